This design comes from an exercise in tuning for small area, a short achievable clock period and few clock cycles on the open sky130 flow, not from production work.
In this exercise RTL edits were held to simulation tests only and were not proved equivalent to the original.
Order is by start time. A run may have started before the one above it ended, and the first run may already hold edits.
Some runs may be left out. An edit can pass the tests and still lose a function that they never use.
Power and IR drop assume default switching activity.

File: design/flow/design.v
module rs_dec16 (
    input  wire       clk,
    input  wire       rst,
    input  wire       in_valid,
    input  wire [7:0] in_data,
    input  wire       in_last,
    output wire       in_ready,
    output reg        corr_valid,
    output reg  [7:0] corr_pos,
    output reg  [7:0] corr_val,
    output reg        done,
    output reg  [3:0] done_nerr,
    output reg        done_fail
);
    localparam NR = 16;    
    localparam T  = 8;     
    localparam [1:0] ST_IN    = 2'd0,
                     ST_BM    = 2'd1,
                     ST_OMEGA = 2'd2,
                     ST_CHIEN = 2'd3;
    function [7:0] gf_mul;
        input [7:0] a;
        input [7:0] b;
        integer k;
        reg [7:0] p, aa;
        begin
            p  = 8'h00;
            aa = a;
            for (k = 0; k < 8; k = k + 1) begin
                if (b[k]) p = p ^ aa;
                aa = {aa[6:0], 1'b0} ^ (aa[7] ? 8'h1d : 8'h00);
            end
            gf_mul = p;
        end
    endfunction
    function [7:0] gf_inv;
        input [7:0] a;
        reg [7:0] a2, a4, a8, a16, a32, a64, a128;
        begin
            a2     = gf_mul(a,   a);
            a4     = gf_mul(a2,  a2);
            a8     = gf_mul(a4,  a4);
            a16    = gf_mul(a8,  a8);
            a32    = gf_mul(a16, a16);
            a64    = gf_mul(a32, a32);
            a128   = gf_mul(a64, a64);
            gf_inv = gf_mul(gf_mul(gf_mul(a2, a4), gf_mul(a8, a16)),
                            gf_mul(gf_mul(a32, a64), a128));
        end
    endfunction
    function [7:0] alpha_pos;
        input integer i;
        case (i)
            1: alpha_pos = 8'h02;  2: alpha_pos = 8'h04;  3: alpha_pos = 8'h08;
            4: alpha_pos = 8'h10;  5: alpha_pos = 8'h20;  6: alpha_pos = 8'h40;
            7: alpha_pos = 8'h80;  8: alpha_pos = 8'h1d;  9: alpha_pos = 8'h3a;
           10: alpha_pos = 8'h74; 11: alpha_pos = 8'he8; 12: alpha_pos = 8'hcd;
           13: alpha_pos = 8'h87; 14: alpha_pos = 8'h13; 15: alpha_pos = 8'h26;
           16: alpha_pos = 8'h4c;
           default: alpha_pos = 8'h01;
        endcase
    endfunction
    function [7:0] alpha_neg;
        input integer i;
        case (i)
            1: alpha_neg = 8'h8e; 2: alpha_neg = 8'h47; 3: alpha_neg = 8'had;
            4: alpha_neg = 8'hd8; 5: alpha_neg = 8'h6c; 6: alpha_neg = 8'h36;
            7: alpha_neg = 8'h1b; 8: alpha_neg = 8'h83;
            default: alpha_neg = 8'h01;
        endcase
    endfunction
    reg [1:0]        state;
    reg [7:0]        cnt;                  
    reg [7:0]        npos;                 
    reg [NR*8-1:0]   syn;                  
    reg [17*8-1:0]   lam;                  
    reg [17*8-1:0]   bb;                   
    reg [7:0]        gamma;
    reg [4:0]        len;                  
    reg [3:0]        r;                    
    reg [9*8-1:0]    lt;                   
    reg [8*8-1:0]    ot;                   
    reg [7:0]        e;                    
    reg [3:0]        roots;
    reg              bad;
    assign in_ready = (state == ST_IN);
    integer j, i, idx;
    reg [7:0] delta;
    always @* begin
        delta = 8'h00;
        for (j = 0; j <= NR; j = j + 1) begin
            idx = r + 1 - j;
            if (idx >= 1 && idx <= NR)
                delta = delta ^ gf_mul(lam[8*j +: 8], syn[8*(idx-1) +: 8]);
        end
    end
    reg [17*8-1:0] lam_next;
    always @* begin
        for (j = 0; j <= NR; j = j + 1) begin
            if (j == 0)
                lam_next[8*j +: 8] = gf_mul(gamma, lam[8*j +: 8]);
            else
                lam_next[8*j +: 8] = gf_mul(gamma, lam[8*j +: 8]) ^
                                     gf_mul(delta, bb[8*(j-1) +: 8]);
        end
    end
    reg [8*8-1:0] omega;
    always @* begin
        for (i = 0; i < T; i = i + 1) begin
            omega[8*i +: 8] = 8'h00;
            for (j = 0; j <= i; j = j + 1)
                omega[8*i +: 8] = omega[8*i +: 8] ^
                                  gf_mul(lam[8*j +: 8], syn[8*(i-j) +: 8]);
        end
    end
    reg [7:0] lam_sum, lam_odd, om_sum;
    always @* begin
        lam_sum = 8'h00;
        lam_odd = 8'h00;
        om_sum  = 8'h00;
        for (j = 0; j <= T; j = j + 1) begin
            lam_sum = lam_sum ^ lt[8*j +: 8];
            if (j % 2 == 1)
                lam_odd = lam_odd ^ lt[8*j +: 8];
        end
        for (i = 0; i < T; i = i + 1)
            om_sum = om_sum ^ ot[8*i +: 8];
    end
    wire       is_root  = (lam_sum == 8'h00);
    wire [7:0] err_val  = gf_mul(om_sum, gf_inv(lam_odd));    
    wire [3:0] roots_nx = roots + (is_root ? 4'd1 : 4'd0);
    wire       bad_nx   = bad | (is_root & (lam_odd == 8'h00));
    always @(posedge clk) begin
        corr_valid <= 1'b0;
        done       <= 1'b0;
        if (rst) begin
            state     <= ST_IN;
            cnt       <= 8'd0;
            syn       <= {NR*8{1'b0}};
            done_nerr <= 4'd0;
            done_fail <= 1'b0;
            corr_pos  <= 8'd0;
            corr_val  <= 8'd0;
        end else begin
            case (state)
            ST_IN: begin
                if (in_valid) begin
                    for (i = 0; i < NR; i = i + 1)
                        syn[8*i +: 8] <= gf_mul(syn[8*i +: 8], alpha_pos(i + 1)) ^ in_data;
                    cnt <= cnt + 8'd1;
                    if (in_last) begin
                        npos  <= cnt;
                        lam   <= {{16*8{1'b0}}, 8'h01};
                        bb    <= {{16*8{1'b0}}, 8'h01};
                        gamma <= 8'h01;
                        len   <= 5'd0;
                        r     <= 4'd0;
                        state <= ST_BM;
                    end
                end
            end
            ST_BM: begin
                lam <= lam_next;
                if (delta != 8'h00 && {len, 1'b0} <= {1'b0, r}) begin
                    bb    <= lam;
                    len   <= {1'b0, r} + 5'd1 - len;
                    gamma <= delta;
                end else begin
                    bb    <= {bb[16*8-1:0], 8'h00};
                end
                r <= r + 4'd1;
                if (r == NR - 1)
                    state <= ST_OMEGA;
            end
            ST_OMEGA: begin
                if (len > T) begin
                    done      <= 1'b1;
                    done_fail <= 1'b1;
                    done_nerr <= 4'd0;
                    cnt       <= 8'd0;
                    syn       <= {NR*8{1'b0}};
                    state     <= ST_IN;
                end else begin
                    lt    <= lam[9*8-1:0];
                    ot    <= omega;
                    e     <= 8'd0;
                    roots <= 4'd0;
                    bad   <= 1'b0;
                    state <= ST_CHIEN;
                end
            end
            ST_CHIEN: begin
                if (is_root) begin
                    corr_valid <= 1'b1;
                    corr_pos   <= npos - e;
                    corr_val   <= err_val;
                end
                roots <= roots_nx;
                bad   <= bad_nx;
                for (j = 0; j <= T; j = j + 1)
                    lt[8*j +: 8] <= gf_mul(lt[8*j +: 8], alpha_neg(j));
                for (i = 0; i < T; i = i + 1)
                    ot[8*i +: 8] <= gf_mul(ot[8*i +: 8], alpha_neg(i + 1));
                e <= e + 8'd1;
                if (e == npos) begin
                    done      <= 1'b1;
                    if (bad_nx || {1'b0, roots_nx} != len) begin
                        done_fail <= 1'b1;
                        done_nerr <= 4'd0;
                    end else begin
                        done_fail <= 1'b0;
                        done_nerr <= len[3:0];
                    end
                    cnt   <= 8'd0;
                    syn   <= {NR*8{1'b0}};
                    state <= ST_IN;
                end
            end
            endcase
        end
    end
endmodule
File: design/flow/config.mk
export PLATFORM = sky130hd
export DESIGN_NAME = rs_dec16
export DESIGN_NICKNAME = rs_dec16
export VERILOG_FILES = /design/flow/design.v
export SDC_FILE = /design/flow/constraint.sdc
export NUM_CORES = 4
export LEC_CHECK = 0
export CAP_MARGIN = 20
export CORE_MARGIN = 2
export CORE_UTILIZATION = 40
export SLEW_MARGIN = 20
File: design/flow/run.sh
#!/bin/bash
# synth_recipe.tcl (not shown) runs the flow's synth.tcl, then flattens the netlist and writes it again
# the make line also repeats each setting of config.mk as NAME=value (left out here)
make -C /OpenROAD-flow-scripts/flow DESIGN_CONFIG=/design/flow/config.mk WORK_HOME=/design/flow/orfs CLKGATE_MAP_FILE= SYNTH_SCRIPT=/design/flow/synth_recipe.tcl finish
File: design/flow/constraint.sdc
create_clock -name core_clock -period 15.0 [get_ports {clk}]
set_input_delay 3.0000 -clock core_clock [delete_from_list [all_inputs] [get_ports {clk}]]
set_output_delay 3.0000 -clock core_clock [all_outputs]
set_load 0.01 [all_outputs]
==> results of run 1 <==
routing by layer:
| layer | track usage, % | vias up | share of wire, % |
|---|---|---|---|
| met2 | 50.8 | 9708 | 40 |
| met4 | 23.4 | 26 | 8.3 |
| li1 | - | 60300 | - |
| met5 | 0 | - | 0.062 |
| met3 | 9.27 | 2661 | 13 |
| met1 | 45.6 | 64400 | 38 |
cell families (layout without fill, tap and decap cells):
| kind of cell | count (synthesis) | after routing | share of synthesized area, % |
|---|---|---|---|
| buf+inv | 1867 | 1115 | 5.24 |
| compound gates | 2131 | 2131 | 9.69 |
| fa+ha+maj | 67 | 67 | 0.628 |
| xor+xnor | 6720 | 6720 | 44.4 |
| simple gates | 7541 | 7541 | 22.5 |
| other cells | 0 | 23 | 0 |
| flops | 599 | 599 | 12.1 |
| mux | 598 | 598 | 5.52 |
what timing repair did:
action / CTS / global route
resized for setup: 4 / 62
setup buffers: 0 / 32
pin swaps: 0 / 18
endpoints found under the setup margin: 2 / 8
cell type report:
type	count	area, um^2
Tap cell	4536	5680
Multi-Input combinational cell	17100	114000
Sequential cell	599	16500
Antenna cell	23	57.6
Fill cell	34800	193000
Clock buffer	99	2160
Clock inverter	54	594
Inverter	132	500
Timing Repair Buffer	830	6490
layout by cell type, fill, tap and decap left out, types with 33 or more instances in the layout:
master,count
and3_1,51
and2_1,183
nor3_1,74
nand2_1,5589
nor2_1,928
buf_4,776
edfxtp_1,438
clkdlybuf4s50_1,34
o211ai_1,47
xnor2_2,87
a22oi_1,263
nand3_1,218
nand2b_1,122
mux4_2,101
o21ai_0,644
nor2b_1,216
ha_1,62
a21oi_1,606
xor2_1,1176
mux2_2,173
inv_1,112
mux2i_1,321
a21boi_0,38
xor2_2,58
xnor2_1,5286
a31oi_1,38
dfxtp_1,117
a211oi_2,33
clkbuf_16,83
a211oi_1,62
xnor3_1,44
o22ai_1,62
through the flow:
step / hold WS, ps / cell area, um^2 / setup slack, ps / instances
2_1_floorplan: 424 / 136000 / 30.9 / 19500
3_3_place_gp: 439 / 143000 / -85.4 / 23100
3_5_place_dp: 452 / 143000 / -123 / 23100
4_1_cts: 475 / 145000 / 39.2 / 23300
5_1_grt: 476 / 146000 / -62.6 / 23300
6_report: 465 / 146000 / 618 / 23300
flip-flops by register name, indices dropped and copies added, names as in the netlist, 64 cells and up:
register  flops
lam         136
lt           72
syn         128
ot           64
bb          128
path summary, 6_finish.rpt:
path | start | endpoint | depth (start not counted)
min | cnt[7] | npos[7] | 0
max | lt[15] | corr_val[4] | 56
min reg2reg | cnt[7] | npos[7] | 0
max reg2reg | lt[15] | corr_val[4] | 56
cell usage after synthesis, drive strengths merged (161+ instances only):
| master | count |
|---|---|
| a21oi | 611 |
| a22oi | 263 |
| and2 | 185 |
| buf | 437 |
| clkbuf | 1298 |
| dfxtp | 161 |
| edfxtp | 438 |
| mux2 | 173 |
| mux2i | 324 |
| nand2 | 5600 |
| nand3 | 220 |
| nor2 | 937 |
| nor2b | 216 |
| o21ai | 675 |
| xnor2 | 5393 |
| xor2 | 1263 |
worst max-delay path, delay by kind of cell (launching register included):
kind | cells | cell delay, ps
AOI/OAI and AO/OA | 5 | 1170
DFF | 1 | 430
adders and majority gates | 3 | 680
muxes | 2 | 450
xor gates and xnor gates | 29 | 8720
and+or+nand+nor | 8 | 1370
buffers and inverters | 9 | 1390
==> impl_metrics.yaml, run 1 <==
detailed_routing:
  vias_per_cell: 5.87
  drt-initial-drc-count: 20300
  first_pass_iters: 8
  vias: 137000
  wire_per_inst_um: 27.1
  ant_nets: 0
  drcViolationCount: 0
  drt-total-wl_um: 632000
status:
  outcome: "timing/DRC/antenna clean"
critical_path:
  endpoint_kind: "flip-flop"
  worstPathRequired_ps: 15630
  start_kind: "flip-flop"
  crit_slowest_cell: "xnor3_2"
  max_stage_delay_ps: 590
  cp_common_cell: "xnor2_2"
  rrSetupSlack_ps: 620
  path_class: "flip-flop to flip-flop"
  crit_arrival_ps: 15010
  path_max_fanout: 16
yosys:
  ys_ff_latch: 599
  synth_area_leaders: "xnor2_1 (35%), nand2_1 (15%), edfxtp_1 (9.7%)"
  syn-num-nets: 19600
  syn_avg_cell_area_um2: 6.96
  syn-instance-count: 19500
  synth_top_area_share_pct: 34.5
  ys.warnings.count: 1
  yosysSeqAreaShare_pct: 12.1
  yosys.cell_types.count: 111
  yosysTopAreaCell: "xnor2_1"
  synth-async-reset-ratio_pct: 0
  synth_ff_type: "edfxtp_1"
  synth_edf_count: 438
  netlist_area_um2: 136000
sta:
  tightest_slew_ps: 1270
  skew_ps: 48.8
  slew_headroom_pct: 15.0
  hold_viol_final: 0
  fmax_mhz: 69.5
  setup_tns_ps: 0
  layout_min_cycle_time_ps: 14380
  final.period_utilization_pct: 95.9
  finalSetupViolations: 0
  finalMaxSlewViolations: 0
cells_and_area:
  syn2layout_area_growth_pct: 7.61
  fin_util_pct: 43.1
  fin_nets: 18800
  drive_gt1_share_pct: 8.49
floorplan:
  ioPinCount: 36
  core_region_area_um2: 339000
  die_y_um: 587
  fp-row-count: 214
  start_util_pct: 40.1
  die_x_um: 587
  die-area_um2: 344000
placement:
  portBuffers: 35
  gp_congestion: 1.03
  dp_hpwl_um: 421000
cts:
  cts_max_level: 3
  ctsHoldBuffers: 0
  clock_latency_ps: 770
  clock_path_buffers: 3
  clk_pin_slew_worst_paths_ps: 60
  cts_tree: "done"
  numClockSinks: 599
  cts_buffers: 83
  clock-root-buffer: "clkbuf_16"
grt:
  grt_antenna_before_repair: 27
  grt_use_total_pct: 35.1
  grt_pass1_vias: 125000
  grt_overflow: 0
  grt_max_degree: 102
  grt_pass1_wl_um: 905000
flow_run:
  maxCapViolCount: 0
min_path:
  hp-class: "flip-flop to flip-flop"
Testbench counts, summed over its fixed seeds: cycles 77,186.
Power of run 1 is left out: the tool's default activity adds up to more than one toggle a clock period on the data nets, which glitch-free logic cannot reach.
==> run 2: changes to the inputs <==
==> design/flow/design.v (replaced) <==
module rs_dec16 (
    input  wire       clk,
    input  wire       rst,
    input  wire       in_valid,
    input  wire [7:0] in_data,
    input  wire       in_last,
    output wire       in_ready,
    output reg        corr_valid,
    output reg  [7:0] corr_pos,
    output reg  [7:0] corr_val,
    output reg        done,
    output reg  [3:0] done_nerr,
    output reg        done_fail
);
    function [3:0] m16;
        input [3:0] a;
        input [3:0] b;
        integer k;
        reg [3:0] p, aa;
        begin
            p  = 4'h0;
            aa = a;
            for (k = 0; k < 4; k = k + 1) begin
                if (b[k]) p = p ^ aa;
                aa = {aa[2:0], 1'b0} ^ (aa[3] ? 4'h3 : 4'h0);
            end
            m16 = p;
        end
    endfunction
    function [7:0] cm;
        input [7:0] a;
        input [7:0] b;
        reg [3:0] hh, ll, mm;
        begin
            hh = m16(a[7:4], b[7:4]);
            ll = m16(a[3:0], b[3:0]);
            mm = m16(a[7:4] ^ a[3:0], b[7:4] ^ b[3:0]);
            cm = {mm ^ ll, ll ^ m16(hh, 4'h8)};
        end
    endfunction
    function [3:0] inv16;
        input [3:0] a;
        case (a)
            4'd0: inv16 = 4'h0;  4'd1: inv16 = 4'h1;  4'd2: inv16 = 4'h9;  4'd3: inv16 = 4'he;
            4'd4: inv16 = 4'hd;  4'd5: inv16 = 4'hb;  4'd6: inv16 = 4'h7;  4'd7: inv16 = 4'h6;
            4'd8: inv16 = 4'hf;  4'd9: inv16 = 4'h2;  4'd10: inv16 = 4'hc; 4'd11: inv16 = 4'h5;
            4'd12: inv16 = 4'ha; 4'd13: inv16 = 4'h4; 4'd14: inv16 = 4'h3; default: inv16 = 4'h8;
        endcase
    endfunction
    function [7:0] cinv;
        input [7:0] a;
        reg [3:0] h, l, d, di;
        begin
            h = a[7:4];
            l = a[3:0];
            d = m16(m16(h, h), 4'h8) ^ m16(h, l) ^ m16(l, l);
            di = inv16(d);
            cinv = {m16(h, di), m16(h ^ l, di)};
        end
    endfunction
    function [7:0] to_c;
        input [7:0] a;
        begin
            to_c = (a[0] ? 8'h01 : 8'h00) ^ (a[1] ? 8'h21 : 8'h00) ^
                   (a[2] ? 8'h47 : 8'h00) ^ (a[3] ? 8'h2b : 8'h00) ^
                   (a[4] ? 8'h3d : 8'h00) ^ (a[5] ? 8'hc8 : 8'h00) ^
                   (a[6] ? 8'h4f : 8'h00) ^ (a[7] ? 8'h13 : 8'h00);
        end
    endfunction
    function [7:0] from_c;
        input [7:0] a;
        begin
            from_c = (a[0] ? 8'h01 : 8'h00) ^ (a[1] ? 8'h4e : 8'h00) ^
                     (a[2] ? 8'h99 : 8'h00) ^ (a[3] ? 8'h44 : 8'h00) ^
                     (a[4] ? 8'hcf : 8'h00) ^ (a[5] ? 8'h03 : 8'h00) ^
                     (a[6] ? 8'hd2 : 8'h00) ^ (a[7] ? 8'hb6 : 8'h00);
        end
    endfunction
    function [7:0] apos;
        input integer i;
        case (i)
            1: apos = 8'h21;  2: apos = 8'h47;  3: apos = 8'h2b;  4: apos = 8'h3d;
            5: apos = 8'hc8;  6: apos = 8'h4f;  7: apos = 8'h13;  8: apos = 8'h50;
            9: apos = 8'hff; 10: apos = 8'hfd; 11: apos = 8'hbf; 12: apos = 8'h31;
           13: apos = 8'h74; 14: apos = 8'h1d; 15: apos = 8'hae; 16: apos = 8'h23;
           default: apos = 8'h01;
        endcase
    endfunction
    function [7:0] aneg;
        input integer i;
        case (i)
            1: aneg = 8'h5e; 2: aneg = 8'h28; 3: aneg = 8'hb6; 4: aneg = 8'h4a;
            5: aneg = 8'heb; 6: aneg = 8'h93; 7: aneg = 8'h36; 8: aneg = 8'h33;
            default: aneg = 8'h01;
        endcase
    endfunction
    integer k;
    reg          in_rdy;
    reg          iv, il;
    reg  [7:0]   id;
    reg  [7:0]   cnt;                  
    reg  [127:0] syn;                  
    assign in_ready = in_rdy;
    wire [7:0] idc = to_c(id);
    reg  [127:0] syn_nx;
    always @* begin
        for (k = 0; k < 16; k = k + 1)
            syn_nx[8*k +: 8] = (cnt == 8'd0 ? 8'h00 : cm(syn[8*k +: 8], apos(k + 1))) ^ idc;
    end
    localparam [2:0] B_IDLE = 3'd0, B_SETUP = 3'd1, B_LOOP = 3'd2, B_DRAIN = 3'd3,
                     B_OMEGA = 3'd4, B_OMDR = 3'd5, B_WAIT = 3'd6;
    reg  [2:0]   bst;
    reg  [127:0] sb;                   
    reg  [71:0]  lam;                  
    reg  [71:0]  bb;                   
    reg  [7:0]   gam, acc, c1, c2;
    reg  [3:0]   br;                   
    reg  [3:0]   bl;                   
    reg  [3:0]   bj;                   
    reg  [3:0]   oi;                   
    reg  [7:0]   bnpos;                
    reg          bfail, bzero;
    reg          mv, mclr, mwr;
    reg  [7:0]   mop;
    reg  [3:0]   midx, mwi;
    reg          cbusy;
    reg  [71:0]  cl;                   
    reg  [63:0]  co;                   
    reg  [7:0]   cpos;
    reg  [3:0]   cL, cr;
    reg          cb;
    reg          p1v, p1imm, p1fail, p1root, p1last;
    reg  [7:0]   p1pos, p1lo, p1os;
    reg          p2corr, p2done, p2fail;
    reg  [3:0]   p2nerr;
    reg  [7:0]   p2pos, p2inv, p2os;
    wire bm_idle = (bst == B_IDLE);
    wire ch_idle = !cbusy && !p1v;
    wire ch_take = (bst == B_WAIT) && ch_idle;
    wire take = in_valid && in_rdy;
    wire proc = iv && (!il || bm_idle);
    wire hand = iv && il && bm_idle;
    wire v_nx = take || (iv && !proc);
    wire l_nx = take ? in_last : il;
    wire bm_idle_nx = (bm_idle && !hand) || ch_take;
    always @(posedge clk) begin
        if (rst) begin
            in_rdy <= 1'b1;
            iv     <= 1'b0;
            cnt    <= 8'd0;
        end else begin
            in_rdy <= !(v_nx && l_nx) || bm_idle_nx;
            iv     <= v_nx;
            if (take) begin
                id <= in_data;
                il <= in_last;
            end
            if (proc) begin
                syn <= syn_nx;
                cnt <= il ? 8'd0 : cnt + 8'd1;
            end
        end
    end
    reg  [7:0] lam_j, bb_j, lam_new, s_m;
    always @* begin
        lam_j = 8'h00;
        bb_j  = 8'h00;
        for (k = 0; k < 9; k = k + 1)
            if (bj == k) begin
                lam_j = lam[8*k +: 8];
                bb_j  = bb[8*k +: 8];
            end
        s_m = 8'h00;
        for (k = 0; k < 16; k = k + 1)
            if (midx == k) s_m = sb[8*k +: 8];
    end
    always @* lam_new = cm(c1, lam_j) ^ cm(c2, bb_j);
    wire [7:0] acc_nx = (mclr ? 8'h00 : acc) ^ cm(mop, s_m);
    wire       dnz    = (acc != 8'h00);
    wire       lchg   = dnz && ({bl, 1'b0} <= {1'b0, br});
    wire [4:0] bl_nx  = lchg ? {1'b0, br} + 5'd1 - {1'b0, bl} : {1'b0, bl};
    always @(posedge clk) begin
        if (rst) begin
            bst <= B_IDLE;
            mv  <= 1'b0;
            mwr <= 1'b0;
        end else begin
            mv  <= 1'b0;
            mwr <= 1'b0;
            if (mv) begin
                acc <= acc_nx;
                if (mwr)
                    for (k = 0; k < 8; k = k + 1)
                        if (mwi == k) bb[8*k +: 8] <= acc_nx;
            end
            case (bst)
            B_IDLE: begin
                if (hand) begin
                    sb    <= syn_nx;
                    acc   <= syn_nx[7:0];
                    lam   <= {64'h0, 8'h01};
                    bb    <= {64'h0, 8'h01};
                    gam   <= 8'h01;
                    bl    <= 4'd0;
                    br    <= 4'd0;
                    bnpos <= cnt;
                    bst   <= B_SETUP;
                end
            end
            B_SETUP: begin
                bfail <= 1'b0;
                bzero <= 1'b0;
                if (br == 4'd0 && sb == 128'h0) begin
                    bzero <= 1'b1;
                    bst   <= B_WAIT;
                end else if (bl_nx > 5'd8) begin
                    bfail <= 1'b1;
                    bst   <= B_WAIT;
                end else begin
                    if (lchg) begin
                        lam <= {bb[63:0], 8'h00};
                        bb  <= lam;
                        c1  <= acc;
                        c2  <= gam;
                        gam <= acc;
                    end else begin
                        bb  <= {bb[63:0], 8'h00};
                        c1  <= gam;
                        c2  <= acc;
                    end
                    bl  <= bl_nx[3:0];
                    bj  <= bl_nx[3:0];
                    bst <= B_LOOP;
                end
            end
            B_LOOP: begin
                for (k = 0; k < 9; k = k + 1)
                    if (bj == k) lam[8*k +: 8] <= lam_new;
                mop  <= lam_new;
                midx <= br + 4'd1 - bj;      
                mclr <= (bj == bl);
                mv   <= (br != 4'd15);
                bj   <= bj - 4'd1;
                if (bj == 4'd0) begin
                    if (br == 4'd15 && bl == 4'd0) begin
                        bzero <= 1'b1;
                        bst   <= B_WAIT;
                    end else if (br == 4'd15) begin
                        bb  <= 72'h0;
                        oi  <= 4'd0;
                        bj  <= 4'd0;
                        bst <= B_OMEGA;
                    end else begin
                        bst <= B_DRAIN;
                    end
                end
            end
            B_DRAIN: begin
                br  <= br + 4'd1;
                bst <= B_SETUP;
            end
            B_OMEGA: begin
                mop  <= lam_j;
                midx <= oi - bj;
                mclr <= (bj == 4'd0);
                mwr  <= (bj == oi);
                mwi  <= oi;
                mv   <= 1'b1;
                if (bj == oi) begin
                    bj <= 4'd0;
                    oi <= oi + 4'd1;
                    if (oi + 4'd1 == bl) bst <= B_OMDR;
                end else begin
                    bj <= bj + 4'd1;
                end
            end
            B_OMDR: begin
                bst <= B_WAIT;
            end
            B_WAIT: begin
                if (ch_take) bst <= B_IDLE;
            end
            default: bst <= B_IDLE;
            endcase
        end
    end
    reg [7:0] lam_sum, lam_odd, om_sum;
    always @* begin
        lam_sum = 8'h00;
        lam_odd = 8'h00;
        om_sum  = 8'h00;
        for (k = 0; k < 9; k = k + 1) begin
            lam_sum = lam_sum ^ cl[8*k +: 8];
            if (k % 2 == 1) lam_odd = lam_odd ^ cl[8*k +: 8];
        end
        for (k = 0; k < 8; k = k + 1)
            om_sum = om_sum ^ co[8*k +: 8];
    end
    wire [3:0] r2   = cr + {3'd0, p1root};
    wire       bad2 = cb || (p1root && p1lo == 8'h00);
    wire       fin  = p1v && (p1imm || p1last || bad2 || (p1root && r2 == cL));
    always @(posedge clk) begin
        if (rst) begin
            cbusy  <= 1'b0;
            p1v    <= 1'b0;
            p2corr <= 1'b0;
            p2done <= 1'b0;
            cr     <= 4'd0;
            cb     <= 1'b0;
        end else begin
            if (ch_take) begin
                cl     <= lam;
                co     <= bb[63:0];
                cpos   <= bnpos;
                cL     <= bl;
                cr     <= 4'd0;
                cb     <= 1'b0;
                cbusy  <= !(bfail || bzero);
                p1v    <= bfail || bzero;
                p1imm  <= 1'b1;
                p1fail <= bfail;
            end else begin
                p1v   <= cbusy && !fin;
                p1imm <= 1'b0;
                if (cbusy) begin
                    for (k = 1; k < 9; k = k + 1)
                        cl[8*k +: 8] <= cm(cl[8*k +: 8], aneg(k));
                    for (k = 0; k < 8; k = k + 1)
                        co[8*k +: 8] <= cm(co[8*k +: 8], aneg(k + 1));
                    cpos <= cpos - 8'd1;
                    if (fin || cpos == 8'd0) cbusy <= 1'b0;
                end
                if (p1v && !p1imm) begin
                    cr <= fin ? 4'd0 : r2;
                    cb <= fin ? 1'b0 : bad2;
                end
            end
            p1root <= (lam_sum == 8'h00);
            p1last <= (cpos == 8'd0);
            p1pos  <= cpos;
            p1lo   <= lam_odd;
            p1os   <= om_sum;
            p2corr <= p1v && !p1imm && p1root;
            p2done <= fin;
            p2fail <= p1imm ? p1fail : (bad2 || r2 != cL);
            p2nerr <= p1imm ? 4'd0 : cL;
            p2pos  <= p1pos;
            p2inv  <= cinv(p1lo);
            p2os   <= p1os;
        end
    end
    always @(posedge clk) begin
        if (rst) begin
            corr_valid <= 1'b0;
            done       <= 1'b0;
        end else begin
            corr_valid <= p2corr;
            done       <= p2done;
        end
        corr_pos  <= p2pos;
        corr_val  <= from_c(cm(p2os, p2inv));
        done_nerr <= p2nerr;
        done_fail <= p2fail;
    end
endmodule
==> run 2 against run 1 <==
  * Critical endpoint is now lam[1]
  * Worst hold slack worse by 130 ps
  * Critical path depth shrank 44
  * Non-clock buffer count decreased by 736
==> impl_metrics.yaml, run 2 <==
cts:
  cts_setup_buffers: 0
  cts_max_level: 3
  clk_pin_slew_worst_paths_ps: 60
  clock_latency_ps: 680
  cts_resized: 0
  numClockSinks: 736
  clock-root-buffer: "clkbuf_16"
  clock_path_buffers: 3
  cts_buffers: 86
  cts_tree: "done"
  ctsHoldBuffers: 0
cells_and_area:
  mostFrequentLayoutCells: "xnor2_1 (764), edfxtp_1 (689), nand2_1 (574), nor2_1 (380), a21oi_1 (341)"
  fin_nets: 4427
  syn2layout_area_growth_pct: 9.82
  stdcell_area_um2: 50200
  fin_util_pct: 44.1
  antenna_cells: 0
  nFillCells: 10800
  drive_gt1_share_pct: 6.56
  top_regs: "sb: 128 flops, syn: 128 flops"
  final_common_cell: "xnor2_1"
yosys:
  synth-async-reset-ratio_pct: 0
  ys_ff_latch: 736
  synth_top_area_share_pct: 45.3
  synth_edf_count: 689
  synth_compound_area_share_pct: 11.5
  ys.warnings.count: 1
  synth_mux_area_share_pct: 1.75
  yosys.area_share.xor_xnor_pct: 21.9
  syn-instance-count: 4450
  yosysMostFrequentCell: "xnor2_1"
  synth_ff_type: "edfxtp_1"
  syn-num-nets: 4506
  yosys.cell_types.count: 101
  synth_fa_ha_area_share_pct: 1.25
  yosysSeqAreaShare_pct: 47.3
  yosysTopAreaCell: "edfxtp_1"
  yosys.area_share.simple_pct: 13.0
  netlist_area_um2: 45700
  synth_comb_area_leader: "XOR/XNOR gates"
  syn_avg_cell_area_um2: 10.3
  synthTopCellsByCount: "xnor2_1 (773), edfxtp_1 (689), nand2_1 (575)"
  synth_area_leaders: "edfxtp_1 (45%), xnor2_1 (15%), xor2_1 (5.2%)"
floorplan:
  start_util_pct: 40.1
  die_y_um: 342
  die_x_um: 342
  ioPinCount: 36
  die-area_um2: 117000
  fp-row-count: 124
  core_region_area_um2: 114000
sta:
  fmax_mhz: 183
  setup_tns_ps: 0
  finalHoldWorstSlack_ps: 340
  rsz0062_at_grt: "false"
  final.period_utilization_pct: 36.3
  layout_min_cycle_time_ps: 5450
  slew_headroom_pct: 20.1
  finalSetupViolations: 0
  hold_viol_final: 0
  tightest_slew_ps: 1180
  finalMaxSlewViolations: 0
  skew_ps: 28.7
grt:
  grt_pass1_wl_um: 204000
  grt_pass1_vias: 31900
  grt_max_degree: 94
  grt_overflow: 0
  grt_antenna_before_repair: 1
  grt_use_total_pct: 23.0
critical_path:
  path_class: "flip-flop to flip-flop"
  start_kind: "flip-flop"
  worstPathRequired_ps: 15300
  reg2reg_to: "lam[1]"
  path_max_fanout: 66
  crit_family: "compound AO/OA/AOI/OAI gates"
  crit_arrival_ps: 5760
  path_cells: "inv_1 -> ha_2 -> buf_4 -> o21ai_0 -> a211oi_1 -> o21ai_1 -> nand3_1 -> o21ai_0 -> a211oi_1 -> xnor3_1 -> xnor2_1 -> mux2i_2"
  max_stage_delay_ps: 1010
  rrSetupSlack_ps: 9550
  endpoint_kind: "flip-flop"
  reg2reg_from: "bj[1]"
  crit_slowest_cell: "mux2i_2"
  startpoint: "bj[1]"
  r2r_cells: 12
  critPathBufInv: 2
placement:
  placed_area_um2: 47400
  dp_hpwl_um: 95400
  portBuffers: 35
  gp_congestion: 0.956
detailed_routing:
  drt-total-wl_um: 136000
  vias: 32900
  drt-initial-drc-count: 3925
  drcViolationCount: 0
  ant_nets: 0
  first_pass_iters: 7
  vias_per_cell: 5.52
  wire_per_inst_um: 22.9
status:
  outcome: "timing/DRC/antenna clean"
pwr:
  pwr-share-seq_pct: 29.1
  clock_power_share_pct: 18.8
  powerDensity_nw_per_um2: 220
  peakVddDrop_uv: 468
  switching_power_w: 0.00503
  p_leak_nw: 17.3
  p_int_w: 0.00603
  p_sw_share_pct: 45.5
  combPwrFrac_pct: 52.1
  report.power.total_w: 0.0111
min_path:
  whs_path_depth: 0
  hp-class: "flip-flop to flip-flop"
  holdPathEnd: "corr_pos[1]"
  min-delay-start: "p2pos[1]"
flow_run:
  maxCapViolCount: 0
## run 2: worst max path at each step
stage / end / slack, ps / cells past startpoint
floorplan: bnpos[0] / 5300 / 3
global placement: co[57] / 9370 / 5
detailed placement: co[58] / 9360 / 5
CTS: lam[1] / 9590 / 12
global route: lam[1] / 9220 / 12
finish: lam[1] / 9550 / 12
## run 2: layout make-up
class	instances	area [um^2]	share of cell area, %
clock buffers	116	2410	4.80
clock inverters	37	394	0.785
inverters	82	314	0.626
multi-input cells	3371	22800	45.4
flip-flops and latches	736	21600	43.1
well taps	1512	1890	3.77
repair buffers	94	788	1.57
## run 2: per-stage QoR
stage               setup WS, ps  std cells
floorplan                   5300       4450
global placement            9370       5795
detailed placement          9360       5795
CTS                         9590       5948
global route                9220       5948
finish                      9550       5948
## run 2: cell families (layout without fill, tap and decap cells)
group,count (synthesis),after routing
compound gates,845,845
xor+xnor,1085,1085
fa+ha+maj,44,44
buf+inv,343,329
flops,736,736
mux,68,68
simple gates,1329,1329
## run 2: power groups by stage
stage / clock (W) / sequential [W] / combinational, W
after floorplan: 0 / 0.00297 / 0.00376
after global placement: 0 / 0.00324 / 0.00560
after detailed placement: 0 / 0.00324 / 0.00564
after CTS: 0.00212 / 0.00320 / 0.00568
after global routing: 0.00219 / 0.00323 / 0.00606
final: 0.00208 / 0.00322 / 0.00576
## run 2: worst register-to-register path, cell delays in order, from the launching register on
cell,delay (ps)
edfxtp_1,540
inv_1,250
ha_2,210
buf_4,480
o21ai_0,290
a211oi_1,450
o21ai_1,410
nand3_1,190
o21ai_0,100
a211oi_1,400
xnor3_1,450
xnor2_1,290
mux2i_2,1010
## run 2: routing by layer
| layer | track usage [%] | routed length [um] | up-vias |
|---|---|---|---|
| met1 | 30.4 | 56900 | 15900 |
| met5 | 0 | 0 | - |
| met2 | 37.7 | 64000 | 1306 |
| li1 | - | - | 15400 |
| met3 | 2.97 | 8580 | 286 |
| met4 | 10.3 | 6530 | 0 |
Testbench counts for the RTL of run 2, summed over its fixed seeds: cycles 42,913.
==> run 3: changes to the inputs <==
--- a/design/flow/design.v
+++ b/design/flow/design.v
@@ -12,6 +12,49 @@
     output reg  [3:0] done_nerr,
     output reg        done_fail
 );
+    function [7:0] gf_mulc;
+        input [7:0] a;
+        input [7:0] b;
+        integer k;
+        reg [7:0] p, aa;
+        begin
+            p  = 8'h00;
+            aa = a;
+            for (k = 0; k < 8; k = k + 1) begin
+                if (b[k]) p = p ^ aa;
+                aa = {aa[6:0], 1'b0} ^ (aa[7] ? 8'h1d : 8'h00);
+            end
+            gf_mulc = p;
+        end
+    endfunction
+    function [6:0] clm4;
+        input [3:0] a;
+        input [3:0] b;
+        integer k;
+        reg [6:0] p;
+        begin
+            p = 7'h00;
+            for (k = 0; k < 4; k = k + 1)
+                if (b[k]) p = p ^ ({3'b000, a} << k);
+            clm4 = p;
+        end
+    endfunction
+    function [7:0] gf_mul;
+        input [7:0] a;
+        input [7:0] b;
+        integer k;
+        reg [6:0] hh, ll, mm;
+        reg [14:0] p;
+        begin
+            hh = clm4(a[7:4], b[7:4]);
+            ll = clm4(a[3:0], b[3:0]);
+            mm = clm4(a[7:4] ^ a[3:0], b[7:4] ^ b[3:0]) ^ hh ^ ll;
+            p  = {hh, 8'h00} ^ {4'h0, mm, 4'h0} ^ {8'h00, ll};
+            for (k = 14; k >= 8; k = k - 1)
+                if (p[k]) p = p ^ (15'h011d << (k - 8));
+            gf_mul = p[7:0];
+        end
+    endfunction
     function [3:0] m16;
         input [3:0] a;
         input [3:0] b;
@@ -79,18 +122,18 @@
     function [7:0] apos;
         input integer i;
         case (i)
-            1: apos = 8'h21;  2: apos = 8'h47;  3: apos = 8'h2b;  4: apos = 8'h3d;
-            5: apos = 8'hc8;  6: apos = 8'h4f;  7: apos = 8'h13;  8: apos = 8'h50;
-            9: apos = 8'hff; 10: apos = 8'hfd; 11: apos = 8'hbf; 12: apos = 8'h31;
-           13: apos = 8'h74; 14: apos = 8'h1d; 15: apos = 8'hae; 16: apos = 8'h23;
+            1: apos = 8'h02;  2: apos = 8'h04;  3: apos = 8'h08;  4: apos = 8'h10;
+            5: apos = 8'h20;  6: apos = 8'h40;  7: apos = 8'h80;  8: apos = 8'h1d;
+            9: apos = 8'h3a; 10: apos = 8'h74; 11: apos = 8'he8; 12: apos = 8'hcd;
+           13: apos = 8'h87; 14: apos = 8'h13; 15: apos = 8'h26; 16: apos = 8'h4c;
            default: apos = 8'h01;
         endcase
     endfunction
     function [7:0] aneg;
         input integer i;
         case (i)
-            1: aneg = 8'h5e; 2: aneg = 8'h28; 3: aneg = 8'hb6; 4: aneg = 8'h4a;
-            5: aneg = 8'heb; 6: aneg = 8'h93; 7: aneg = 8'h36; 8: aneg = 8'h33;
+            1: aneg = 8'h8e; 2: aneg = 8'h47; 3: aneg = 8'had; 4: aneg = 8'hd8;
+            5: aneg = 8'h6c; 6: aneg = 8'h36; 7: aneg = 8'h1b; 8: aneg = 8'h83;
             default: aneg = 8'h01;
         endcase
     endfunction
@@ -101,39 +144,49 @@
     reg  [7:0]   cnt;                  
     reg  [127:0] syn;                  
     assign in_ready = in_rdy;
-    wire [7:0] idc = to_c(id);
     reg  [127:0] syn_nx;
     always @* begin
         for (k = 0; k < 16; k = k + 1)
-            syn_nx[8*k +: 8] = (cnt == 8'd0 ? 8'h00 : cm(syn[8*k +: 8], apos(k + 1))) ^ idc;
+            syn_nx[8*k +: 8] = (cnt == 8'd0 ? 8'h00 : gf_mulc(syn[8*k +: 8], apos(k + 1))) ^ id;
     end
     localparam [2:0] B_IDLE = 3'd0, B_SETUP = 3'd1, B_LOOP = 3'd2, B_DRAIN = 3'd3,
                      B_OMEGA = 3'd4, B_OMDR = 3'd5, B_WAIT = 3'd6;
     reg  [2:0]   bst;
     reg  [127:0] sb;                   
-    reg  [71:0]  lam;                  
-    reg  [71:0]  bb;                   
-    reg  [7:0]   gam, acc, c1, c2;
+    reg  [63:0]  lam;                  
+    reg  [63:0]  bb;                   
+    reg          b0;                   
+    reg  [7:0]   dlc;                  
+    reg  [7:0]   ginv;                 
+    reg          gok;                  
+    reg  [7:0]   acc;                  
+    reg  [7:0]   cc;                   
+    reg          lcr;                  
     reg  [3:0]   br;                   
     reg  [3:0]   bl;                   
+    reg  [3:0]   bw;                   
     reg  [3:0]   bj;                   
     reg  [3:0]   oi;                   
+    reg  [3:0]   sidx;                 
+    reg  [7:0]   rp, rq;               
     reg  [7:0]   bnpos;                
     reg          bfail, bzero;
     reg          mv, mclr, mwr;
-    reg  [7:0]   mop;
-    reg  [3:0]   midx, mwi;
+    reg  [7:0]   mop, ms;
+    reg  [2:0]   mwi;
     reg          cbusy;
-    reg  [71:0]  cl;                   
+    reg  [63:0]  cl;                   
     reg  [63:0]  co;                   
     reg  [7:0]   cpos;
     reg  [3:0]   cL, cr;
     reg          cb;
     reg          p1v, p1imm, p1fail, p1root, p1last;
-    reg  [7:0]   p1pos, p1lo, p1os;
+    reg  [7:0]   p1lo, p1os;
     reg          p2corr, p2done, p2fail;
     reg  [3:0]   p2nerr;
-    reg  [7:0]   p2pos, p2inv, p2os;
+    reg  [7:0]   p2inv, p2os;
+    wire       f_inv  = p1v && !p1imm && p1root;
+    wire [7:0] inv_o  = cinv(f_inv ? p1lo : to_c(dlc));
     wire bm_idle = (bst == B_IDLE);
     wire ch_idle = !cbusy && !p1v;
     wire ch_take = (bst == B_WAIT) && ch_idle;
@@ -161,25 +214,31 @@
             end
         end
     end
-    reg  [7:0] lam_j, bb_j, lam_new, s_m;
+    reg  [7:0] rd_lam, rd_bb, s_m;
     always @* begin
-        lam_j = 8'h00;
-        bb_j  = 8'h00;
-        for (k = 0; k < 9; k = k + 1)
+        rd_lam = 8'h01;
+        rd_bb  = {7'd0, b0};
+        for (k = 1; k < 9; k = k + 1)
             if (bj == k) begin
-                lam_j = lam[8*k +: 8];
-                bb_j  = bb[8*k +: 8];
+                rd_lam = lam[8*(k-1) +: 8];
+                rd_bb  = bb[8*(k-1) +: 8];
             end
         s_m = 8'h00;
         for (k = 0; k < 16; k = k + 1)
-            if (midx == k) s_m = sb[8*k +: 8];
+            if (sidx == k) s_m = sb[8*k +: 8];
     end
-    always @* lam_new = cm(c1, lam_j) ^ cm(c2, bb_j);
-    wire [7:0] acc_nx = (mclr ? 8'h00 : acc) ^ cm(mop, s_m);
+    wire       setup   = (bst == B_SETUP);
+    wire [7:0] m1      = gf_mul(setup ? acc : cc, setup ? ginv : rq);
+    wire [7:0] lam_new = rp ^ m1;
+    wire [7:0] acc_nx = (mclr ? 8'h00 : acc) ^ gf_mul(mop, ms);
     wire       dnz    = (acc != 8'h00);
     wire       lchg   = dnz && ({bl, 1'b0} <= {1'b0, br});
     wire [4:0] bl_nx  = lchg ? {1'b0, br} + 5'd1 - {1'b0, bl} : {1'b0, bl};
     always @(posedge clk) begin
+        if (!f_inv) begin
+            ginv <= from_c(inv_o);
+            gok  <= 1'b1;
+        end
         if (rst) begin
             bst <= B_IDLE;
             mv  <= 1'b0;
@@ -198,11 +257,15 @@
                 if (hand) begin
                     sb    <= syn_nx;
                     acc   <= syn_nx[7:0];
-                    lam   <= {64'h0, 8'h01};
-                    bb    <= {64'h0, 8'h01};
-                    gam   <= 8'h01;
+                    lam   <= 64'h0;
+                    bb    <= 64'h0;
+                    b0    <= 1'b1;
+                    dlc   <= 8'h01;
+                    ginv  <= 8'h01;
+                    gok   <= 1'b1;
                     bl    <= 4'd0;
                     br    <= 4'd0;
+                    sidx  <= 4'd1;
                     bnpos <= cnt;
                     bst   <= B_SETUP;
                 end
@@ -213,65 +276,85 @@
                 if (br == 4'd0 && sb == 128'h0) begin
                     bzero <= 1'b1;
                     bst   <= B_WAIT;
+                end else if (!gok) begin
                 end else if (bl_nx > 5'd8) begin
                     bfail <= 1'b1;
                     bst   <= B_WAIT;
                 end else begin
+                    cc  <= m1;
+                    lcr <= lchg;
                     if (lchg) begin
-                        lam <= {bb[63:0], 8'h00};
+                        lam <= {bb[55:0], 7'd0, b0};
                         bb  <= lam;
-                        c1  <= acc;
-                        c2  <= gam;
-                        gam <= acc;
+                        b0  <= 1'b1;
+                        dlc <= acc;
+                        gok <= 1'b0;
                     end else begin
-                        bb  <= {bb[63:0], 8'h00};
-                        c1  <= gam;
-                        c2  <= acc;
+                        bb  <= {bb[55:0], 7'd0, b0};
+                        b0  <= 1'b0;
                     end
+                    rp  <= lam[7:0];
+                    rq  <= {7'd0, b0};
+                    bw  <= 4'd1;
+                    bj  <= 4'd2;
+                    acc <= s_m;
                     bl  <= bl_nx[3:0];
-                    bj  <= bl_nx[3:0];
-                    bst <= B_LOOP;
+                    br  <= br + 4'd1;
+                    if (bl_nx == 5'd0) begin
+                        sidx <= br + 4'd2;
+                        if (br == 4'd15) begin
+                            bzero <= 1'b1;
+                            bst   <= B_WAIT;
+                        end
+                    end else begin
+                        sidx <= br;
+                        bst  <= B_LOOP;
+                    end
                 end
             end
             B_LOOP: begin
-                for (k = 0; k < 9; k = k + 1)
-                    if (bj == k) lam[8*k +: 8] <= lam_new;
+                for (k = 1; k < 9; k = k + 1)
+                    if (bw == k) lam[8*(k-1) +: 8] <= lam_new;
                 mop  <= lam_new;
-                midx <= br + 4'd1 - bj;      
-                mclr <= (bj == bl);
-                mv   <= (br != 4'd15);
-                bj   <= bj - 4'd1;
-                if (bj == 4'd0) begin
-                    if (br == 4'd15 && bl == 4'd0) begin
-                        bzero <= 1'b1;
-                        bst   <= B_WAIT;
-                    end else if (br == 4'd15) begin
-                        bb  <= 72'h0;
-                        oi  <= 4'd0;
-                        bj  <= 4'd0;
-                        bst <= B_OMEGA;
+                ms   <= s_m;
+                mclr <= 1'b0;
+                mv   <= (br != 4'd0);
+                rp   <= lcr ? rd_bb : rd_lam;
+                rq   <= lcr ? rd_lam : rd_bb;
+                bw   <= bw + 4'd1;
+                bj   <= bj + 4'd1;
+                sidx <= sidx - 4'd1;
+                if (bw == bl) begin
+                    if (br == 4'd0) begin
+                        bb   <= 64'h0;
+                        oi   <= 4'd0;
+                        bj   <= 4'd0;
+                        sidx <= 4'd0;
+                        bst  <= B_OMEGA;
                     end else begin
-                        bst <= B_DRAIN;
+                        bst  <= B_DRAIN;
                     end
                 end
             end
             B_DRAIN: begin
-                br  <= br + 4'd1;
-                bst <= B_SETUP;
+                sidx <= br + 4'd1;
+                bst  <= B_SETUP;
             end
             B_OMEGA: begin
-                mop  <= lam_j;
-                midx <= oi - bj;
+                mop  <= rd_lam;
+                ms   <= s_m;
                 mclr <= (bj == 4'd0);
                 mwr  <= (bj == oi);
-                mwi  <= oi;
+                mwi  <= oi[2:0];
                 mv   <= 1'b1;
                 if (bj == oi) begin
-                    bj <= 4'd0;
-                    oi <= oi + 4'd1;
+                    bj   <= 4'd0;
+                    oi   <= oi + 4'd1;
+                    sidx <= oi + 4'd1;
                     if (oi + 4'd1 == bl) bst <= B_OMDR;
                 end else begin
-                    bj <= bj + 4'd1;
+                    bj   <= bj + 4'd1;
+                    sidx <= sidx - 4'd1;
                 end
             end
             B_OMDR: begin
@@ -286,20 +369,30 @@
     end
     reg [7:0] lam_sum, lam_odd, om_sum;
     always @* begin
-        lam_sum = 8'h00;
+        lam_sum = 8'h01;
         lam_odd = 8'h00;
         om_sum  = 8'h00;
-        for (k = 0; k < 9; k = k + 1) begin
+        for (k = 0; k < 8; k = k + 1) begin
             lam_sum = lam_sum ^ cl[8*k +: 8];
-            if (k % 2 == 1) lam_odd = lam_odd ^ cl[8*k +: 8];
-        end
-        for (k = 0; k < 8; k = k + 1)
+            if (k % 2 == 0) lam_odd = lam_odd ^ cl[8*k +: 8];
             om_sum = om_sum ^ co[8*k +: 8];
+        end
     end
     wire [3:0] r2   = cr + {3'd0, p1root};
     wire       bad2 = cb || (p1root && p1lo == 8'h00);
     wire       fin  = p1v && (p1imm || p1last || bad2 || (p1root && r2 == cL));
     always @(posedge clk) begin
+        if (ch_take) begin
+            cl <= lam;
+            co <= bb;
+        end else begin
+            for (k = 0; k < 8; k = k + 1) begin
+                cl[8*k +: 8] <= gf_mulc(cl[8*k +: 8], aneg(k + 1));
+                co[8*k +: 8] <= gf_mulc(co[8*k +: 8], aneg(k + 1));
+            end
+        end
+    end
+    always @(posedge clk) begin
         if (rst) begin
             cbusy  <= 1'b0;
             p1v    <= 1'b0;
@@ -309,8 +402,6 @@
             cb     <= 1'b0;
         end else begin
             if (ch_take) begin
-                cl     <= lam;
-                co     <= bb[63:0];
                 cpos   <= bnpos;
                 cL     <= bl;
                 cr     <= 4'd0;
@@ -322,14 +413,8 @@
             end else begin
                 p1v   <= cbusy && !fin;
                 p1imm <= 1'b0;
-                if (cbusy) begin
-                    for (k = 1; k < 9; k = k + 1)
-                        cl[8*k +: 8] <= cm(cl[8*k +: 8], aneg(k));
-                    for (k = 0; k < 8; k = k + 1)
-                        co[8*k +: 8] <= cm(co[8*k +: 8], aneg(k + 1));
-                    cpos <= cpos - 8'd1;
-                    if (fin || cpos == 8'd0) cbusy <= 1'b0;
-                end
+                cpos <= cpos - 8'd1;
+                if (cbusy && (fin || cpos == 8'd0)) cbusy <= 1'b0;
                 if (p1v && !p1imm) begin
                     cr <= fin ? 4'd0 : r2;
                     cb <= fin ? 1'b0 : bad2;
@@ -337,15 +422,13 @@
             end
             p1root <= (lam_sum == 8'h00);
             p1last <= (cpos == 8'd0);
-            p1pos  <= cpos;
-            p1lo   <= lam_odd;
-            p1os   <= om_sum;
+            p1lo   <= to_c(lam_odd);
+            p1os   <= to_c(om_sum);
             p2corr <= p1v && !p1imm && p1root;
             p2done <= fin;
             p2fail <= p1imm ? p1fail : (bad2 || r2 != cL);
             p2nerr <= p1imm ? 4'd0 : cL;
-            p2pos  <= p1pos;
-            p2inv  <= cinv(p1lo);
+            p2inv  <= inv_o;
             p2os   <= p1os;
         end
     end
@@ -357,7 +440,7 @@
             corr_valid <= p2corr;
             done       <= p2done;
         end
-        corr_pos  <= p2pos;
+        corr_pos  <= cpos + 8'd2;
         corr_val  <= from_c(cm(p2os, p2inv));
         done_nerr <= p2nerr;
         done_fail <= p2fail;
==> run 3 against run 2 <==
  * Wire length shrank 15%
  * Utilization rose by 0.32 points
  * Die area is 10% lower
  * Clock skew grew 5.3 ps
  * Worst hold slack gained 36 ps
  * Count of clock-buffer cells in the layout down 7
  * Via count decreased by 11%
  * Fmax is 13% lower
  * Global-route usage is 1.1 points lower
==> impl_metrics.yaml, run 3 <==
critical_path:
  path_max_fanout: 28
  crit_family: "XOR/XNOR gates"
  crit_slowest_cell: "and3b_1"
  path_cells: "and3b_1 -> nand2_1 -> and2_1 -> inv_1 -> ha_1 -> xor2_1 -> a211o_1 -> a21bo_2 -> o21ai_1 -> xnor3_2 -> inv_1 -> ha_1 -> a21boi_1 -> a311o_1 -> a21oi_1 -> xor2_1 -> xnor3_1 -> xor2_2 -> xnor2_2 -> xnor2_1 -> a21oi_1"
  endpoint_kind: "flip-flop"
  start_kind: "flip-flop"
  critPathBufInv: 2
  max_stage_delay_ps: 970
  path_class: "flip-flop to flip-flop"
  crit_arrival_ps: 6770
  worstPathRequired_ps: 15510
sta:
  hold_viol_final: 0
  fmax_mhz: 160
  rsz0062_at_grt: "false"
  final.period_utilization_pct: 41.7
  layout_min_cycle_time_ps: 6260
  finalMaxSlewViolations: 0
  setup_tns_ps: 0
  slew_headroom_pct: 23.8
  tightest_slew_ps: 1140
  skew_ps: 34.0
  finalSetupViolations: 0
cts:
  cts_max_level: 3
  cts_tree: "done"
  clock_latency_ps: 650
  cts_resized: 0
  numClockSinks: 726
  clock-root-buffer: "clkbuf_16"
  clk_pin_slew_worst_paths_ps: 60
  ctsHoldBuffers: 0
  cts_buffers: 80
  clock_path_buffers: 3
  cts_setup_buffers: 0
cells_and_area:
  stdcell_area_um2: 45200
  mostFrequentLayoutCells: "xnor2_1 (678), edfxtp_1 (542), nand2_1 (515), nor2_1 (370), xor2_1 (291)"
  syn2layout_area_growth_pct: 10.1
  fin_nets: 4018
  nFillCells: 9550
  top_regs: "sb: 128 flops, syn: 128 flops"
  final_common_cell: "xnor2_1"
  antenna_cells: 0
  multi_input_area_um2: 20100
  seqCellArea_um2: 20000
  drive_gt1_share_pct: 5.27
  instances_no_fill: 5390
floorplan:
  die_y_um: 324
  ioPinCount: 36
  die_x_um: 324
  fp-row-count: 117
  die-area_um2: 105000
  start_util_pct: 40.3
  core_region_area_um2: 102000
placement:
  portBuffers: 35
  dp.cells: 5246
  gp_congestion: 0.925
  dp_hpwl_um: 81200
  placed_area_um2: 42600
grt:
  grt_max_degree: 91
  grt_overflow: 0
  grt_use_total_pct: 21.8
  grt_pass1_wl_um: 174000
  grt_pass1_vias: 27900
  grt_antenna_before_repair: 0
detailed_routing:
  drcViolationCount: 0
  vias: 29300
  drt-initial-drc-count: 3087
  ant_nets: 0
  vias_per_cell: 5.44
  first_pass_iters: 6
  drt-total-wl_um: 115000
  wire_per_inst_um: 21.4
yosys:
  synth_area_leaders: "edfxtp_1 (40%), xnor2_1 (15%), dfxtp_1 (9.0%)"
  synth_top_area_share_pct: 39.7
  synth_edf_count: 542
  yosysMostFrequentCell: "xnor2_1"
  syn_avg_cell_area_um2: 10.2
  syn-num-nets: 4083
  synthTopCellsByCount: "xnor2_1 (686), edfxtp_1 (542), nand2_1 (517)"
  ys.warnings.count: 1
  synth_ff_type: "edfxtp_1"
  netlist_area_um2: 41000
  synth-async-reset-ratio_pct: 0
  syn-instance-count: 4025
  yosysTopAreaCell: "edfxtp_1"
  yosysSeqAreaShare_pct: 48.7
  ys_ff_latch: 726
  yosys.cell_types.count: 93
flow_run:
  maxCapViolCount: 0
status:
  outcome: "timing/DRC/antenna clean"
min_path:
  hp-class: "flip-flop to flip-flop"
## run 3: cell types whose count changed after synthesis, moves of 30 or more
cell,previous run,this run
edfxtp_1,689,542
dfxtp_1,47,184
a21oi_1,341,225
xnor2_1,773,686
nand2_1,575,517
mux2i_1,41,98
buf_2,55,8
clkbuf_1,162,192
## run 3: cells by family (layout without fill, tap and decap cells)
kind of cell	after synthesis	count (layout)	synth area share, %
compound gates	718	718	10.9
xor+xnor	996	996	21.8
fa+ha+maj	46	46	1.42
buf+inv	275	272	2.58
flops	726	726	48.7
mux	103	103	2.53
simple gates	1161	1161	12.2
## run 3: final cells by class
type                            instances  area share (%)
Multi-Input combinational cell       3024            44.6
Sequential cell                       726            44.2
Clock buffer                          109            4.88
Tap cell                             1368            3.79
Timing Repair Buffer                   72            1.39
Clock inverter                         35           0.648
Inverter                               56           0.488
## run 3: path summary, 6_finish.rpt
path | slack [ps] | from | end | depth (start not counted)
worst max-delay path | 8740 | p1imm | ginv[6] | 21
worst min-delay path | 380 | p2nerr[2] | done_nerr[2] | 0
worst max register to register | 8740 | p1imm | ginv[6] | 21
worst min register to register | 380 | p2nerr[2] | done_nerr[2] | 0
## run 3: metal layers
layer  GRT usage (%)  share of wire [%]
met4            6.73                2.6
met3            4.99                8.9
met2            32.5                 43
met1            31.4                 45
met5               0                  0
## run 3: metrics by stage
step | utilization (%) | setup slack, ps | hold slack, ps
global placement | 41.9 | 8830 | 336
finish | 44.4 | 8740 | 376
floorplan | - | 5620 | 323
CTS | 44.4 | 8750 | 369
global route | 44.4 | 8320 | 382
detailed placement | 41.9 | 8790 | 355
Testbench counts for the RTL of run 3, summed over its fixed seeds: cycles 42,291.
Power of run 3 is left out: the tool's default activity adds up to more than one toggle a clock period on the data nets, which glitch-free logic cannot reach.
==> run 4: changes to the inputs <==
--- a/design/flow/design.v
+++ b/design/flow/design.v
@@ -90,15 +90,21 @@
             4'd12: inv16 = 4'ha; 4'd13: inv16 = 4'h4; 4'd14: inv16 = 4'h3; default: inv16 = 4'h8;
         endcase
     endfunction
-    function [7:0] cinv;
+    function [11:0] cinv_a;
         input [7:0] a;
-        reg [3:0] h, l, d, di;
+        reg [3:0] h, l;
         begin
             h = a[7:4];
             l = a[3:0];
-            d = m16(m16(h, h), 4'h8) ^ m16(h, l) ^ m16(l, l);
-            di = inv16(d);
-            cinv = {m16(h, di), m16(h ^ l, di)};
+            cinv_a = {h, h ^ l, m16(m16(h, h), 4'h8) ^ m16(h, l) ^ m16(l, l)};
+        end
+    endfunction
+    function [7:0] cinv_b;
+        input [11:0] x;
+        reg [3:0] di;
+        begin
+            di = inv16(x[3:0]);
+            cinv_b = {m16(x[11:8], di), m16(x[7:4], di)};
         end
     endfunction
     function [7:0] to_c;
@@ -152,6 +158,7 @@
     localparam [2:0] B_IDLE = 3'd0, B_SETUP = 3'd1, B_LOOP = 3'd2, B_DRAIN = 3'd3,
                      B_OMEGA = 3'd4, B_OMDR = 3'd5, B_WAIT = 3'd6;
     reg  [2:0]   bst;
+    reg          sq;                   
     reg  [127:0] sb;                   
     reg  [63:0]  lam;                  
     reg  [63:0]  bb;                   
@@ -159,11 +166,17 @@
     reg  [7:0]   dlc;                  
     reg  [7:0]   ginv;                 
     reg          gok;                  
+    reg  [11:0]  ba;                   
+    reg          baok;                 
     reg  [7:0]   acc;                  
     reg  [7:0]   cc;                   
     reg          lcr;                  
     reg  [3:0]   br;                   
     reg  [3:0]   bl;                   
+    reg  [3:0]   blc;                  
+    reg          ble;                  
+    reg          bov;                  
+    reg          sbz;                  
     reg  [3:0]   bw;                   
     reg  [3:0]   bj;                   
     reg  [3:0]   oi;                   
@@ -181,12 +194,13 @@
     reg  [3:0]   cL, cr;
     reg          cb;
     reg          p1v, p1imm, p1fail, p1root, p1last;
-    reg  [7:0]   p1lo, p1os;
+    reg  [11:0]  p1lo;                 
+    reg  [7:0]   p1os;
     reg          p2corr, p2done, p2fail;
     reg  [3:0]   p2nerr;
     reg  [7:0]   p2inv, p2os;
     wire       f_inv  = p1v && !p1imm && p1root;
-    wire [7:0] inv_o  = cinv(f_inv ? p1lo : to_c(dlc));
+    wire [7:0] inv_o  = cinv_b(f_inv ? p1lo : ba);
     wire bm_idle = (bst == B_IDLE);
     wire ch_idle = !cbusy && !p1v;
     wire ch_take = (bst == B_WAIT) && ch_idle;
@@ -197,21 +211,20 @@
     wire l_nx = take ? in_last : il;
     wire bm_idle_nx = (bm_idle && !hand) || ch_take;
     always @(posedge clk) begin
+        in_rdy <= !(v_nx && l_nx) || bm_idle_nx;
+        iv     <= v_nx;
+        if (take) begin
+            id <= in_data;
+            il <= in_last;
+        end
+        if (proc) begin
+            syn <= syn_nx;
+            cnt <= il ? 8'd0 : cnt + 8'd1;
+        end
         if (rst) begin
             in_rdy <= 1'b1;
             iv     <= 1'b0;
             cnt    <= 8'd0;
-        end else begin
-            in_rdy <= !(v_nx && l_nx) || bm_idle_nx;
-            iv     <= v_nx;
-            if (take) begin
-                id <= in_data;
-                il <= in_last;
-            end
-            if (proc) begin
-                syn <= syn_nx;
-                cnt <= il ? 8'd0 : cnt + 8'd1;
-            end
         end
     end
     reg  [7:0] rd_lam, rd_bb, s_m;
@@ -227,25 +240,24 @@
         for (k = 0; k < 16; k = k + 1)
             if (sidx == k) s_m = sb[8*k +: 8];
     end
-    wire       setup   = (bst == B_SETUP);
-    wire [7:0] m1      = gf_mul(setup ? acc : cc, setup ? ginv : rq);
+    wire [7:0] m1      = gf_mul(sq ? acc : cc, sq ? from_c(ginv) : rq);
     wire [7:0] lam_new = rp ^ m1;
     wire [7:0] acc_nx = (mclr ? 8'h00 : acc) ^ gf_mul(mop, ms);
     wire       dnz    = (acc != 8'h00);
-    wire       lchg   = dnz && ({bl, 1'b0} <= {1'b0, br});
-    wire [4:0] bl_nx  = lchg ? {1'b0, br} + 5'd1 - {1'b0, bl} : {1'b0, bl};
+    wire       lchg   = dnz && ble;
+    wire [3:0] bl_nx  = lchg ? blc : bl;
     always @(posedge clk) begin
-        if (!f_inv) begin
-            ginv <= from_c(inv_o);
+        sbz  <= (sb == 128'h0);
+        ba   <= cinv_a(dlc);
+        baok <= 1'b1;
+        if (!f_inv && baok) begin
+            ginv <= inv_o;
             gok  <= 1'b1;
         end
-        if (rst) begin
-            bst <= B_IDLE;
-            mv  <= 1'b0;
-            mwr <= 1'b0;
-        end else begin
+        begin
             mv  <= 1'b0;
             mwr <= 1'b0;
+            sq  <= 1'b0;
             if (mv) begin
                 acc <= acc_nx;
                 if (mwr)
@@ -263,21 +275,27 @@
                     dlc   <= 8'h01;
                     ginv  <= 8'h01;
                     gok   <= 1'b1;
+                    baok  <= 1'b0;
                     bl    <= 4'd0;
                     br    <= 4'd0;
+                    blc   <= 4'd1;
+                    ble   <= 1'b1;
+                    bov   <= 1'b0;
                     sidx  <= 4'd1;
                     bnpos <= cnt;
                     bst   <= B_SETUP;
+                    sq    <= 1'b1;
                 end
             end
             B_SETUP: begin
                 bfail <= 1'b0;
                 bzero <= 1'b0;
-                if (br == 4'd0 && sb == 128'h0) begin
+                if (br == 4'd1 && sbz) begin
                     bzero <= 1'b1;
                     bst   <= B_WAIT;
                 end else if (!gok) begin
-                end else if (bl_nx > 5'd8) begin
+                    sq    <= 1'b1;
+                end else if (lchg && bov) begin
                     bfail <= 1'b1;
                     bst   <= B_WAIT;
                 end else begin
@@ -287,8 +305,9 @@
                         lam <= {bb[55:0], 7'd0, b0};
                         bb  <= lam;
                         b0  <= 1'b1;
-                        dlc <= acc;
-                        gok <= 1'b0;
+                        dlc  <= to_c(acc);
+                        gok  <= 1'b0;
+                        baok <= 1'b0;
                     end else begin
                         bb  <= {bb[55:0], 7'd0, b0};
                         b0  <= 1'b0;
@@ -298,13 +317,24 @@
                     bw  <= 4'd1;
                     bj  <= 4'd2;
                     acc <= s_m;
-                    bl  <= bl_nx[3:0];
+                    bl  <= bl_nx;
                     br  <= br + 4'd1;
-                    if (bl_nx == 5'd0) begin
+                    if (lchg) begin
+                        blc <= bl + 4'd1;
+                        ble <= (blc <= bl);
+                        bov <= (bl >= 4'd8);
+                    end else begin
+                        blc <= blc + 4'd1;
+                        ble <= (bl <= blc);
+                        bov <= (blc >= 4'd8);
+                    end
+                    if (!lchg && bl == 4'd0) begin
                         sidx <= br + 4'd2;
                         if (br == 4'd15) begin
                             bzero <= 1'b1;
                             bst   <= B_WAIT;
+                        end else begin
+                            sq    <= 1'b1;
                         end
                     end else begin
                         sidx <= br;
@@ -339,6 +369,7 @@
             B_DRAIN: begin
                 sidx <= br + 4'd1;
                 bst  <= B_SETUP;
+                sq   <= 1'b1;
             end
             B_OMEGA: begin
                 mop  <= rd_lam;
@@ -366,6 +397,12 @@
             default: bst <= B_IDLE;
             endcase
         end
+        if (rst) begin
+            bst <= B_IDLE;
+            sq  <= 1'b0;
+            mv  <= 1'b0;
+            mwr <= 1'b0;
+        end
     end
     reg [7:0] lam_sum, lam_odd, om_sum;
     always @* begin
@@ -379,7 +416,7 @@
         end
     end
     wire [3:0] r2   = cr + {3'd0, p1root};
-    wire       bad2 = cb || (p1root && p1lo == 8'h00);
+    wire       bad2 = cb || (p1root && p1lo[11:4] == 8'h00);
     wire       fin  = p1v && (p1imm || p1last || bad2 || (p1root && r2 == cL));
     always @(posedge clk) begin
         if (ch_take) begin
@@ -393,14 +430,7 @@
         end
     end
     always @(posedge clk) begin
-        if (rst) begin
-            cbusy  <= 1'b0;
-            p1v    <= 1'b0;
-            p2corr <= 1'b0;
-            p2done <= 1'b0;
-            cr     <= 4'd0;
-            cb     <= 1'b0;
-        end else begin
+        begin
             if (ch_take) begin
                 cpos   <= bnpos;
                 cL     <= bl;
@@ -422,7 +452,7 @@
             end
             p1root <= (lam_sum == 8'h00);
             p1last <= (cpos == 8'd0);
-            p1lo   <= to_c(lam_odd);
+            p1lo   <= cinv_a(to_c(lam_odd));
             p1os   <= to_c(om_sum);
             p2corr <= p1v && !p1imm && p1root;
             p2done <= fin;
@@ -431,14 +461,19 @@
             p2inv  <= inv_o;
             p2os   <= p1os;
         end
+        if (rst) begin
+            cbusy  <= 1'b0;
+            p1v    <= 1'b0;
+            p2corr <= 1'b0;
+            p2done <= 1'b0;
+        end
     end
     always @(posedge clk) begin
+        corr_valid <= p2corr;
+        done       <= p2done;
         if (rst) begin
             corr_valid <= 1'b0;
             done       <= 1'b0;
-        end else begin
-            corr_valid <= p2corr;
-            done       <= p2done;
         end
         corr_pos  <= cpos + 8'd2;
         corr_val  <= from_c(cm(p2os, p2inv));
==> run 4 against run 3 <==
  * Still clean on timing, DRC and antenna
  * Final cell count increased by 1.8%
  * Worst hold slack lost 51 ps
  * Synthesized cell count increased by 2.6%
  * Critical path depth decreased by 20
  * Fmax is 38% higher
  * Final area grew 1.0%
  * Sequential share of layout area decreased by 1.9 points
  * Via count grew 2.8%
  * Global-route usage up 0.12 points
  * Utilization rose by 0.32 points
  * Register-to-register slack better by 2000 ps
  * Area after synthesis up 0.44%
  * Critical path type is now flip-flop to output pin
==> impl_metrics.yaml, run 4 <==
status:
  outcome: "timing/DRC/antenna clean"
cts:
  cts_buffers: 84
  clock_path_buffers: 3
  cts_max_level: 3
  clk_pin_slew_worst_paths_ps: 50
  ctsHoldBuffers: 0
  clock-root-buffer: "clkbuf_16"
  numClockSinks: 751
  cts_resized: 0
  cts_tree: "done"
  clock_latency_ps: 670
  cts_setup_buffers: 0
floorplan:
  die_y_um: 325
  die_x_um: 325
  core_region_area_um2: 102000
  ioPinCount: 36
  die-area_um2: 106000
  start_util_pct: 40.4
  fp-row-count: 117
sta:
  fmax_mhz: 221
  finalSetupViolations: 0
  finalMaxSlewViolations: 0
  setup_tns_ps: 0
  slew_headroom_pct: 12.9
  skew_ps: 41.8
  hold_viol_final: 0
  finalWorstSetupSlack_ps: 10480
  tightest_slew_ps: 1300
  finalHoldWorstSlack_ps: 325
  rsz0062_at_grt: "false"
  layout_min_cycle_time_ps: 4520
  final.period_utilization_pct: 30.1
flow_run:
  maxCapViolCount: 0
yosys:
  syn-num-nets: 4190
  yosysMostFrequentCell: "xnor2_1"
  netlist_area_um2: 41200
  synth-async-reset-ratio_pct: 0
  yosys.cell_types.count: 79
  yosysTopAreaCell: "edfxtp_1"
  synth_edf_count: 427
  synthTopCellsByCount: "xnor2_1 (678), nand2_1 (542), edfxtp_1 (427)"
  ys_ff_latch: 751
  synth_area_leaders: "edfxtp_1 (31%), dfxtp_1 (16%), xnor2_1 (14%)"
  ys.warnings.count: 1
  syn-instance-count: 4131
  synth_ff_type: "edfxtp_1"
  synth_top_area_share_pct: 31.1
  yosysSeqAreaShare_pct: 46.9
  syn_avg_cell_area_um2: 9.98
grt:
  grt_max_degree: 88
  grt_pass1_vias: 28500
  grt_pass1_wl_um: 179000
  grt_antenna_before_repair: 1
  grt_overflow: 0
  grt_use_total_pct: 22.0
critical_path:
  crit_slowest_cell: "clkdlybuf4s50_1"
  crit_family: "buffers and inverters"
  max_stage_delay_ps: 540
  start_kind: "flip-flop"
  crit_arrival_ps: 1520
  endpoint_kind: "output pin"
  path_max_fanout: 2
  worstPathRequired_ps: 12000
  path_class: "flip-flop to output pin"
  path_cells: "clkdlybuf4s50_1"
  critPathBufInv: 1
cells_and_area:
  drive_gt1_share_pct: 5.15
  mostFrequentLayoutCells: "xnor2_1 (678), nand2_1 (540), edfxtp_1 (427), nor2_1 (355), dfxtp_1 (324)"
  nFillCells: 9724
  syn2layout_area_growth_pct: 10.7
  antenna_cells: 0
  fin_nets: 4113
  top_regs: "sb: 128 flops, syn: 128 flops"
  final_common_cell: "xnor2_1"
detailed_routing:
  vias_per_cell: 5.49
  drcViolationCount: 0
  drt-total-wl_um: 119000
  ant_nets: 0
  drt-initial-drc-count: 3633
  first_pass_iters: 7
  wire_per_inst_um: 21.6
  vias: 30100
placement:
  gp_congestion: 0.940
  pre_cts_slack_ps: 10380
  portBuffers: 35
  dp_hpwl_um: 83300
min_path:
  hp-class: "flip-flop to flip-flop"
-- run 4: changes by cell type after synthesis, sizes merged, moves of 24 or more --
| cell | delta |
|---|---|
| edfxtp | -115 |
| nand2 | +24 |
| mux2i | -48 |
| a21oi | -44 |
| dfxtp | +140 |
| o21ai | +28 |
| o22ai | +47 |
| xnor3 | +29 |
-- run 4: worst paths after layout --
check,from,slack [ps],endpoint,cells after the start
max reg2reg,sq,10760,lam[6],9
max,in_rdy,10480,in_ready,1
min,p1os[1],320,p2os[1],0
min reg2reg,p1os[1],320,p2os[1],0
-- run 4: cell type report --
type	instances	area (um^2)	area share, %
tap	1368	1710	3.75
inverter	64	248	0.543
clock inverter	41	524	1.15
sequential	751	19300	42.3
multi-input combinational	3080	20800	45.6
timing repair buffer	73	636	1.39
clock buffer	111	2380	5.21
-- run 4: kinds of logic (layout without fill, tap and decap cells) --
logic type | Yosys count | after routing | synth area share (%)
and+or+nand+nor | 1176 | 1176 | 12.3
xor gates and xnor gates | 1013 | 1013 | 23.0
AOI/OAI and AO/OA | 782 | 782 | 12.0
DFF | 751 | 751 | 46.9
buffers and inverters | 300 | 289 | 2.77
muxes | 62 | 62 | 1.69
adders and majority gates | 47 | 47 | 1.43
-- run 4: stage by stage --
step / instances / util (%) / instance area (um^2)
3_3_place_gp: 5336 / 41.9 / 42700
3_5_place_dp: 5336 / 41.9 / 42700
6_report: 5488 / 44.7 / 45600
4_1_cts: 5488 / 44.7 / 45600
2_1_floorplan: 4131 / - / 41200
5_1_grt: 5488 / 44.7 / 45600
-- run 4: routing by layer --
layer	track usage (%)	routed length [um]	vias to the layer above
met1	32.3	54000	14500
met5	0	0	-
met3	4.02	10600	211
met2	32.6	50600	1309
li1	-	-	14100
met4	6.80	3360	0
Testbench counts for the RTL of run 4, summed over its fixed seeds: cycles 42,291.
Power of run 4 is left out for the same reason.
==> run 5: changes to the inputs <==
--- a/design/flow/design.v
+++ b/design/flow/design.v
@@ -186,7 +186,6 @@
     reg          bfail, bzero;
     reg          mv, mclr, mwr;
     reg  [7:0]   mop, ms;
-    reg  [2:0]   mwi;
     reg          cbusy;
     reg  [63:0]  cl;                   
     reg  [63:0]  co;                   
@@ -198,12 +197,15 @@
     reg  [7:0]   p1os;
     reg          p2corr, p2done, p2fail;
     reg  [3:0]   p2nerr;
-    reg  [7:0]   p2inv, p2os;
+    reg  [7:0]   p2inv, p2os, p2pos;
     wire       f_inv  = p1v && !p1imm && p1root;
     wire [7:0] inv_o  = cinv_b(f_inv ? p1lo : ba);
+    wire [3:0] r2   = cr + {3'd0, p1root};
+    wire       bad2 = cb || (p1root && p1lo[11:4] == 8'h00);
+    wire       fin  = p1v && (p1imm || p1last || bad2 || (p1root && r2 == cL));
     wire bm_idle = (bst == B_IDLE);
     wire ch_idle = !cbusy && !p1v;
-    wire ch_take = (bst == B_WAIT) && ch_idle;
+    wire ch_take = (bst == B_WAIT) && (ch_idle || fin);
     wire take = in_valid && in_rdy;
     wire proc = iv && (!il || bm_idle);
     wire hand = iv && il && bm_idle;
@@ -261,8 +263,7 @@
             if (mv) begin
                 acc <= acc_nx;
                 if (mwr)
-                    for (k = 0; k < 8; k = k + 1)
-                        if (mwi == k) bb[8*k +: 8] <= acc_nx;
+                    bb <= {bb[55:0], acc_nx};    
             end
             case (bst)
             B_IDLE: begin
@@ -357,9 +358,9 @@
                 if (bw == bl) begin
                     if (br == 4'd0) begin
                         bb   <= 64'h0;
-                        oi   <= 4'd0;
+                        oi   <= bl - 4'd1;
                         bj   <= 4'd0;
-                        sidx <= 4'd0;
+                        sidx <= bl - 4'd1;
                         bst  <= B_OMEGA;
                     end else begin
                         bst  <= B_DRAIN;
@@ -376,13 +377,12 @@
                 ms   <= s_m;
                 mclr <= (bj == 4'd0);
                 mwr  <= (bj == oi);
-                mwi  <= oi[2:0];
                 mv   <= 1'b1;
                 if (bj == oi) begin
                     bj   <= 4'd0;
-                    oi   <= oi + 4'd1;
-                    sidx <= oi + 4'd1;
-                    if (oi + 4'd1 == bl) bst <= B_OMDR;
+                    oi   <= oi - 4'd1;
+                    sidx <= oi - 4'd1;
+                    if (oi == 4'd0) bst <= B_OMDR;
                 end else begin
                     bj   <= bj + 4'd1;
                     sidx <= sidx - 4'd1;
@@ -415,9 +415,6 @@
             om_sum = om_sum ^ co[8*k +: 8];
         end
     end
-    wire [3:0] r2   = cr + {3'd0, p1root};
-    wire       bad2 = cb || (p1root && p1lo[11:4] == 8'h00);
-    wire       fin  = p1v && (p1imm || p1last || bad2 || (p1root && r2 == cL));
     always @(posedge clk) begin
         if (ch_take) begin
             cl <= lam;
@@ -459,6 +456,7 @@
             p2fail <= p1imm ? p1fail : (bad2 || r2 != cL);
             p2nerr <= p1imm ? 4'd0 : cL;
             p2inv  <= inv_o;
+            p2pos  <= cpos + 8'd1;           
             p2os   <= p1os;
         end
         if (rst) begin
@@ -475,7 +473,7 @@
             corr_valid <= 1'b0;
             done       <= 1'b0;
         end
-        corr_pos  <= cpos + 8'd2;
+        corr_pos  <= p2pos;
         corr_val  <= from_c(cm(p2os, p2inv));
         done_nerr <= p2nerr;
         done_fail <= p2fail;
==> design/flow/flow/run.sh (new file) <==
#!/bin/bash
# The standard layout (standard.sh), with one change: the port buffers
# that global placement inserts are buf_2 cells instead of the default pick,
# a slow delay cell (clkdlybuf4s50_1) that ends every output path.
# Each step's full output goes to a log file in this folder.
set -euo pipefail
export BUFFER_PORTS_ARGS="-buffer_cell sky130_fd_sc_hd__buf_2"
bash standard.sh synth > synth.log 2>&1
bash standard.sh finish > layout.log 2>&1
==> design/flow/standard.sh (new file) <==
#!/bin/bash
# synth_recipe.tcl (not shown) runs the flow's synth.tcl, then flattens the netlist and writes it again
# the make line also repeats each setting of config.mk as NAME=value (left out here)
make -C /OpenROAD-flow-scripts/flow DESIGN_CONFIG=/design/flow/config.mk WORK_HOME=/design/flow/orfs CLKGATE_MAP_FILE= SYNTH_SCRIPT=/design/flow/synth_recipe.tcl "${@:-finish}"
removed: design/flow/run.sh
==> run 5 against run 4 <==
  * Still clean
  * Final area grew 1.6%
  * Critical path depth increased by 12
  * Non-clock buffer count up 8
  * First-iteration DRC count decreased by 7.7%
  * Area after synthesis increased by 2.4%
  * Fmax is 5.5% lower
  * Final cell count rose by 2.9%
  * Setup slack worse by 260 ps
  * Wire length rose by 2.7%
  * Highest routed layer is now met5
==> impl_metrics.yaml, run 5 <==
placement:
  portBuffers: 35
  dp_hpwl_um: 85900
  gp_congestion: 0.935
grt:
  grt_antenna_before_repair: 1
  grt_use_total_pct: 22.1
  grt_overflow: 0
  grt_pass1_vias: 29400
  grt_max_degree: 98
  grt_pass1_wl_um: 184000
yosys:
  yosys.cell_types.count: 86
  ys.warnings.count: 1
  syn_avg_cell_area_um2: 9.87
  yosysMostFrequentCell: "xnor2_1"
  yosysSeqAreaShare_pct: 45.9
  synth_edf_count: 424
  synth-async-reset-ratio_pct: 0
  netlist_area_um2: 42200
  ys_ff_latch: 756
  syn-num-nets: 4334
  synthTopCellsByCount: "xnor2_1 (708), nand2_1 (557), edfxtp_1 (424)"
  synth_area_leaders: "edfxtp_1 (30%), dfxtp_1 (16%), xnor2_1 (15%)"
  synth_top_area_share_pct: 30.2
  syn-instance-count: 4275
  yosysTopAreaCell: "edfxtp_1"
  synth_ff_type: "edfxtp_1"
sta:
  layout_min_cycle_time_ps: 4780
  fmax_mhz: 209
  final.period_utilization_pct: 31.9
  finalSetupViolations: 0
  setup_tns_ps: 0
  finalHoldWorstSlack_ps: 311
  finalMaxSlewViolations: 0
  hold_viol_final: 0
  skew_ps: 43.1
  rsz0062_at_grt: "false"
  tightest_slew_ps: 1230
  slew_headroom_pct: 17.5
critical_path:
  crit_slowest_cell: "buf_4"
  start_kind: "flip-flop"
  rrSetupSlack_ps: 10220
  reg2reg_from: "p1root"
  critPathBufInv: 3
  crit_family: "buffers and inverters"
  r2r_cells: 13
  reg2reg_to: "p1v"
  max_stage_delay_ps: 850
  crit_arrival_ps: 5350
  startpoint: "p1root"
  path_class: "flip-flop to flip-flop"
  path_cells: "ha_1 -> ha_1 -> xor2_1 -> xnor2_1 -> and4_1 -> a2111oi_0 -> buf_4 -> a21oi_1 -> nand3_4 -> inv_4 -> buf_4 -> o21ai_0 -> a21oi_1"
  endpoint_kind: "flip-flop"
  worstPathRequired_ps: 15570
  path_max_fanout: 97
floorplan:
  die_y_um: 329
  die_x_um: 329
  fp-row-count: 119
  die-area_um2: 108000
  start_util_pct: 40.2
  core_region_area_um2: 105000
  ioPinCount: 36
cts:
  cts_max_level: 3
  cts_tree: "done"
  clock_path_buffers: 3
  clk_pin_slew_worst_paths_ps: 60
  cts_setup_buffers: 0
  clock_latency_ps: 680
  ctsHoldBuffers: 0
  clock-root-buffer: "clkbuf_16"
  cts_resized: 0
  numClockSinks: 756
  cts_buffers: 86
cells_and_area:
  top_regs: "sb: 128 flops, syn: 128 flops"
  mostFrequentLayoutCells: "xnor2_1 (707), nand2_1 (553), edfxtp_1 (424), nor2_1 (347), dfxtp_1 (331)"
  final_common_cell: "xnor2_1"
  drive_gt1_share_pct: 6.46
  syn2layout_area_growth_pct: 9.86
  nFillCells: 9979
  antenna_cells: 0
  fin_nets: 4247
detailed_routing:
  wire_per_inst_um: 21.6
  first_pass_iters: 6
  drt-initial-drc-count: 3354
  drcViolationCount: 0
  ant_nets: 0
  vias: 31200
  drt-total-wl_um: 122000
  vias_per_cell: 5.52
min_path:
  hp-class: "flip-flop to flip-flop"
  min-delay-start: "p2pos[7]"
  holdPathEnd: "corr_pos[7]"
  whs_path_depth: 0
flow_run:
  maxCapViolCount: 0
status:
  outcome: "timing/DRC/antenna clean"
-- run 5: per-stage QoR --
step | worst slack, ps | instances | cell area, um^2 | utilization, %
2_1_floorplan | 9370 | 4275 | 42200 | -
3_3_place_gp | 10330 | 5490 | 43500 | 41.5
3_5_place_dp | 10280 | 5491 | 43600 | 41.5
4_1_cts | 10250 | 5649 | 46300 | 44.2
5_1_grt | 9840 | 5649 | 46400 | 44.2
6_report | 10220 | 5649 | 46400 | 44.2
-- run 5: per-layer routing --
metal | GRT usage [%] | share of wire [%] | up-vias
met5 | 0 | 0.011 | -
met4 | 8.06 | 3.7 | 2
met3 | 3.18 | 6.8 | 257
met2 | 34.8 | 45 | 1188
met1 | 30.9 | 44 | 15100
li1 | - | - | 14600
-- run 5: layout make-up --
class                           count  area [um^2]  area share, %
Timing Repair Buffer               81          524           1.13
Inverter                           67          259          0.559
Sequential cell                   756        19400           41.8
Multi-Input combinational cell   3196        21700           46.7
Clock inverter                     41          403          0.869
Clock buffer                      117         2390           5.16
Tap cell                         1391         1740           3.75
-- run 5: cells by family after synthesis --
family                   Yosys count  synth area share, %
adder cells (fa/ha/maj)           47                 1.39
AND/OR/NAND/NOR                 1186                 12.1
XOR/XNOR                        1020                 22.3
buffers and inverters            323                 2.94
multiplexers                     136                 3.32
flip-flops                       756                 45.9
AO/OA/AOI/OAI                    807                 12.0
-- run 5: worst max path at each step --
stage	end	depth (start not counted)
6_report	p1v	13
5_1_grt	p1v	13
4_1_cts	p1v	13
3_5_place_dp	p1v	13
3_3_place_gp	p1v	13
2_1_floorplan	bnpos[0]	5
Testbench counts for the RTL of run 5, summed over its fixed seeds: cycles 42,265.
Power of run 5 is left out for the same reason.
==> run 6: changes to the inputs <==
--- a/design/flow/design.v
+++ b/design/flow/design.v
@@ -158,7 +158,7 @@
     localparam [2:0] B_IDLE = 3'd0, B_SETUP = 3'd1, B_LOOP = 3'd2, B_DRAIN = 3'd3,
                      B_OMEGA = 3'd4, B_OMDR = 3'd5, B_WAIT = 3'd6;
     reg  [2:0]   bst;
-    reg          sq;                   
+    reg          bwait;                
     reg  [127:0] sb;                   
     reg  [63:0]  lam;                  
     reg  [63:0]  bb;                   
@@ -197,7 +197,7 @@
     reg  [7:0]   p1os;
     reg          p2corr, p2done, p2fail;
     reg  [3:0]   p2nerr;
-    reg  [7:0]   p2inv, p2os, p2pos;
+    reg  [7:0]   p2inv, p2os;
     wire       f_inv  = p1v && !p1imm && p1root;
     wire [7:0] inv_o  = cinv_b(f_inv ? p1lo : ba);
     wire [3:0] r2   = cr + {3'd0, p1root};
@@ -205,7 +205,7 @@
     wire       fin  = p1v && (p1imm || p1last || bad2 || (p1root && r2 == cL));
     wire bm_idle = (bst == B_IDLE);
     wire ch_idle = !cbusy && !p1v;
-    wire ch_take = (bst == B_WAIT) && (ch_idle || fin);
+    wire ch_take = bwait && ch_idle;
     wire take = in_valid && in_rdy;
     wire proc = iv && (!il || bm_idle);
     wire hand = iv && il && bm_idle;
@@ -242,7 +242,7 @@
         for (k = 0; k < 16; k = k + 1)
             if (sidx == k) s_m = sb[8*k +: 8];
     end
-    wire [7:0] m1      = gf_mul(sq ? acc : cc, sq ? from_c(ginv) : rq);
+    wire [7:0] m1      = gf_mul(cc, rq);
     wire [7:0] lam_new = rp ^ m1;
     wire [7:0] acc_nx = (mclr ? 8'h00 : acc) ^ gf_mul(mop, ms);
     wire       dnz    = (acc != 8'h00);
@@ -259,7 +259,6 @@
         begin
             mv  <= 1'b0;
             mwr <= 1'b0;
-            sq  <= 1'b0;
             if (mv) begin
                 acc <= acc_nx;
                 if (mwr)
@@ -285,7 +284,8 @@
                     sidx  <= 4'd1;
                     bnpos <= cnt;
                     bst   <= B_SETUP;
-                    sq    <= 1'b1;
+                    cc    <= syn_nx[7:0];
+                    rq    <= 8'h01;
                 end
             end
             B_SETUP: begin
@@ -294,11 +294,11 @@
                 if (br == 4'd1 && sbz) begin
                     bzero <= 1'b1;
                     bst   <= B_WAIT;
-                end else if (!gok) begin
-                    sq    <= 1'b1;
+                    bwait <= 1'b1;
                 end else if (lchg && bov) begin
                     bfail <= 1'b1;
                     bst   <= B_WAIT;
+                    bwait <= 1'b1;
                 end else begin
                     cc  <= m1;
                     lcr <= lchg;
@@ -334,8 +334,10 @@
                         if (br == 4'd15) begin
                             bzero <= 1'b1;
                             bst   <= B_WAIT;
+                    bwait <= 1'b1;
                         end else begin
-                            sq    <= 1'b1;
+                            cc    <= s_m;
+                            rq    <= from_c(ginv);
                         end
                     end else begin
                         sidx <= br;
@@ -368,9 +370,12 @@
                 end
             end
             B_DRAIN: begin
-                sidx <= br + 4'd1;
-                bst  <= B_SETUP;
-                sq   <= 1'b1;
+                if (gok) begin
+                    sidx <= br + 4'd1;
+                    cc   <= mv ? acc_nx : acc;
+                    rq   <= from_c(ginv);
+                    bst  <= B_SETUP;
+                end
             end
             B_OMEGA: begin
                 mop  <= rd_lam;
@@ -390,16 +395,20 @@
             end
             B_OMDR: begin
                 bst <= B_WAIT;
+                bwait <= 1'b1;
             end
             B_WAIT: begin
-                if (ch_take) bst <= B_IDLE;
+                if (ch_take) begin
+                    bst   <= B_IDLE;
+                    bwait <= 1'b0;
+                end
             end
             default: bst <= B_IDLE;
             endcase
         end
         if (rst) begin
-            bst <= B_IDLE;
-            sq  <= 1'b0;
+            bst   <= B_IDLE;
+            bwait <= 1'b0;
             mv  <= 1'b0;
             mwr <= 1'b0;
         end
@@ -456,7 +465,6 @@
             p2fail <= p1imm ? p1fail : (bad2 || r2 != cL);
             p2nerr <= p1imm ? 4'd0 : cL;
             p2inv  <= inv_o;
-            p2pos  <= cpos + 8'd1;           
             p2os   <= p1os;
         end
         if (rst) begin
@@ -473,7 +481,7 @@
             corr_valid <= 1'b0;
             done       <= 1'b0;
         end
-        corr_pos  <= p2pos;
+        corr_pos  <= cpos + 8'd2;
         corr_val  <= from_c(cm(p2os, p2inv));
         done_nerr <= p2nerr;
         done_fail <= p2fail;
--- a/design/flow/config.mk
+++ b/design/flow/config.mk
@@ -8,4 +8,6 @@
 export CAP_MARGIN = 20
 export CORE_MARGIN = 2
 export CORE_UTILIZATION = 40
+export CTS_CLUSTER_DIAMETER = 65
+export CTS_CLUSTER_SIZE = 28
 export SLEW_MARGIN = 20
==> run 6 against run 5 <==
  * Register-to-register slack gained 440 ps
  * Via count is 6.8% lower
  * Synthesized cell count decreased by 5.7%
  * Setup slack better by 440 ps
  * Utilization is 0.36 points lower
  * First-iteration DRC count increased by 13%
  * Area after synthesis shrank 4.1%
==> impl_metrics.yaml, run 6 <==
sta:
  rsz0062_at_grt: "false"
  finalSetupViolations: 0
  tightest_slew_ps: 1130
  hold_viol_final: 0
  setup_tns_ps: 0
  final.period_utilization_pct: 29.0
  skew_ps: 60.2
  layout_min_cycle_time_ps: 4340
  fmax_mhz: 230
  slew_headroom_pct: 24.5
  finalMaxSlewViolations: 0
yosys:
  synth_compound_area_share_pct: 11.5
  synth_top_area_share_pct: 31.5
  netlist_area_um2: 40500
  synth_edf_count: 424
  syn_avg_cell_area_um2: 10.0
  ys_ff_latch: 748
  yosysSeqAreaShare_pct: 47.5
  ys.warnings.count: 1
  synth_comb_area_leader: "XOR/XNOR gates"
  synth_fa_ha_area_share_pct: 1.51
  yosys.area_share.simple_pct: 12.0
  synth-async-reset-ratio_pct: 0
  synth_ff_type: "edfxtp_1"
  syn-num-nets: 4094
  yosys.cell_types.count: 82
  synthTopCellsByCount: "xnor2_1 (720), nand2_1 (552), edfxtp_1 (424)"
  yosysTopAreaCell: "edfxtp_1"
  synth_area_leaders: "edfxtp_1 (31%), dfxtp_1 (16%), xnor2_1 (16%)"
  synth_mux_area_share_pct: 1.52
  yosysMostFrequentCell: "xnor2_1"
  syn-instance-count: 4033
  yosys.area_share.xor_xnor_pct: 22.9
placement:
  portBuffers: 35
  gp_congestion: 0.934
  dp_hpwl_um: 84100
  placed_area_um2: 41800
critical_path:
  reg2reg_from: "sidx[0]"
  startpoint: "sidx[0]"
  start_kind: "flip-flop"
  endpoint_kind: "flip-flop"
  path_cells: "inv_1 -> ha_1 -> inv_1 -> nand2_1 -> a21o_1 -> o21ai_0 -> a222oi_1 -> a211oi_1 -> o22a_1"
  path_max_fanout: 25
  crit_slowest_cell: "a222oi_1"
  path_class: "flip-flop to flip-flop"
  worstPathRequired_ps: 15440
  cp_common_cell: "inv_1"
  crit_arrival_ps: 4780
  max_stage_delay_ps: 980
detailed_routing:
  wire_per_inst_um: 22.1
  drcViolationCount: 0
  vias_per_cell: 5.50
  drt-total-wl_um: 117000
  ant_nets: 0
  drt-initial-drc-count: 3789
  vias: 29100
  first_pass_iters: 10
cells_and_area:
  stdcell_area_um2: 43900
  syn2layout_area_growth_pct: 8.37
  mostFrequentLayoutCells: "xnor2_1 (720), nand2_1 (549), edfxtp_1 (424), dfxtp_1 (324), xor2_1 (287)"
  top_regs: "sb: 128 flops, syn: 128 flops"
  final_common_cell: "xnor2_1"
  drive_gt1_share_pct: 5.47
  fin_nets: 4004
  nFillCells: 9642
min_path:
  hp-class: "flip-flop to flip-flop"
  min-delay-start: "p1os[6]"
cts:
  ctsHoldBuffers: 0
  cts_setup_buffers: 0
  cts_max_level: 2
  clock_path_buffers: 3
  clock-root-buffer: "clkbuf_16"
  clk_pin_slew_worst_paths_ps: 100
  cts_tree: "done"
  clock_latency_ps: 690
  numClockSinks: 748
  cts_buffers: 53
  cts_resized: 0
flow_run:
  maxCapViolCount: 0
floorplan:
  die_y_um: 322
  die-area_um2: 104000
  die_x_um: 322
  ioPinCount: 36
  core_region_area_um2: 100000
  start_util_pct: 40.4
  fp-row-count: 116
grt:
  grt_antenna_before_repair: 5
  grt_pass1_wl_um: 176000
  grt_use_total_pct: 22.2
  grt_max_degree: 151
  grt_overflow: 0
  grt_pass1_vias: 27100
status:
  outcome: "timing/DRC/antenna clean"
-- run 6: cells by family (layout without fill, tap and decap cells) --
group / after synthesis / count (layout)
AO/OA/AOI/OAI: 700 / 700
AND/OR/NAND/NOR: 1109 / 1109
buffers and inverters: 338 / 293
multiplexers: 61 / 61
adder cells (fa/ha/maj): 49 / 49
other: 0 / 1
flip-flops: 748 / 748
XOR/XNOR: 1028 / 1028
-- run 6: area by class of cell --
class                   count  area (um^2)  area share [%]
diodes                      1         2.50         0.00570
clock buffers              56         1360            3.09
clock inverters            44          666            1.52
inverters                 117          442            1.01
multi-input cells        2947        20100            45.7
flip-flops and latches    748        19200            43.8
well taps                1298         1620            3.70
repair buffers             76          495            1.13
-- run 6: critical path: cells and delay by family (launching register included) --
kind	cells	cell delay (ps)
fa+ha+maj	1	840
compound gates	5	1590
simple gates	1	440
buf+inv	2	750
flops	1	480
-- run 6: worst paths after layout --
| path | slack (ps) | cells after the start | endpoint |
|---|---|---|---|
| setup / recovery | 10660 | 9 | cc[6] |
| setup reg to reg | 10660 | 9 | cc[6] |
| hold / removal | 330 | 0 | p2os[6] |
| hold reg to reg | 330 | 0 | p2os[6] |
-- run 6: routing by layer --
| metal | global-route usage, % | wire length, um | up-vias |
|---|---|---|---|
| li1 | - | - | 13700 |
| met1 | 34.8 | 55900 | 14000 |
| met2 | 32.0 | 48600 | 1181 |
| met3 | 2.98 | 9760 | 166 |
| met4 | 5.32 | 2820 | 2 |
| met5 | 0 | 13 | - |
-- run 6: stage by stage --
step                      cells  hold slack, ps  utilization (%)  worst slack [ps]
final                      5287             332             43.8             10660
after global routing       5286             338             43.8             10370
after CTS                  5286             333             43.8             10730
after detailed placement   5186             312             41.8             10760
after global placement     5186             311             41.8             10860
after floorplan            4033             310                -              6670
Testbench counts for the RTL of run 6, summed over its fixed seeds: cycles 42,328.
Power of run 6 is left out for the same reason.
==> run 7: changes to the inputs <==
--- a/design/flow/design.v
+++ b/design/flow/design.v
@@ -155,10 +155,12 @@
         for (k = 0; k < 16; k = k + 1)
             syn_nx[8*k +: 8] = (cnt == 8'd0 ? 8'h00 : gf_mulc(syn[8*k +: 8], apos(k + 1))) ^ id;
     end
-    localparam [2:0] B_IDLE = 3'd0, B_SETUP = 3'd1, B_LOOP = 3'd2, B_DRAIN = 3'd3,
-                     B_OMEGA = 3'd4, B_OMDR = 3'd5, B_WAIT = 3'd6;
-    reg  [2:0]   bst;
-    reg          bwait;                
+    localparam I_IDLE = 0, I_SETUP = 1, I_LOOP = 2, I_DRAIN = 3, I_OMEGA = 4,
+               I_OMDR = 5, I_WAIT = 6;
+    localparam [6:0] B_IDLE  = 7'b0000001, B_SETUP = 7'b0000010, B_LOOP = 7'b0000100,
+                     B_DRAIN = 7'b0001000, B_OMEGA = 7'b0010000, B_OMDR = 7'b0100000,
+                     B_WAIT  = 7'b1000000;
+    reg  [6:0]   bst;
     reg  [127:0] sb;                   
     reg  [63:0]  lam;                  
     reg  [63:0]  bb;                   
@@ -203,9 +205,9 @@
     wire [3:0] r2   = cr + {3'd0, p1root};
     wire       bad2 = cb || (p1root && p1lo[11:4] == 8'h00);
     wire       fin  = p1v && (p1imm || p1last || bad2 || (p1root && r2 == cL));
-    wire bm_idle = (bst == B_IDLE);
+    wire bm_idle = bst[I_IDLE];
     wire ch_idle = !cbusy && !p1v;
-    wire ch_take = bwait && ch_idle;
+    wire ch_take = bst[I_WAIT] && ch_idle;
     wire take = in_valid && in_rdy;
     wire proc = iv && (!il || bm_idle);
     wire hand = iv && il && bm_idle;
@@ -229,19 +231,11 @@
             cnt    <= 8'd0;
         end
     end
-    reg  [7:0] rd_lam, rd_bb, s_m;
-    always @* begin
-        rd_lam = 8'h01;
-        rd_bb  = {7'd0, b0};
-        for (k = 1; k < 9; k = k + 1)
-            if (bj == k) begin
-                rd_lam = lam[8*(k-1) +: 8];
-                rd_bb  = bb[8*(k-1) +: 8];
-            end
-        s_m = 8'h00;
-        for (k = 0; k < 16; k = k + 1)
-            if (sidx == k) s_m = sb[8*k +: 8];
-    end
+    wire [127:0] lam16  = {56'h0, lam, 8'h01};
+    wire [127:0] bb16   = {56'h0, bb, 7'd0, b0};
+    wire [7:0]   rd_lam = lam16[8*bj +: 8];
+    wire [7:0]   rd_bb  = bb16[8*bj +: 8];
+    wire [7:0]   s_m    = sb[8*sidx +: 8];
     wire [7:0] m1      = gf_mul(cc, rq);
     wire [7:0] lam_new = rp ^ m1;
     wire [7:0] acc_nx = (mclr ? 8'h00 : acc) ^ gf_mul(mop, ms);
@@ -264,8 +258,8 @@
                 if (mwr)
                     bb <= {bb[55:0], acc_nx};    
             end
-            case (bst)
-            B_IDLE: begin
+            case (1'b1)
+            bst[I_IDLE]: begin
                 if (hand) begin
                     sb    <= syn_nx;
                     acc   <= syn_nx[7:0];
@@ -288,17 +282,15 @@
                     rq    <= 8'h01;
                 end
             end
-            B_SETUP: begin
+            bst[I_SETUP]: begin
                 bfail <= 1'b0;
                 bzero <= 1'b0;
                 if (br == 4'd1 && sbz) begin
                     bzero <= 1'b1;
                     bst   <= B_WAIT;
-                    bwait <= 1'b1;
                 end else if (lchg && bov) begin
                     bfail <= 1'b1;
                     bst   <= B_WAIT;
-                    bwait <= 1'b1;
                 end else begin
                     cc  <= m1;
                     lcr <= lchg;
@@ -334,7 +326,6 @@
                         if (br == 4'd15) begin
                             bzero <= 1'b1;
                             bst   <= B_WAIT;
-                    bwait <= 1'b1;
                         end else begin
                             cc    <= s_m;
                             rq    <= from_c(ginv);
@@ -345,7 +336,7 @@
                     end
                 end
             end
-            B_LOOP: begin
+            bst[I_LOOP]: begin
                 for (k = 1; k < 9; k = k + 1)
                     if (bw == k) lam[8*(k-1) +: 8] <= lam_new;
                 mop  <= lam_new;
@@ -369,7 +360,7 @@
                     end
                 end
             end
-            B_DRAIN: begin
+            bst[I_DRAIN]: begin
                 if (gok) begin
                     sidx <= br + 4'd1;
                     cc   <= mv ? acc_nx : acc;
@@ -377,7 +368,7 @@
                     bst  <= B_SETUP;
                 end
             end
-            B_OMEGA: begin
+            bst[I_OMEGA]: begin
                 mop  <= rd_lam;
                 ms   <= s_m;
                 mclr <= (bj == 4'd0);
@@ -393,22 +384,17 @@
                     sidx <= sidx - 4'd1;
                 end
             end
-            B_OMDR: begin
+            bst[I_OMDR]: begin
                 bst <= B_WAIT;
-                bwait <= 1'b1;
             end
-            B_WAIT: begin
-                if (ch_take) begin
-                    bst   <= B_IDLE;
-                    bwait <= 1'b0;
-                end
+            bst[I_WAIT]: begin
+                if (ch_take) bst <= B_IDLE;
             end
             default: bst <= B_IDLE;
             endcase
         end
         if (rst) begin
             bst   <= B_IDLE;
-            bwait <= 1'b0;
             mv  <= 1'b0;
             mwr <= 1'b0;
         end
==> run 7 against run 6 <==
  * Critical path depth decreased by 8
  * Sequential cell count is 3 higher
  * Synthesized cell count shrank 7.9%
  * Area after synthesis is 1.1% lower
  * First-iteration DRC count is 12% lower
  * Final area fell by 1.1%
  * Final cell count decreased by 5.7%
  * Sequential share of layout area is 0.61 points higher
  * Utilization decreased by 0.28 points
  * Via count shrank 8.0%
  * Count of clock-buffer cells in the layout is 6 higher
  * Highest routed layer is now met4
==> impl_metrics.yaml, run 7 <==
status:
  outcome: "timing/DRC/antenna clean"
cts:
  cts_resized: 0
  clock-root-buffer: "clkbuf_16"
  numClockSinks: 751
  cts_setup_buffers: 0
  clk_pin_slew_worst_paths_ps: 90
  cts_tree: "done"
  cts_buffers: 57
  cts_max_level: 2
  clock_path_buffers: 3
  ctsHoldBuffers: 0
  clock_latency_ps: 720
yosys:
  syn_avg_cell_area_um2: 10.8
  synth_ff_type: "edfxtp_1"
  syn-num-nets: 3771
  yosysTopAreaCell: "edfxtp_1"
  synth_top_area_share_pct: 31.8
  netlist_area_um2: 40000
  synth-async-reset-ratio_pct: 0
  ys_ff_latch: 751
  ys.warnings.count: 1
  yosysSeqAreaShare_pct: 48.2
  yosys.cell_types.count: 80
  yosysMostFrequentCell: "xnor2_1"
  synth_area_leaders: "edfxtp_1 (32%), dfxtp_1 (16%), xnor2_1 (15%)"
  synthTopCellsByCount: "xnor2_1 (702), nand2_1 (487), edfxtp_1 (424)"
  syn-instance-count: 3716
  synth_edf_count: 424
cells_and_area:
  drive_gt1_share_pct: 7.70
  fin_nets: 3694
  syn2layout_area_growth_pct: 8.41
  nFillCells: 9320
  top_regs: "sb: 128 flops, syn: 128 flops"
  mostFrequentLayoutCells: "xnor2_1 (702), nand2_1 (485), edfxtp_1 (424), dfxtp_1 (326), nor2_1 (276)"
  stdcell_area_um2: 43400
  antenna_cells: 0
  final_common_cell: "xnor2_1"
flow_run:
  maxCapViolCount: 0
sta:
  slew_headroom_pct: 26.6
  skew_ps: 63.2
  finalMaxSlewViolations: 0
  layout_min_cycle_time_ps: 4210
  finalSetupViolations: 0
  setup_tns_ps: 0
  final.period_utilization_pct: 28.0
  rsz0062_at_grt: "false"
  tightest_slew_ps: 1100
  fmax_mhz: 238
  hold_viol_final: 0
detailed_routing:
  vias: 26700
  drt-total-wl_um: 107000
  drcViolationCount: 0
  drt-initial-drc-count: 3332
  wire_per_inst_um: 21.5
  first_pass_iters: 13
  ant_nets: 0
  vias_per_cell: 5.36
min_path:
  hp-class: "flip-flop to flip-flop"
  min-delay-start: "p1os[3]"
critical_path:
  endpoint_kind: "output pin"
  max_stage_delay_ps: 380
  startpoint: "in_rdy"
  crit_arrival_ps: 1210
  crit_family: "flip-flops"
  worstPathRequired_ps: 12000
  reg2reg_from: "bst[0]"
  crit_slowest_cell: "dfxtp_1"
  path_cells: "buf_2"
  path_max_fanout: 2
  critPathBufInv: 1
  path_class: "flip-flop to output pin"
  start_kind: "flip-flop"
placement:
  placed_area_um2: 41300
  gp_congestion: 0.900
  dp_hpwl_um: 76100
  portBuffers: 35
grt:
  grt_max_degree: 105
  grt_overflow: 0
  grt_pass1_wl_um: 163000
  grt_antenna_before_repair: 1
  grt_use_total_pct: 20.7
  grt_pass1_vias: 25800
floorplan:
  fp-row-count: 116
  die-area_um2: 103000
  ioPinCount: 36
  core_region_area_um2: 99700
  die_y_um: 320
  die_x_um: 320
  start_util_pct: 40.1
[run 7: layer usage]
metal  part of all wire [%]  routed length (um)  global-route usage [%]
met3                    8.8                9410                    3.61
met2                     44               47000                    31.6
met5                      0                   0                       0
met4                    2.2                2320                    5.28
met1                     45               48400                    30.3
[run 7: metrics by stage]
| stage | hold slack [ps] | utilization (%) | cells | setup slack (ps) |
|---|---|---|---|---|
| floorplan | 310 | - | 3716 | 9820 |
| global placement | 314 | 41.4 | 4878 | 10990 |
| detailed placement | 315 | 41.4 | 4878 | 10950 |
| CTS | 333 | 43.5 | 4986 | 10740 |
| global route | 338 | 43.5 | 4986 | 10750 |
| finish | 329 | 43.5 | 4986 | 10790 |
[run 7: kinds of logic (layout without fill, tap and decap cells)]
kind of cell / after synthesis / count (layout) / synth area share (%)
AO/OA/AOI/OAI: 504 / 504 / 8.24
XOR/XNOR: 1007 / 1007 / 23.5
adder cells (fa/ha/maj): 43 / 43 / 1.34
buffers and inverters: 314 / 286 / 3.11
flip-flops: 751 / 751 / 48.2
multiplexers: 141 / 141 / 5.44
AND/OR/NAND/NOR: 956 / 956 / 10.2
[run 7: final cells by class]
| cell class | count | area (um^2) | area share (%) |
|---|---|---|---|
| clock inverters | 46 | 616 | 1.42 |
| multi-input cells | 2651 | 19600 | 45.1 |
| well taps | 1298 | 1620 | 3.74 |
| flip-flops and latches | 751 | 19300 | 44.4 |
| repair buffers | 66 | 408 | 0.940 |
| clock buffers | 62 | 1490 | 3.43 |
| inverters | 112 | 430 | 0.992 |
[run 7: final timing paths]
check / end / depth (start not counted) / slack (ps)
worst max-delay path: in_ready / 1 / 10790
worst min-delay path: p2os[3] / 0 / 330
worst max register to register: dlc[5] / 8 / 11200
worst min register to register: p2os[3] / 0 / 330
Testbench counts for the RTL of run 7, summed over its fixed seeds: cycles 42,328.
Power of run 7 is not shown: the default activity estimate is doubtful for this run.
==> run 8: changes to the inputs <==
--- a/design/flow/design.v
+++ b/design/flow/design.v
@@ -208,7 +208,8 @@
     wire bm_idle = bst[I_IDLE];
     wire ch_idle = !cbusy && !p1v;
     wire ch_take = bst[I_WAIT] && ch_idle;
-    wire take = in_valid && in_rdy;
+    wire rdy  = !(iv && il) || bm_idle;
+    wire take = in_valid && rdy;
     wire proc = iv && (!il || bm_idle);
     wire hand = iv && il && bm_idle;
     wire v_nx = take || (iv && !proc);
==> run 8 against run 7 <==
  * Still clean
  * Utilization increased by 0.37 points
  * First-iteration DRC count decreased by 4.3%
  * Via count increased by 2.3%
  * Final area increased by 1.3%
  * Die area increased by 0.98%
  * Critical endpoint unchanged
==> impl_metrics.yaml, run 8 <==
placement:
  dp.cells: 4935
  gp_congestion: 0.915
  dp_hpwl_um: 77700
  portBuffers: 35
critical_path:
  reg2reg_to: "ginv[5]"
  path_max_fanout: 1
  crit_arrival_ps: 1180
  critPathBufInv: 1
  crit_slowest_cell: "dfxtp_1"
  startpoint: "in_rdy"
  max_stage_delay_ps: 330
  endpoint_kind: "output pin"
  crit_end: "in_ready"
  start_kind: "flip-flop"
  worstPathRequired_ps: 12000
  path_cells: "buf_2"
  path_class: "flip-flop to output pin"
  r2r_cells: 10
  rrSetupSlack_ps: 11190
  crit_family: "flip-flops"
  reg2reg_from: "p1root"
  cp.depth: 1
cells_and_area:
  mostFrequentLayoutCells: "xnor2_1 (698), nand2_1 (495), edfxtp_1 (424), dfxtp_1 (326), nor2_1 (253)"
  multi_input_area_um2: 19900
  nFillCells: 9434
  instances_no_fill: 5045
  drive_gt1_share_pct: 8.59
  syn2layout_area_growth_pct: 8.75
  top_regs: "sb: 128 flops, syn: 128 flops"
  antenna_cells: 0
  fin_nets: 3752
  seqCellArea_um2: 19300
  final_common_cell: "xnor2_1"
flow_run:
  maxCapViolCount: 0
detailed_routing:
  drt-initial-drc-count: 3188
  highest_layer: "met4"
  met1_length_um: 49300
  vias: 27400
  wl_met2_um: 50300
  ant_nets: 0
  drt-total-wl_um: 111000
  vias_per_cell: 5.43
  drcViolationCount: 0
  wire_per_inst_um: 21.9
  first_pass_iters: 9
  wl_met3_um: 7860
cts:
  cts_tree: "done"
  numClockSinks: 751
  ctsHoldBuffers: 0
  clock_path_buffers: 3
  cts_resized: 0
  cts_setup_buffers: 0
  cts_max_level: 2
  clock-root-buffer: "clkbuf_16"
  clock_latency_ps: 730
  cts_buffers: 58
  clk_pin_slew_worst_paths_ps: 90
grt:
  grt_pass1_vias: 26300
  grt_overflow: 0
  grt_use_total_pct: 21.1
  grt_antenna_before_repair: 0
  grt_pass1_wl_um: 167000
  grt_max_degree: 94
yosys:
  yosys.cell_types.count: 96
  synth_edf_count: 424
  syn-num-nets: 3823
  synth_area_leaders: "edfxtp_1 (31%), dfxtp_1 (16%), xnor2_1 (15%)"
  ys_ff_latch: 751
  synth-async-reset-ratio_pct: 0
  netlist_area_um2: 40400
  yosysSeqAreaShare_pct: 47.7
  yosysTopAreaCell: "edfxtp_1"
  ys.warnings.count: 1
  synth_ff_type: "edfxtp_1"
  syn_avg_cell_area_um2: 10.7
  synthTopCellsByCount: "xnor2_1 (698), nand2_1 (497), edfxtp_1 (424)"
  syn-instance-count: 3768
  yosysMostFrequentCell: "xnor2_1"
  synth_top_area_share_pct: 31.5
sta:
  skew_ps: 48.9
  tightest_slew_ps: 1130
  finalSetupViolations: 0
  fmax_mhz: 239
  hold_viol_final: 0
  final.period_utilization_pct: 27.9
  layout_min_cycle_time_ps: 4180
  rsz0062_at_grt: "false"
  setup_tns_ps: 0
  finalMaxSlewViolations: 0
  slew_headroom_pct: 24.2
floorplan:
  ioPinCount: 36
  die-area_um2: 104000
  die_y_um: 322
  start_util_pct: 40.4
  fp-row-count: 116
  die_x_um: 322
  core_region_area_um2: 100000
min_path:
  hp-class: "flip-flop to flip-flop"
  whs_path_depth: 0
  min-delay-start: "p1os[7]"
status:
  outcome: "timing/DRC/antenna clean"
-- run 8: stage by stage --
step	utilization (%)	cell area (um^2)	hold slack (ps)	setup WS (ps)
after detailed placement	41.7	41700	313	11050
after CTS	43.9	44000	334	10750
after floorplan	-	40400	310	9290
after global routing	43.9	44000	337	10770
final	43.9	44000	331	10820
after global placement	41.7	41700	315	11050
-- run 8: logic make-up (layout without fill, tap and decap cells) --
kind of cell	after synthesis	after routing	synth area share, %
compound gates	539	539	8.81
xor+xnor	997	997	23.2
fa+ha+maj	44	44	1.36
buf+inv	325	304	3.24
flops	751	751	47.7
mux	138	138	5.32
simple gates	974	974	10.4
-- run 8: worst min-delay path by stage --
stage,end,slack [ps]
CTS,p2os[0],330
global placement,p2os[5],320
finish,p2os[7],330
floorplan,done_fail,310
detailed placement,p2os[1],310
global route,p2os[7],340
-- run 8: routing by layer --
| layer | vias up | GRT usage [%] |
|---|---|---|
| li1 | 12800 | - |
| met1 | 13300 | 29.9 |
| met2 | 1018 | 33.1 |
| met3 | 173 | 3.17 |
| met4 | 0 | 6.50 |
| met5 | - | 0 |
-- run 8: cell type report --
class                   count  area share [%]
multi-input cells        2692            45.3
flip-flops and latches    751            43.9
clock inverters            50            1.73
clock buffers              60            3.34
inverters                 119            1.03
repair buffers             75            1.08
well taps                1298            3.69
Testbench counts for the RTL of run 8, summed over its fixed seeds: cycles 42,328.
Power of run 8 is not shown: the default activity estimate is doubtful for this run.
==> run 9: changes to the inputs <==
--- a/design/flow/config.mk
+++ b/design/flow/config.mk
@@ -7,7 +7,7 @@
 export LEC_CHECK = 0
 export CAP_MARGIN = 20
 export CORE_MARGIN = 2
-export CORE_UTILIZATION = 40
+export CORE_UTILIZATION = 62
 export CTS_CLUSTER_DIAMETER = 65
 export CTS_CLUSTER_SIZE = 28
 export SLEW_MARGIN = 20
==> run 9 against run 8 <==
  * Area after synthesis did not move
  * Global-route usage rose by 13 points
  * Critical endpoint unchanged
  * Highest routed layer unchanged
  * Via count increased by 3.9%
  * Fmax shrank 1.8%
  * Utilization is 23 points higher
  * Largest cell class unchanged
  * Setup slack got worse by 78 ps
  * Sequential share of layout area rose by 1.1 points
==> impl_metrics.yaml, run 9 <==
sta:
  skew_ps: 45.5
  layout_min_cycle_time_ps: 4260
  rsz0062_at_grt: "false"
  hold_viol_final: 0
  setup_tns_ps: 0
  tightest_slew_ps: 1260
  finalMaxSlewViolations: 0
  final.period_utilization_pct: 28.4
  fmax_mhz: 235
  slew_headroom_pct: 15.4
  finalSetupViolations: 0
placement:
  gp_congestion: 0.944
  dp_hpwl_um: 82600
  portBuffers: 35
detailed_routing:
  wire_per_inst_um: 24.9
  drcViolationCount: 0
  ant_nets: 0
  vias: 28400
  drt-initial-drc-count: 3799
  drt-total-wl_um: 114000
  first_pass_iters: 9
  vias_per_cell: 6.21
critical_path:
  path_max_fanout: 1
  max_stage_delay_ps: 460
  r2r_cells: 10
  crit_slowest_cell: "dfxtp_1"
  endpoint_kind: "output pin"
  reg2reg_to: "ginv[5]"
  worstPathRequired_ps: 12000
  critPathBufInv: 1
  rrSetupSlack_ps: 11130
  crit_arrival_ps: 1260
  crit_family: "flip-flops"
  path_cells: "buf_2"
  reg2reg_from: "p1v"
  path_class: "flip-flop to output pin"
  start_kind: "flip-flop"
cts:
  cts_max_level: 2
  cts_setup_buffers: 0
  ctsHoldBuffers: 0
  cts_tree: "done"
  cts_resized: 0
  clock-root-buffer: "clkbuf_16"
  cts_buffers: 47
  clock_path_buffers: 3
  clk_pin_slew_worst_paths_ps: 90
  numClockSinks: 751
  clock_latency_ps: 650
cells_and_area:
  top_regs: "sb: 128 flops, syn: 128 flops"
  syn2layout_area_growth_pct: 6.10
  mostFrequentLayoutCells: "xnor2_1 (698), nand2_1 (495), edfxtp_1 (424), dfxtp_1 (327), nor2_1 (252)"
  fin_nets: 3738
  drive_gt1_share_pct: 8.04
  final_common_cell: "xnor2_1"
min_path:
  holdPathEnd: "p2os[5]"
  whs_path_depth: 0
  min-delay-start: "p1os[5]"
  hp-class: "flip-flop to flip-flop"
grt:
  grt_antenna_before_repair: 0
  grt_pass1_vias: 27200
  grt_overflow: 0
  grt_pass1_wl_um: 171000
  grt_max_degree: 86
  grt_use_total_pct: 33.7
floorplan:
  die-area_um2: 67300
  ioPinCount: 36
  start_util_pct: 62.7
  core_region_area_um2: 64500
  fp-row-count: 93
  die_y_um: 259
  die_x_um: 259
yosys:
  syn_avg_cell_area_um2: 10.7
  synth-async-reset-ratio_pct: 0
  synth_area_leaders: "edfxtp_1 (31%), dfxtp_1 (16%), xnor2_1 (15%)"
  yosysMostFrequentCell: "xnor2_1"
  yosysTopAreaCell: "edfxtp_1"
  syn-num-nets: 3823
  synthTopCellsByCount: "xnor2_1 (698), nand2_1 (497), edfxtp_1 (424)"
  yosys.cell_types.count: 96
  synth_edf_count: 424
  ys_ff_latch: 751
  synth_top_area_share_pct: 31.5
  synth_mux_area_share_pct: 5.32
  synth_compound_area_share_pct: 8.81
  synth_fa_ha_area_share_pct: 1.36
  synth_ff_type: "edfxtp_1"
  netlist_area_um2: 40400
  yosys.area_share.xor_xnor_pct: 23.2
  synth_comb_area_leader: "XOR/XNOR gates"
  syn-instance-count: 3768
  yosys.area_share.simple_pct: 10.4
  ys.warnings.count: 1
  yosysSeqAreaShare_pct: 47.7
flow_run:
  maxCapViolCount: 0
status:
  outcome: "timing/DRC/antenna clean"
run 9: how the worst max path moves through the flow:
stage          startpoint  endpoint  slack [ps]  cells past startpoint
6_report           in_rdy  in_ready       10740                      1
5_1_grt            in_rdy  in_ready       10750                      1
3_3_place_gp     in_valid     id[0]       10930                      4
4_1_cts            in_rdy  in_ready       10750                      1
3_5_place_dp     in_valid     id[4]       10920                      4
2_1_floorplan      bst[0]     bl[0]        9290                      5
run 9: cells by family after synthesis:
family / after synthesis
fa+ha+maj: 44
buf+inv: 325
mux: 138
simple gates: 974
xor+xnor: 997
compound gates: 539
flops: 751
run 9: layout make-up:
cell class / instances / area (um^2)
Timing Repair Buffer: 72 / 457
Clock inverter: 37 / 479
Inverter: 119 / 452
Sequential cell: 751 / 19300
Multi-Input combinational cell: 2692 / 19900
Clock buffer: 50 / 1240
Antenna cell: 1 / 2.50
Tap cell: 855 / 1070
Fill cell: 4930 / 21600
run 9: stage by stage:
| step | cells | worst slack, ps | util (%) | area, um^2 | hold slack, ps |
|---|---|---|---|---|---|
| 4_1_cts | 4576 | 10750 | 66.5 | 42900 | 344 |
| 3_3_place_gp | 4489 | 10930 | 63.8 | 41100 | 312 |
| 6_report | 4577 | 10740 | 66.5 | 42900 | 341 |
| 2_1_floorplan | 3768 | 9290 | - | 40400 | 310 |
| 5_1_grt | 4576 | 10750 | 66.5 | 42900 | 352 |
| 3_5_place_dp | 4489 | 10920 | 63.8 | 41200 | 315 |
run 9: routing by layer:
metal,part of all wire (%),GRT usage [%]
met1,41,47.6
met2,46,52.8
met3,9.4,6.32
met4,3.8,11.0
met5,0,0
Power of run 9 is not shown: the default activity estimate is doubtful for this run.
==> run 10: changes to the inputs <==
--- a/design/flow/config.mk
+++ b/design/flow/config.mk
@@ -7,7 +7,7 @@
 export LEC_CHECK = 0
 export CAP_MARGIN = 20
 export CORE_MARGIN = 2
-export CORE_UTILIZATION = 62
+export CORE_UTILIZATION = 70
 export CTS_CLUSTER_DIAMETER = 65
 export CTS_CLUSTER_SIZE = 28
 export SLEW_MARGIN = 20
==> run 10 against run 9 <==
  * First-iteration DRC count rose by 10%
  * Register-to-register slack got worse by 140 ps
  * Die area is 11% lower
  * Non-clock buffer count increased by 3
  * Area after synthesis is the same
  * Critical endpoint is now corr_pos[1]
  * Count of clock-buffer cells in the layout stayed put
  * Global-route usage up 3.1 points
  * Worst hold slack got worse by 10 ps
  * Setup slack gained 180 ps
  * Critical path depth stayed put
  * Final cell count is 2.1% lower
==> impl_metrics.yaml, run 10 <==
yosys:
  netlist_area_um2: 40400
  synth_area_leaders: "edfxtp_1 (31%), dfxtp_1 (16%), xnor2_1 (15%)"
  yosysMostFrequentCell: "xnor2_1"
  synth_top_area_share_pct: 31.5
  yosysSeqAreaShare_pct: 47.7
  ys.warnings.count: 1
  ys_ff_latch: 751
  synth_edf_count: 424
  syn-instance-count: 3768
  synth_ff_type: "edfxtp_1"
  synth-async-reset-ratio_pct: 0
  yosys.cell_types.count: 96
  synthTopCellsByCount: "xnor2_1 (698), nand2_1 (497), edfxtp_1 (424)"
  syn-num-nets: 3823
  syn_avg_cell_area_um2: 10.7
  yosysTopAreaCell: "edfxtp_1"
status:
  outcome: "timing/DRC/antenna clean"
sta:
  finalMaxSlewViolations: 0
  fmax_mhz: 245
  finalSetupViolations: 0
  tightest_slew_ps: 1110
  layout_min_cycle_time_ps: 4080
  hold_viol_final: 0
  final.period_utilization_pct: 27.2
  setup_tns_ps: 0
  skew_ps: 36.0
  rsz0062_at_grt: "false"
  slew_headroom_pct: 26.0
cts:
  numClockSinks: 751
  clock_latency_ps: 640
  clock_path_buffers: 3
  cts_buffers: 44
  cts_resized: 0
  cts_max_level: 2
  clock-root-buffer: "clkbuf_16"
  clk_pin_slew_worst_paths_ps: 90
  cts_setup_buffers: 0
  ctsHoldBuffers: 0
  cts_tree: "done"
flow_run:
  maxCapViolCount: 0
placement:
  portBuffers: 35
  gp_congestion: 0.969
  dp_hpwl_um: 80600
detailed_routing:
  drt-initial-drc-count: 4186
  wire_per_inst_um: 24.6
  ant_nets: 0
  vias_per_cell: 6.38
  drt-total-wl_um: 110000
  first_pass_iters: 13
  vias: 28600
  drcViolationCount: 0
min_path:
  min-delay-start: "p2nerr[3]"
  holdPathEnd: "done_nerr[3]"
  hp-class: "flip-flop to flip-flop"
  whs_path_depth: 0
cells_and_area:
  drive_gt1_share_pct: 7.77
  mostFrequentLayoutCells: "xnor2_1 (698), nand2_1 (495), edfxtp_1 (424), dfxtp_1 (327), nor2_1 (254)"
  seqCellArea_um2: 19300
  top_regs: "sb: 128 flops, syn: 128 flops"
  final_common_cell: "xnor2_1"
  antenna_cells: 0
  nFillCells: 3980
  fin_nets: 3738
  syn2layout_area_growth_pct: 5.42
  multi_input_area_um2: 19900
critical_path:
  reg2reg_from: "p1v"
  start_kind: "flip-flop"
  r2r_cells: 10
  max_stage_delay_ps: 320
  critPathBufInv: 1
  path_cells: "buf_2"
  worstPathRequired_ps: 12000
  path_max_fanout: 1
  crit_slowest_cell: "dfxtp_1"
  rrSetupSlack_ps: 10990
  crit_family: "flip-flops"
  cp.depth: 1
  reg2reg_to: "ginv[5]"
  endpoint_kind: "output pin"
  crit_arrival_ps: 1080
  path_class: "flip-flop to output pin"
floorplan:
  die_x_um: 244
  start_util_pct: 70.5
  fp-row-count: 88
  core_region_area_um2: 57400
  die-area_um2: 59700
  ioPinCount: 36
  die_y_um: 244
grt:
  grt_use_total_pct: 36.8
  grt_antenna_before_repair: 1
  grt_overflow: 0
  grt_pass1_vias: 27700
  grt_pass1_wl_um: 167000
  grt_max_degree: 105
## run 10: cell count changes in the layout (fill, tap and decap cells not counted), sizes merged
cell	delta
bufinv	-3
diode	-1
clkinvlp	-2
buf	+3
clkinv	+1
inv	-2
## run 10: layout make-up
type | instances | area share, %
clock buffers | 50 | 2.81
clock inverters | 31 | 0.828
inverters | 119 | 1.06
multi-input cells | 2692 | 46.7
flip-flops and latches | 751 | 45.2
well taps | 765 | 2.25
repair buffers | 75 | 1.12
## run 10: kinds of logic after synthesis
group / after synthesis / share of synthesized area [%]
XOR/XNOR: 997 / 23.2
flip-flops: 751 / 47.7
adder cells (fa/ha/maj): 44 / 1.36
multiplexers: 138 / 5.32
AO/OA/AOI/OAI: 539 / 8.81
buffers and inverters: 325 / 3.24
AND/OR/NAND/NOR: 974 / 10.4
## run 10: how the worst max path moves through the flow
stage,startpoint,to
after floorplan,bst[0],bl[0]
after global placement,in_valid,id[0]
after detailed placement,in_valid,id[0]
after CTS,done_nerr[2],done_nerr[2]
after global routing,p1v,ginv[5]
final,corr_pos[1],corr_pos[1]
## run 10: routing by layer
| layer | routed length, um | up-vias | global-route usage (%) | part of all wire, % |
|---|---|---|---|---|
| li1 | - | 12800 | - | - |
| met5 | 13 | - | 0 | 0.012 |
| met3 | 11000 | 299 | 6.75 | 10 |
| met1 | 42300 | 13800 | 48.9 | 38 |
| met2 | 51700 | 1643 | 59.8 | 47 |
| met4 | 5310 | 2 | 15.9 | 4.8 |
## run 10: per-stage QoR
step | cell area [um^2] | util, % | worst slack (ps) | hold WS [ps] | cells
2_1_floorplan | 40400 | - | 9290 | 310 | 3768
3_3_place_gp | 41000 | 71.6 | 10580 | 310 | 4401
3_5_place_dp | 41100 | 71.6 | 10860 | 315 | 4402
4_1_cts | 42600 | 74.3 | 10900 | 334 | 4483
5_1_grt | 42600 | 74.3 | 10650 | 340 | 4483
6_report | 42600 | 74.3 | 10920 | 331 | 4483
Power of run 10 is not shown: the default activity estimate is doubtful for this run.

==> re-timing with driven ports <==
How much do the figures lean on ideal ports? The routed layouts below were timed once more, with nothing changed but the port constraints.
Step 1 sets driving cells, clkbuf_16 on the clock port and buf_2 on the other inputs (assumed; they add their load-dependent delay and slew).
Step 2 times the ports against the registers' clock, not the clock port: input delays grow and output delays shrink by t, the midpoint of the rising clock arrivals with the driver on.
Slacks: ideal ports / drivers / drivers and shift; pairs: ideal ports / drivers.
| run | t (ns) | setup WS [ns] | hold WS [ns] | clock arrival spread, ns | cell pins on the clock port's net |
|---|---|---|---|---|---|
| run 1 | 0.853 | 0.618 / 0.618 / 0.618 | 0.465 / 0.465 / 0.465 | 0.048 / 0.049 | 1 |
| run 2 | 0.735 | 9.548 / 9.548 / 9.347 | 0.340 / 0.340 / 0.340 | 0.033 / 0.034 | 1 |
| run 3 | 0.703 | 8.743 / 8.743 / 8.743 | 0.376 / 0.376 / 0.376 | 0.036 / 0.037 | 1 |
| run 4 | 0.727 | 10.479 / 10.403 / 10.355 | 0.325 / 0.325 / 0.325 | 0.046 / 0.046 | 1 |
| run 5 | 0.724 | 10.215 / 10.215 / 10.215 | 0.311 / 0.311 / 0.311 | 0.050 / 0.051 | 1 |
| run 6 | 0.722 | 10.656 / 10.657 / 10.657 | 0.332 / 0.332 / 0.332 | 0.064 / 0.065 | 1 |
| run 7 | 0.754 | 10.793 / 10.724 / 10.946 | 0.329 / 0.329 / 0.329 | 0.073 / 0.073 | 1 |
| run 8 | 0.768 | 10.822 / 10.750 / 11.024 | 0.331 / 0.331 / 0.331 | 0.058 / 0.057 | 1 |
| run 9 | 0.692 | 10.744 / 10.676 / 10.954 | 0.341 / 0.341 / 0.341 | 0.046 / 0.046 | 1 |
| run 10 | 0.690 | 10.924 / 10.855 / 10.813 | 0.331 / 0.331 / 0.331 | 0.037 / 0.037 | 1 |
After both steps setup and hold are still met in every run listed. For run 2, which loses most, drivers alone change the setup slack by 0.000 ns; drivers and shift together by -0.201 ns.
